Background: an optimization exercise with open tools, aiming at small area, a short achievable clock period and few clock cycles per item. Do not read the settings as production practice.
Function was checked by simulation only, so behaviour that the tests miss may differ from the original.
Runs are listed by start time; runs that overlapped did not see each other's results, and the first one shown may already differ from the original design.
Not every run is shown, and edits may drop behaviour that the tests do not exercise.

==> flow/run.sh <==
#!/bin/bash
# synth_recipe.tcl (not shown) runs the flow's synth.tcl, then flattens the netlist and writes it again
# the make line also repeats each setting of config.mk as NAME=value (left out here)
make -C /OpenROAD-flow-scripts/flow DESIGN_CONFIG=/design/flow/config.mk WORK_HOME=/design/flow/orfs CLKGATE_MAP_FILE= SYNTH_SCRIPT=/design/flow/synth_recipe.tcl finish
==> flow/config.mk <==
export PLATFORM = sky130hd
export DESIGN_NAME = pll_search
export DESIGN_NICKNAME = pll_search
export VERILOG_FILES = /design/flow/design.v
export SDC_FILE = /design/flow/constraint.sdc
export NUM_CORES = 4
export LEC_CHECK = 0
export CAP_MARGIN = 20
export CORE_MARGIN = 2
export CORE_UTILIZATION = 40
export SLEW_MARGIN = 20
==> flow/constraint.sdc <==
create_clock -name core_clock -period 70.0 [get_ports {clk}]
set_input_delay 14.0000 -clock core_clock [delete_from_list [all_inputs] [get_ports {clk}]]
set_output_delay 14.0000 -clock core_clock [all_outputs]
set_load 0.01 [all_outputs]
==> flow/design.v <==
module pll_udiv #(
    parameter NW = 32,   
    parameter DW = 7     
) (
    input  wire [NW-1:0] n,
    input  wire [DW-1:0] d,
    output wire [NW-1:0] q,
    output wire [DW-1:0] r
);
    wire [DW-1:0] rem [0:NW];
    assign rem[0] = {DW{1'b0}};
    genvar i;
    generate
        for (i = 0; i < NW; i = i + 1) begin : g_stage
            wire [DW:0] trial = {rem[i], n[NW-1-i]};
            wire [DW:0] diff  = trial - {1'b0, d};
            assign q[NW-1-i] = ~diff[DW];
            assign rem[i+1]  = diff[DW] ? trial[DW-1:0] : diff[DW-1:0];
        end
    endgenerate
    assign r = rem[NW];
endmodule
module pll_search (
    input  wire        clk,
    input  wire        rst,         
    input  wire        start,       
    input  wire        calc,        
    input  wire        ext,         
    input  wire [31:0] fin,         
    input  wire [31:0] target,      
    output wire        ready,
    output reg         done,        
    output reg         res_valid,   
    output reg  [6:0]  res_n,       
    output reg  [2:0]  res_m,       
    output reg         res_e,       
    output reg  [6:0]  res_div,     
    output reg  [31:0] res_freq,    
    output reg  [31:0] res_err      
);
    localparam [31:0] FIN_MIN   = 32'd12_000_000;
    localparam [31:0] FIN_MAX   = 32'd192_000_000;
    localparam [34:0] FVCO_MIN  = 35'd900_000_000;
    localparam [34:0] FVCO_MAX  = 35'd1_800_000_000;
    localparam [31:0] FPFD_MIN  = 32'd12_000_000;
    localparam [31:0] FPFD_MAX  = 32'd24_000_000;
    localparam [34:0] FPRE_MAX  = 35'd1_039_500_000;
    localparam [2:0] S_IDLE   = 3'd0,
                     S_PAIR   = 3'd1,
                     S_FOUT   = 3'd2,
                     S_DIV    = 3'd3,
                     S_RUNEND = 3'd4;
    reg  [2:0]  state;
    reg  [31:0] fin_r;
    reg  [31:0] target_r;
    reg         calc_r;
    reg         run_e;         
    reg         second_run;    
    reg  [6:0]  np1;           
    reg  [2:0]  mp1;           
    reg  [6:0]  div;           
    reg  [29:0] fpre_r;        
    reg  [27:0] fout_r;        
    reg         best_valid;
    reg  [6:0]  best_n;
    reg  [2:0]  best_m;
    reg  [6:0]  best_div;
    reg  [31:0] best_freq;
    reg  [31:0] best_err;
    reg         r0_valid;
    reg  [6:0]  r0_n;
    reg  [2:0]  r0_m;
    reg  [6:0]  r0_div;
    reg  [31:0] r0_freq;
    reg  [31:0] r0_err;
    assign ready = (state == S_IDLE);
    wire [34:0] prod = fin_r * np1;
    wire [34:0] fvco;
    wire [31:0] fpfd;
    wire [2:0]  unused_r0;
    wire [2:0]  unused_r1;
    pll_udiv #(.NW(35), .DW(3)) u_div_vco (
        .n(prod), .d(mp1), .q(fvco), .r(unused_r0)
    );
    pll_udiv #(.NW(32), .DW(3)) u_div_pfd (
        .n(fin_r), .d(mp1), .q(fpfd), .r(unused_r1)
    );
    wire [34:0] fpre      = run_e ? {1'b0, fvco[34:1]} : fvco;
    wire        pair_ok   = (fvco >= FVCO_MIN) && (fvco <= FVCO_MAX) &&
                            (fpfd >= FPFD_MIN) && (fpfd <= FPFD_MAX) &&
                            (fpre <= FPRE_MAX);
    wire [29:0] fout_full;
    wire [2:0]  unused_r2;
    pll_udiv #(.NW(30), .DW(3)) u_div_post (
        .n(fpre_r), .d(3'd7), .q(fout_full), .r(unused_r2)
    );
    wire [27:0] cand;
    wire [6:0]  unused_r3;
    pll_udiv #(.NW(28), .DW(7)) u_div_out (
        .n(fout_r), .d(div), .q(cand), .r(unused_r3)
    );
    wire [31:0] cand32  = {4'd0, cand};
    wire [31:0] err     = (cand32 >= target_r) ? (cand32 - target_r)
                                               : (target_r - cand32);
    wire        better  = !best_valid || (err < best_err);
    wire        exact   = better && (err == 32'd0);
    wire        last_pair = (np1 == 7'd120) && (mp1 == 3'd7);
    wire        fin_ok    = (fin >= FIN_MIN) && (fin <= FIN_MAX);
    wire        pick_r1   = !r0_valid || (best_valid && (best_err < r0_err));
    always @(posedge clk) begin
        if (rst) begin
            state      <= S_IDLE;
            done       <= 1'b0;
            res_valid  <= 1'b0;
            best_valid <= 1'b0;
            r0_valid   <= 1'b0;
            second_run <= 1'b0;
        end else begin
            done <= 1'b0;
            case (state)
                S_IDLE: begin
                    if (start) begin
                        fin_r      <= fin;
                        target_r   <= target;
                        calc_r     <= calc;
                        run_e      <= calc ? 1'b0 : ext;
                        second_run <= 1'b0;
                        best_valid <= 1'b0;
                        np1        <= 7'd60;
                        mp1        <= 3'd1;
                        state      <= fin_ok ? S_PAIR : S_RUNEND;
                    end
                end
                S_PAIR: begin
                    fpre_r <= fpre[29:0];
                    if (pair_ok) begin
                        state <= S_FOUT;
                    end else if (last_pair) begin
                        state <= S_RUNEND;
                    end else if (mp1 == 3'd7) begin
                        mp1 <= 3'd1;
                        np1 <= np1 + 7'd1;
                    end else begin
                        mp1 <= mp1 + 3'd1;
                    end
                end
                S_FOUT: begin
                    fout_r <= fout_full[27:0];
                    div    <= 7'd1;
                    state  <= S_DIV;
                end
                S_DIV: begin
                    if (better) begin
                        best_valid <= 1'b1;
                        best_n     <= np1 - 7'd1;
                        best_m     <= mp1 - 3'd1;
                        best_div   <= div;
                        best_freq  <= cand32;
                        best_err   <= err;
                    end
                    if (exact) begin
                        state <= S_RUNEND;
                    end else if (div == 7'd64) begin
                        if (last_pair) begin
                            state <= S_RUNEND;
                        end else begin
                            state <= S_PAIR;
                            if (mp1 == 3'd7) begin
                                mp1 <= 3'd1;
                                np1 <= np1 + 7'd1;
                            end else begin
                                mp1 <= mp1 + 3'd1;
                            end
                        end
                    end else begin
                        div <= div + 7'd1;
                    end
                end
                S_RUNEND: begin
                    if (calc_r && !second_run) begin
                        r0_valid   <= best_valid;
                        r0_n       <= best_n;
                        r0_m       <= best_m;
                        r0_div     <= best_div;
                        r0_freq    <= best_freq;
                        r0_err     <= best_err;
                        second_run <= 1'b1;
                        run_e      <= 1'b1;
                        best_valid <= 1'b0;
                        np1        <= 7'd60;
                        mp1        <= 3'd1;
                        state      <= (fin_r >= FIN_MIN && fin_r <= FIN_MAX)
                                      ? S_PAIR : S_RUNEND;
                    end else begin
                        if (calc_r && !pick_r1) begin
                            res_valid <= r0_valid;
                            res_n     <= r0_n;
                            res_m     <= r0_m;
                            res_e     <= 1'b0;
                            res_div   <= r0_div;
                            res_freq  <= r0_freq;
                            res_err   <= r0_err;
                        end else begin
                            res_valid <= best_valid;
                            res_n     <= best_n;
                            res_m     <= best_m;
                            res_e     <= run_e;
                            res_div   <= best_div;
                            res_freq  <= best_freq;
                            res_err   <= best_err;
                        end
                        done  <= 1'b1;
                        state <= S_IDLE;
                    end
                end
                default: state <= S_IDLE;
            endcase
        end
    end
endmodule
==> impl_metrics.json, run 1 <==
{
  "outcome": "no timing/DRC/antenna violations",
  "grt_pass1_wl_um": 224000,
  "initial_core_util_pct": 40.3,
  "hold_path_class": "reg -> reg",
  "clock-sinks": 381,
  "multi_input_area_mm2": 0.0369,
  "seq_area_mm2": 0.0114,
  "synth_area_per_cell_um2": 8.94,
  "drive_above_1_share_pct": 10.4,
  "reg2reg_slack_ps": 4720,
  "finalInstanceArea_mm2": 0.0562,
  "synthCells": 5663,
  "postRouteAntennaNets": 0,
  "num_rows": 130,
  "route.detailed.drc": 0,
  "routed_via_density": 5.57,
  "yosysMostFrequentCell": "ha_1",
  "ios": 154,
  "clockRootBuffer": "clkbuf_16",
  "crit_slowest_cell": "or4_4",
  "design.core.area_mm2": 0.126,
  "synthTopCellsByCount": "580 x ha_1, 547 x inv_1, 504 x nand2_1",
  "whs_path_depth": 0,
  "syn_area_mm2": 0.0506,
  "maxCapViolations": 0,
  "fin_skew_ps": 57.6,
  "clk_path_buf_depth": 3,
  "grt-ovfl-total": 0,
  "grt_max_degree": 75,
  "startpoint": "np1[1]$_SDFFCE_PN0P_",
  "hold_start": "best_freq[27]$_DFFE_PP_",
  "crit_path_end_kind": "flop",
  "ys_warn_count": 5,
  "r2r_start": "np1[1]$_SDFFCE_PN0P_",
  "vias": 41626,
  "hpwl_um": 110000,
  "io_buffers": 149,
  "dpl-instance-area_mm2": 0.0538,
  "min_to": "r0_freq[27]$_DFFE_PP_",
  "nFillCells": 12133,
  "ys_types": 157,
  "synth_top_area_share_pct": 22.1,
  "arrival_ps": 65810,
  "min_period_ps": 65280,
  "seq_area_frac_synth_pct": 22.4,
  "cp_common_cell": "ha_1",
  "synth_edf_count": 373,
  "yosys.area.top_type": "edfxtp_1",
  "synth_ff_type": "edfxtp_1",
  "cts_tree": "done",
  "gp_congestion": 0.969,
  "die_area_mm2": 0.129,
  "max-slew-margin-rel_pct": 29.3,
  "rr_worst_depth": 288,
  "clkSlewWorstSetupHoldPaths_ps": 60,
  "syn_to_final_growth_pct": 11.0,
  "wl_per_cell_um": 18.7,
  "drt_iter0_drc": 2585,
  "path_max_fanout": 30,
  "grtUsageTotal_pct": 21.2,
  "die_x_um": 360,
  "cts_made_buffers": 47,
  "routed_wl_um": 140000,
  "required_ps": 70530,
  "r2r-end": "state[2]$_SDFFE_PP0P_",
  "layout.nets": 6674,
  "critPathLaunchType": "flop",
  "setup_violations": 0,
  "clock_latency_ps": 640,
  "final_hold_viol_count": 0,
  "max_freq_mhz": 15.3,
  "critPathMaxStageDelay_ps": 580,
  "drv_slew": 0,
  "die_y_um": 360,
  "worst_pin_slew_ps": 1050,
  "htreeDepth": 2,
  "first_global_vias": 40863,
  "worstSetupPathType": "reg -> reg",
  "period_share_pct": 93.3,
  "drtPass1Iterations": 6,
  "antenna_found_initial": 3,
  "synth.area.top_cells": "edfxtp_1 22%, ha_1 14%, fa_1 9.3%",
  "synthArstFlopShare_pct": 0,
  "yosys_register_bits": 381
}
cell type report:
| type | count | share of cell area [%] |
|---|---|---|
| Clock buffer | 55 | 2.15 |
| Antenna cell | 1 | 0.00446 |
| Multi-Input combinational cell | 4560 | 65.7 |
| Clock inverter | 29 | 0.515 |
| Sequential cell | 381 | 20.2 |
| Inverter | 554 | 3.72 |
| Tap cell | 1650 | 3.68 |
| Timing Repair Buffer | 246 | 4.03 |
registers in the layout, indices dropped and copies added (netlist names), 7 cells and up:
register,flops
target_r,32
fpre_r,30
best_err,32
best_n,7
r0_err,32
r0_freq,28
res_err,32
r0_div,7
best_freq,28
best_div,7
fin_r,32
res_n,7
r0_n,7
div,7
fout_r,28
res_div,7
np1,7
res_freq,28
per-stage QoR:
stage               util, %  cells  setup TNS, ps  hold WS (ps)  setup slack [ps]
CTS                    44.1   7435              0           450               125
global route           44.7   7475          -5360           457              -159
global placement       42.9   7350              0           428               658
floorplan                 -   5668              0           422              29.6
finish                 44.7   7476              0           444              4720
detailed placement     42.9   7350          -21.4           435             -2.32
what timing repair did:
action | CTS | global route
endpoints found under the setup margin | 11 | 129
hold buffers | 0 | 0
pin swaps | 1 | 11
setup buffers | 0 | 38
gates resized for setup | 1 | 119
gates cloned | 1 | 1
critical path: cells and delay by family, from the launching register on:
kind	cells	cell delay, ps
xor gates and xnor gates	5	1150
muxes	28	9030
AOI/OAI and AO/OA	79	15950
buffers and inverters	19	2070
adders and majority gates	40	11670
and+or+nand+nor	117	24840
DFF	1	340
routing by layer:
| metal | global-route usage (%) | routed length (um) | up-vias |
|---|---|---|---|
| met5 | 0 | 27 | - |
| met4 | 5.88 | 3810 | 4 |
| met3 | 2.10 | 6390 | 218 |
| met2 | 36.7 | 67400 | 965 |
| met1 | 27.9 | 62300 | 19987 |
| li1 | - | - | 20452 |
worst max-delay path by stage:
stage                                       end  slack [ps]
after floorplan           best_div[0]$_DFFE_PP_          30
after global routing      state[2]$_SDFFE_PP0P_        -160
after CTS                  np1[3]$_SDFFCE_PN1P_         120
after detailed placement   np1[1]$_SDFFCE_PN0P_          -2
after global placement     np1[1]$_SDFFCE_PN0P_         660
final                     state[2]$_SDFFE_PP0P_        4720
cells in the final DEF, fill, tap and decap left out, types with 41 or more instances in the layout:
cell type,n
xor2_1,148
nor2_1,299
a21oi_1,355
clkdlybuf4s50_1,149
nor2b_1,127
buf_4,88
or3_1,41
mux2i_1,94
mux2_2,108
xnor2_1,226
o21ai_0,331
fa_1,235
nor3_1,74
nand3_1,90
clkbuf_16,47
nand2_1,498
inv_1,545
edfxtp_1,373
nand2b_1,118
and2_1,76
nand4_1,56
a21o_1,185
ha_1,579
kinds of logic (layout without fill, tap and decap cells):
kind of cell    Yosys count  in the layout  synth area share, %
compound gates         1387           1389                 17.9
xor+xnor                397            397                 7.18
fa+ha+maj               816            816                 23.6
buf+inv                 729            884                 5.86
flops                   381            381                 22.4
mux                     228            228                 4.97
other cells               1              7              0.00741
simple gates           1724           1724                 18.0
Testbench counts, summed over its fixed seeds: cycles 1,916,071, items 320.
Power of run 1 is left out: the tool's default activity adds up to more than one toggle a clock period on the data nets, which glitch-free logic cannot reach.
==> run 2: changes to the inputs <==
==> flow/design.v (replaced) <==
module pll_udiv;
endmodule
module pll_search (
    input  wire        clk,
    input  wire        rst,         
    input  wire        start,       
    input  wire        calc,        
    input  wire        ext,         
    input  wire [31:0] fin,         
    input  wire [31:0] target,      
    output wire        ready,
    output wire        done,        
    output wire        res_valid,   
    output wire [6:0]  res_n,       
    output wire [2:0]  res_m,       
    output wire        res_e,       
    output wire [6:0]  res_div,     
    output wire [31:0] res_freq,    
    output wire [31:0] res_err      
);
    localparam SR = 4;              
    localparam [2:0] S_IDLE  = 3'd0,
                     S_DONE  = 3'd1,
                     S_MP    = 3'd2,
                     S_LANE  = 3'd3,
                     S_DLOOP = 3'd4,
                     S_EVAL  = 3'd5,
                     S_FIN   = 3'd6,
                     S_SETUP = 3'd7;
    localparam [1:0] M_LO = 2'd0,   
                     M_HI = 2'd1,   
                     M_A  = 2'd2,   
                     M_B  = 2'd3;   
    reg  [2:0]  state;
    reg  [27:0] F;
    reg  [31:0] T;
    reg         calc_r;
    reg         ext_r;
    reg  [2:0]  mp1;
    reg         e;
    reg  [6:0]  d;
    reg  [2:0]  lk;             
    reg  [34:0] XL, XH0, XH1;   
    reg  [6:0]  jL, jH0, jH1;
    reg  [27:0] crem;           
    reg  [7:0]  cq;             
    reg         csat;
    reg  [7:0]  Q;
    reg  [27:0] Rr;
    reg  [6:0]  A;
    reg  [27:0] B;
    reg         sat;
    reg  [12:0] K;
    reg  [1:0]  mode;
    reg  [12:0] srem;
    reg  [27:0] sq;
    reg  [27:0] sw;
    reg  [1:0]  cmp;            
    reg         noab;           
    reg  [2:0]  scnt;
    reg  [6:0]  c_np1;
    reg         post_hi;        
    reg         post_end;       
    reg         b_valid;
    reg  [31:0] b_err;
    reg  [27:0] b_cand;
    reg         b_e;
    reg  [6:0]  b_np1;
    reg  [2:0]  b_mp1;
    reg  [6:0]  b_d;
    assign ready     = (state == S_IDLE) || (state == S_DONE);
    assign done      = (state == S_DONE);
    assign res_valid = b_valid;
    assign res_n     = b_np1 - 7'd1;
    assign res_m     = b_mp1 - 3'd1;
    assign res_e     = b_e;
    assign res_div   = b_d;
    assign res_freq  = {4'd0, b_cand};
    assign res_err   = b_err;
    wire fin_ok = (fin >= 32'd12_000_000) && (fin <= 32'd192_000_000);
    reg [27:0] c_fpfd_lo;    
    reg [27:0] c_fpfd_hi;    
    reg [34:0] c_L;          
    reg [34:0] c_H0;         
    reg [34:0] c_H1;         
    always @(*) begin
        case (mp1)
            3'd1: begin c_fpfd_lo = 28'd12000000; c_fpfd_hi = 28'd24000000;
                        c_L = 35'd900000000;  c_H0 = 35'd1039500000; c_H1 = 35'd1800000000; end
            3'd2: begin c_fpfd_lo = 28'd24000000; c_fpfd_hi = 28'd48000001;
                        c_L = 35'd1800000000; c_H0 = 35'd2079000001; c_H1 = 35'd3600000001; end
            3'd3: begin c_fpfd_lo = 28'd36000000; c_fpfd_hi = 28'd72000002;
                        c_L = 35'd2700000000; c_H0 = 35'd3118500002; c_H1 = 35'd5400000002; end
            3'd4: begin c_fpfd_lo = 28'd48000000; c_fpfd_hi = 28'd96000003;
                        c_L = 35'd3600000000; c_H0 = 35'd4158000003; c_H1 = 35'd7200000003; end
            3'd5: begin c_fpfd_lo = 28'd60000000; c_fpfd_hi = 28'd120000004;
                        c_L = 35'd4500000000; c_H0 = 35'd5197500004; c_H1 = 35'd9000000004; end
            3'd6: begin c_fpfd_lo = 28'd72000000; c_fpfd_hi = 28'd144000005;
                        c_L = 35'd5400000000; c_H0 = 35'd6237000005; c_H1 = 35'd10800000005; end
            default: begin c_fpfd_lo = 28'd84000000; c_fpfd_hi = 28'd168000006;
                        c_L = 35'd6300000000; c_H0 = 35'd7276500006; c_H1 = 35'd12600000006; end
        endcase
    end
    wire mp_low  = (F < c_fpfd_lo);       
    wire mp_ok   = !mp_low && (F <= c_fpfd_hi);
    wire [34:0] tm  = ({35{mp1[0]}} & {3'd0, T}) +
                      ({35{mp1[1]}} & {2'd0, T, 1'b0}) +
                      ({35{mp1[2]}} & {1'd0, T, 2'b0});
    wire [37:0] tm7 = {tm, 3'b0} - {3'd0, tm};
    wire [2:0]  lbit = 3'd6 - lk;
    wire [34:0] Fsh  = {7'd0, F} << lbit;
    wire [6:0]  jbit = 7'd1 << lbit;
    wire        lgreedy = (lk != 3'd7);
    wire [34:0] tXL  = XL + (lgreedy ? Fsh : {7'd0, F});
    wire [6:0]  tjL  = lgreedy ? (jL | jbit) : (jL + 7'd1);
    wire        okL  = !lgreedy || (tXL < c_L) || (tjL <= 7'd59);
    wire [34:0] tXH0 = XH0 + Fsh;
    wire [6:0]  tjH0 = jH0 | jbit;
    wire        okH0 = lgreedy && (tXH0 <= c_H0);
    wire [34:0] tXH1 = XH1 + Fsh;
    wire [6:0]  tjH1 = jH1 | jbit;
    wire        okH1 = lgreedy && (tXH1 <= c_H1) && (tjH1 <= 7'd120);
    wire [28:0] ctrial = {crem, cq[7]} - {1'b0, F};
    wire        cbit   = !ctrial[28];
    wire [27:0] b2    = {crem[26:0], 1'b0};
    wire [28:0] b2s   = {crem, 1'b0} - {1'b0, F};
    wire        b2c   = !b2s[28];
    wire        sat0  = csat || cq[7];
    wire [6:0]  Lv   = jL;
    wire [6:0]  Hv   = e ? jH1 : jH0;
    wire [34:0] FHv  = e ? XH1 : XH0;
    wire        rnz  = (Rr != 28'd0);
    wire [8:0]  P    = {1'b0, Q} + {8'd0, rnz};
    wire [28:0] rsum = {1'b0, Rr} + {1'b0, B};
    wire [29:0] rsub = {1'b0, rsum} - {2'd0, F};
    wire        rc   = !rsub[29];
    wire [27:0] Rn   = rc ? rsub[27:0] : rsum[27:0];
    wire [8:0]  Qn   = {1'b0, Q} + {2'd0, A} + {8'd0, rc};
    wire [8:0]  Pn   = Qn + {8'd0, (Rn != 28'd0)};
    wire        all_below = sat || (P > {2'd0, Hv});
    wire        all_above = (P <= {2'd0, Lv});
    wire        skip_d    = (d != 7'd64) && (Pn <= {2'd0, Lv});
    wire [12:0] D1   = e ? {6'd0, mp1, 4'b0} - {9'd0, mp1, 1'b0}    
                         : {7'd0, mp1, 3'b0} - {10'd0, mp1};          
    reg  [12:0] st_rem [0:SR];
    reg  [27:0] st_q   [0:SR];
    reg  [27:0] st_w   [0:SR];
    reg  [1:0]  st_c   [0:SR];
    integer k;
    always @(*) begin
        st_rem[0] = srem;
        st_q[0]   = sq;
        st_w[0]   = sw;
        st_c[0]   = cmp;
        for (k = 0; k < SR; k = k + 1) begin : stg
            reg [13:0] tr;
            reg [13:0] df;
            reg        qb;
            reg        wb;
            tr = {st_rem[k], st_q[k][27]};
            df = tr - {1'b0, K};
            qb = !df[13];
            wb = st_w[k][27];
            st_rem[k+1] = qb ? df[12:0] : tr[12:0];
            st_q[k+1]   = {st_q[k][26:0], qb};
            st_w[k+1]   = {st_w[k][26:0], 1'b0};
            st_c[k+1]   = (st_c[k] != 2'd0) ? st_c[k] :
                          (qb && !wb) ? 2'd1 : (!qb && wb) ? 2'd2 : 2'd0;
        end
    end
    wire abort = !noab && ((mode == M_B) ? (st_c[SR] == 2'd2) : (st_c[SR] == 2'd1));
    reg  [32:0] ad_a, ad_b;
    reg         ad_sub;
    wire [32:0] ad_r = ad_sub ? (ad_a - ad_b) : (ad_a + ad_b);
    wire [27:0] qx   = sq + {27'd0, (mode == M_LO) && (srem != 13'd0)};
    reg  [1:0]  nmode;
    reg  [34:0] nN;
    always @(*) begin
        case (nmode)
            M_LO:    nN = {7'd0, Rr};
            M_HI:    nN = {7'd0, F - Rr};
            M_A:     nN = XL;
            default: nN = FHv;
        endcase
    end
    always @(*) begin
        if (state == S_FIN) begin
            ad_a   = (mode == M_A) ? {5'd0, sq} : {1'b0, T};
            ad_b   = (mode == M_A) ? {1'b0, T} : {5'd0, qx};
            ad_sub = (mode != M_HI);
        end else begin
            ad_a   = {1'b0, T};
            ad_b   = {1'b0, b_err};
            ad_sub = (nmode == M_B);
        end
    end
    wire [31:0] f_err  = (mode == M_LO || mode == M_HI) ? {4'd0, qx} : ad_r[31:0];
    wire [27:0] f_cand = (mode == M_LO || mode == M_HI) ? ad_r[27:0] : sq;
    wire        key_lt = {e, c_np1, mp1, d} < {b_e, b_np1, b_mp1, b_d};
    wire        f_better = !b_valid || (f_err < b_err) || ((f_err == b_err) && key_lt);
    wire        x_better = !b_valid || (b_err != 32'd0) ||
                           ({e, P[6:0], mp1, d} < {b_e, b_np1, b_mp1, b_d});
    task start_run;
        input ne;
        begin
            e     <= ne;
            d     <= 7'd1;
            K     <= ne ? ({6'd0, mp1, 4'b0} - {9'd0, mp1, 1'b0})
                        : ({7'd0, mp1, 3'b0} - {10'd0, mp1});
            if (ne) begin
                Q   <= {cq[6:0], b2c};
                Rr  <= b2c ? b2s[27:0] : b2;
                A   <= {cq[5:0], b2c};
                B   <= b2c ? b2s[27:0] : b2;
                sat <= sat0 || cq[6];
            end else begin
                Q   <= {1'b0, cq[6:0]};
                Rr  <= crem;
                A   <= cq[6:0];
                B   <= crem;
                sat <= sat0;
            end
            state <= S_DLOOP;
        end
    endtask
    wire run1_ok = (jL <= jH1);
    wire run0_ok = (jL <= jH0);
    task next_mp;
        begin
            if (mp1 == 3'd7) state <= S_DONE;
            else begin
                mp1   <= mp1 + 3'd1;
                state <= S_MP;
            end
        end
    endtask
    task end_run;
        begin
            if (calc_r && !e && run1_ok) start_run(1'b1);
            else next_mp;
        end
    endtask
    task advance;
        begin
            if (d == 7'd64) end_run;
            else begin
                d     <= d + 7'd1;
                Q     <= Qn[7:0];
                Rr    <= Rn;
                K     <= K + D1;
                state <= S_DLOOP;
            end
        end
    endtask
    task begin_eval;
        input [1:0] m;
        input [6:0] np;
        input       ph;
        input       pe;
        begin
            mode     <= m;
            c_np1    <= np;
            post_hi  <= ph;
            post_end <= pe;
            srem     <= {6'd0, nN[34:28]};
            sq       <= nN[27:0];
            scnt     <= 3'd0;
            cmp      <= 2'd0;
            if (m == M_LO || m == M_HI) begin
                sw   <= b_err[27:0];
                noab <= !b_valid || (b_err[31:28] != 4'd0);
            end else begin
                sw   <= ad_r[27:0];
                noab <= !b_valid || ((m == M_A) ? (ad_r[32:28] != 5'd0) : ad_r[32]);
            end
            state    <= S_EVAL;
        end
    endtask
    always @(*) begin
        if (state == S_EVAL || state == S_FIN) nmode = M_HI;    
        else if (all_below)                    nmode = M_B;
        else if (all_above)                    nmode = M_A;
        else                                   nmode = M_LO;
    end
    always @(posedge clk) begin
        if (rst) begin
            state <= S_IDLE;
        end else begin
            case (state)
                S_IDLE, S_DONE: begin
                    if (start) begin
                        F       <= fin[27:0];
                        T       <= target;
                        calc_r  <= calc;
                        ext_r   <= ext;
                        mp1     <= 3'd1;
                        b_valid <= 1'b0;
                        state   <= fin_ok ? S_MP : S_DONE;
                    end else begin
                        state   <= S_IDLE;
                    end
                end
                S_MP: begin
                    if (mp_low) begin
                        state <= S_DONE;
                    end else if (mp_ok) begin
                        XL  <= 35'd0; jL  <= 7'd0;
                        XH0 <= 35'd0; jH0 <= 7'd0;
                        XH1 <= 35'd0; jH1 <= 7'd0;
                        crem <= tm7[35:8];
                        cq   <= tm7[7:0];
                        csat <= (tm7[37:8] >= {2'd0, F});
                        lk   <= 3'd0;
                        state <= S_LANE;
                    end else begin
                        next_mp;
                    end
                end
                S_LANE: begin
                    if (okL)  begin XL  <= tXL;  jL  <= tjL;  end
                    if (okH0) begin XH0 <= tXH0; jH0 <= tjH0; end
                    if (okH1) begin XH1 <= tXH1; jH1 <= tjH1; end
                    crem <= cbit ? ctrial[27:0] : {crem[26:0], cq[7]};
                    cq   <= {cq[6:0], cbit};
                    lk   <= lk + 3'd1;
                    if (lk == 3'd7) state <= S_SETUP;
                end
                S_SETUP: begin
                    if (calc_r) begin
                        if (run0_ok)      start_run(1'b0);
                        else if (run1_ok) start_run(1'b1);
                        else              next_mp;
                    end else begin
                        if (ext_r ? run1_ok : run0_ok) start_run(ext_r);
                        else                           next_mp;
                    end
                end
                S_DLOOP: begin
                    if (all_below) begin
                        if (b_valid && !ad_r[32] && (ad_r[31:28] != 4'd0)) end_run;
                        else begin_eval(M_B, Hv, 1'b0, 1'b1);
                    end else if (all_above) begin
                        if (skip_d) advance;
                        else begin_eval(M_A, Lv, 1'b0, (d == 7'd64));
                    end else if (!rnz) begin
                        if (x_better) begin
                            b_valid <= 1'b1;
                            b_err   <= 32'd0;
                            b_cand  <= T[27:0];
                            b_e     <= e;
                            b_np1   <= P[6:0];
                            b_mp1   <= mp1;
                            b_d     <= d;
                        end
                        advance;
                    end else begin
                        begin_eval(M_LO, P[6:0] - 7'd1, 1'b1, (d == 7'd64));
                    end
                end
                S_EVAL: begin
                    srem <= st_rem[SR];
                    sq   <= st_q[SR];
                    sw   <= st_w[SR];
                    cmp  <= st_c[SR];
                    scnt <= scnt + 3'd1;
                    if (abort) begin
                        if (post_hi) begin_eval(M_HI, c_np1 + 7'd1, 1'b0, post_end);
                        else if (post_end) end_run;
                        else advance;
                    end else if (scnt == 3'd6) begin
                        state <= S_FIN;
                    end
                end
                S_FIN: begin
                    if (f_better) begin
                        b_valid <= 1'b1;
                        b_err   <= f_err;
                        b_cand  <= f_cand;
                        b_e     <= e;
                        b_np1   <= c_np1;
                        b_mp1   <= mp1;
                        b_d     <= d;
                    end
                    if (post_hi) begin_eval(M_HI, c_np1 + 7'd1, 1'b0, post_end);
                    else if (post_end) end_run;
                    else advance;
                end
                default: state <= S_IDLE;
            endcase
        end
    end
endmodule
==> impl_metrics.json, run 2 <==
{
  "tns_ps": 0,
  "synth.area.top_cells": "edfxtp_1 27%, ha_1 15%, a21oi_1 5.4%",
  "grt-ovfl-total": 0,
  "route.detailed.drc": 0,
  "required_ps": 56000,
  "first_global_vias": 47769,
  "rsz0062_at_grt": "false",
  "ys_warn_count": 5,
  "syn_to_final_growth_pct": 10.4,
  "antenna_found_initial": 10,
  "hold_path_class": "reg -> reg",
  "finalInstanceArea_mm2": 0.0603,
  "clockRootBuffer": "clkbuf_16",
  "min_period_ps": 16760,
  "dpl.cell_count": 8192,
  "gp_congestion": 0.999,
  "postRouteAntennaNets": 0,
  "die_y_um": 373,
  "drt_iter0_drc": 5080,
  "routed_via_density": 6.06,
  "worstSetupPathType": "reg -> out",
  "r2r-end": "B[2]$_DFFE_PP_",
  "reg2reg_slack_ps": 54950,
  "grt_pass1_wl_um": 296000,
  "arrival_ps": 2760,
  "seq_area_frac_synth_pct": 27.0,
  "min_to": "sw[6]$_DFFE_PP_",
  "yosys_register_bits": 492,
  "hold_start": "sw[2]$_DFFE_PP_",
  "synth_top_area_share_pct": 26.9,
  "synth_edf_count": 489,
  "max_freq_mhz": 59.7,
  "synthCells": 6434,
  "fin_util_pct": 44.5,
  "clock_latency_ps": 720,
  "cts_setup_buffers": 0,
  "drtPass1Iterations": 6,
  "ys_types": 101,
  "initial_core_util_pct": 40.3,
  "synthTopCellsByCount": "645 x ha_1, 593 x nor2_1, 589 x a21oi_1",
  "syn_area_mm2": 0.0546,
  "rr_worst_depth": 52,
  "ios": 154,
  "clk_path_buf_depth": 3,
  "drv_slew": 0,
  "period_share_pct": 23.9,
  "clkSlewWorstSetupHoldPaths_ps": 70,
  "drive_above_1_share_pct": 5.36,
  "cts_tree": "done",
  "setup_violations": 0,
  "max-slew-margin-rel_pct": 23.6,
  "synth_ff_type": "edfxtp_1",
  "r2r_start": "K[1]$_DFFE_PP_",
  "outcome": "no timing/DRC/antenna violations",
  "final_hold_viol_count": 0,
  "die_area_mm2": 0.139,
  "vias": 50357,
  "path_max_fanout": 10,
  "routed_wl_um": 199000,
  "final_common_cell": "ha_1",
  "grtUsageTotal_pct": 27.6,
  "grt_max_degree": 89,
  "wl_per_cell_um": 23.9,
  "synth_area_per_cell_um2": 8.49,
  "layout.nets": 7236,
  "critPathLaunchType": "flop",
  "crit_path_end_kind": "output port",
  "hpwl_um": 157000,
  "htreeDepth": 2,
  "yosysMostFrequentCell": "ha_1",
  "clock-sinks": 492,
  "fin_skew_ps": 39.6,
  "synthArstFlopShare_pct": 0,
  "top_regs": "XH0 (35), XH1 (35), XL (35)",
  "design.core.area_mm2": 0.135,
  "io_buffers": 149,
  "most-common-layout-cells": "644 x ha_1, 586 x a21oi_1, 586 x nor2_1, 525 x nand2_1, 489 x edfxtp_1",
  "yosys.area.top_type": "edfxtp_1",
  "dpl-instance-area_mm2": 0.0582,
  "worst_pin_slew_ps": 1140,
  "final_cells": 8311,
  "cts_made_buffers": 61,
  "num_rows": 135,
  "die_x_um": 373,
  "whs_path_depth": 1,
  "maxCapViolations": 0,
  "postCtsHoldBufs": 0,
  "cts.repair.resized": 0
}
## run 2: cell types whose count changed after synthesis, sizes merged, moves of 54 or more
cell | previous run | this run
nor2 | 306 | 594
a21oi | 383 | 589
fa | 235 | 47
inv | 552 | 403
edfxtp | 373 | 489
clkbuf | 132 | 198
ha | 580 | 645
and2 | 91 | 155
nand3 | 95 | 158
nand2b | 119 | 65
## run 2: critical path, stage by stage, from the launching register on
cell,delay (ps)
dfxtp_1,640
inv_1,230
nor3_1,380
buf_4,250
clkdlybuf4s50_1,560
## run 2: stage by stage
step | setup WS, ps | hold slack [ps]
after CTS | 53280 | 549
after floorplan | 48640 | 468
after global placement | 52840 | 537
after detailed placement | 52770 | 534
final | 53240 | 553
after global routing | 53200 | 568
## run 2: cells by family (layout without fill, tap and decap cells)
family                   count (synthesis)  count (layout)  synth area share, %
adder cells (fa/ha/maj)                692             692                 16.5
multiplexers                           257             257                 5.20
flip-flops                             492             492                 27.0
AO/OA/AOI/OAI                         1854            1854                 21.8
buffers and inverters                  671             761                 4.72
other                                    1               7              0.00687
AND/OR/NAND/NOR                       2034            2034                 17.8
XOR/XNOR                               433             433                 6.95
## run 2: cell type report
class	count	area [um2]
repair buffers	241	2180
well taps	1781	2230
clock buffers	64	1560
flip-flops and latches	492	14700
multi-input cells	5274	37500
fillers	13394	75200
inverters	405	1520
diodes	3	7.51
clock inverters	51	568
## run 2: routing by layer
metal  GRT usage, %  part of all wire (%)
met1           35.8                    42
met2           43.4                    44
met3           4.78                   8.2
met4           15.2                   6.2
met5              0                 0.027
## run 2: worst max path at each step
stage,startpoint,to,depth (start not counted),slack [ps]
floorplan,rst,A[0]$_DFFE_PP_,3,48640
global placement,rst,b_cand[10]$_DFFE_PP_,6,52840
detailed placement,rst,b_cand[15]$_DFFE_PP_,6,52770
CTS,state[0]$_SDFFE_PP0P_,done,4,53280
global route,state[0]$_SDFFE_PP0P_,done,4,53200
finish,state[0]$_SDFFE_PP0P_,done,4,53240
Testbench counts for the RTL of run 2, summed over its fixed seeds: cycles 20,943, items 320.
Power of run 2 is not shown: the default activity estimate is doubtful for this run.
==> run 3: changes to the inputs <==
==> flow/design.v (replaced) <==
module pll_udiv;
endmodule
module pll_search (
    input  wire        clk,
    input  wire        rst,         
    input  wire        start,       
    input  wire        calc,        
    input  wire        ext,         
    input  wire [31:0] fin,         
    input  wire [31:0] target,      
    output reg         ready,
    output reg         done,        
    output wire        res_valid,   
    output wire [6:0]  res_n,       
    output wire [2:0]  res_m,       
    output wire        res_e,       
    output wire [6:0]  res_div,     
    output wire [31:0] res_freq,    
    output wire [31:0] res_err      
);
    localparam SR = 5;              
    localparam [2:0] S_IDLE  = 3'd0,
                     S_MP    = 3'd1,
                     S_WAITL = 3'd2,
                     S_SETUP = 3'd3,
                     S_DLOOP = 3'd4,
                     S_EVAL  = 3'd5,
                     S_FIN   = 3'd6,
                     S_PEND  = 3'd7;
    localparam [1:0] M_LO = 2'd0,   
                     M_HI = 2'd1,   
                     M_A  = 2'd2,   
                     M_B  = 2'd3;   
    reg  [2:0]  state;
    reg  [27:0] F;
    reg         Fhi;            
    reg  [31:0] T;
    reg         calc_r;
    reg         ext_r;
    reg  [2:0]  mp1;
    reg  [2:0]  mp_min;         
    reg         e;
    reg  [6:0]  d;
    reg  [2:0]  lk;             
    reg  [2:0]  lmp;            
    reg         lrun;           
    reg         ldone;          
    reg         lf15;
    reg  [28:0] lrLH;
    reg  [6:0]  lqLH;
    reg  [27:0] lrH0;
    reg  [6:0]  lqH0;
    reg  [27:0] lcrem;
    reg  [7:0]  lcq;
    reg         lcsat;
    reg         f15;            
    reg  [28:0] rLH;            
    reg  [6:0]  qLH;
    reg  [27:0] rH0;
    reg  [6:0]  qH0;
    reg  [27:0] crem;           
    reg  [7:0]  cq;             
    reg         csat;
    reg  [7:0]  Q;
    reg  [27:0] Rr;
    reg         sat;
    reg  [12:0] K;
    reg         pendA;          
    reg  [6:0]  dA;
    reg  [12:0] KA;
    reg  [1:0]  mode;
    reg  [12:0] srem;
    reg  [29:0] sq;
    reg  [1:0]  cmp;            
    reg  [2:0]  scnt;
    reg         post_hi;        
    reg         post_end;       
    reg         b_valid;
    reg  [31:0] b_err;
    reg  [27:0] b_cand;
    reg         b_e;
    reg  [6:0]  b_n;
    reg  [2:0]  b_m;
    reg  [6:0]  b_d;
    assign res_valid = b_valid;
    assign res_n     = b_n;
    assign res_m     = b_m;
    assign res_e     = b_e;
    assign res_div   = b_d;
    assign res_freq  = {4'd0, b_cand};
    assign res_err   = b_err;
    function [27:0] c15_of;         
        input [2:0] m;
        case (m)
            3'd1: c15_of = 28'd15000000;  3'd2: c15_of = 28'd30000000;
            3'd3: c15_of = 28'd45000000;  3'd4: c15_of = 28'd60000000;
            3'd5: c15_of = 28'd75000000;  3'd6: c15_of = 28'd90000000;
            default: c15_of = 28'd105000000;
        endcase
    endfunction
    function [34:0] cL_of;          
        input [2:0] m;
        case (m)
            3'd1: cL_of = 35'd900000000;   3'd2: cL_of = 35'd1800000000;
            3'd3: cL_of = 35'd2700000000;  3'd4: cL_of = 35'd3600000000;
            3'd5: cL_of = 35'd4500000000;  3'd6: cL_of = 35'd5400000000;
            default: cL_of = 35'd6300000000;
        endcase
    endfunction
    function [34:0] cH0_of;         
        input [2:0] m;
        case (m)
            3'd1: cH0_of = 35'd1039500000;  3'd2: cH0_of = 35'd2079000001;
            3'd3: cH0_of = 35'd3118500002;  3'd4: cH0_of = 35'd4158000003;
            3'd5: cH0_of = 35'd5197500004;  3'd6: cH0_of = 35'd6237000005;
            default: cH0_of = 35'd7276500006;
        endcase
    endfunction
    function [34:0] cH1_of;         
        input [2:0] m;
        case (m)
            3'd1: cH1_of = 35'd1800000000;   3'd2: cH1_of = 35'd3600000001;
            3'd3: cH1_of = 35'd5400000002;   3'd4: cH1_of = 35'd7200000003;
            3'd5: cH1_of = 35'd9000000004;   3'd6: cH1_of = 35'd10800000005;
            default: cH1_of = 35'd12600000006;
        endcase
    endfunction
    wire       F_ok = !Fhi && (F >= 28'd12000000) && (F <= 28'd192000000);
    wire [3:0] mp_lo = (F <= 28'd24000000)  ? 4'd1 :
                       (F <= 28'd48000001)  ? 4'd2 :
                       (F <= 28'd72000002)  ? 4'd3 :
                       (F <= 28'd96000003)  ? 4'd4 :
                       (F <= 28'd120000004) ? 4'd5 :
                       (F <= 28'd144000005) ? 4'd6 :
                       (F <= 28'd168000006) ? 4'd7 : 4'd8;
    wire [2:0] mp_hi = (F >= 28'd84000000) ? 3'd7 :
                       (F >= 28'd72000000) ? 3'd6 :
                       (F >= 28'd60000000) ? 3'd5 :
                       (F >= 28'd48000000) ? 3'd4 :
                       (F >= 28'd36000000) ? 3'd3 :
                       (F >= 28'd24000000) ? 3'd2 : 3'd1;
    wire       mp_any   = F_ok && !mp_lo[3] && (mp_hi >= mp_lo[2:0]);
    wire [2:0] mp_new   = (state == S_MP) ? mp_hi : lmp - 3'd1;
    wire [34:0] tm  = ({35{mp_new[0]}} & {3'd0, T}) +
                      ({35{mp_new[1]}} & {2'd0, T, 1'b0}) +
                      ({35{mp_new[2]}} & {1'd0, T, 2'b0});
    wire [37:0] tm7 = {tm, 3'b0} - {3'd0, tm};
    wire        f15_new = (F >= c15_of(mp_new));
    wire [34:0] cLH_new = f15_new ? cH1_of(mp_new) : cL_of(mp_new);
    wire [34:0] cH0_new = cH0_of(mp_new);
    wire [34:0] cL   = cL_of(mp1);
    wire [34:0] cH0  = cH0_of(mp1);
    wire [34:0] cH1  = cH1_of(mp1);
    wire [34:0] lcLH = lf15 ? cH1_of(lmp) : cL_of(lmp);
    wire [34:0] lcH0 = cH0_of(lmp);
    wire [2:0]  lbit  = 3'd6 - lk;
    wire        lstep = (lk != 3'd7);
    wire [28:0] tLH   = lstep ? ({lrLH[27:0], lcLH[lbit]} - {1'b0, F})
                              : (lrLH - {1'b0, F});          
    wire        okLH  = !tLH[28];
    wire [28:0] tH0   = {lrH0, lcH0[lbit]} - {1'b0, F};
    wire        okH0  = !tH0[28];
    wire [28:0] ctrial = {lcrem, lcq[7]} - {1'b0, F};
    wire        cbit   = !ctrial[28];
    wire [6:0]  Lv   = f15 ? 7'd60 : qLH;
    wire [6:0]  H1v  = f15 ? qLH : 7'd120;
    wire [6:0]  Hv   = e ? H1v : qH0;
    wire        run0_ok = (Lv <= qH0);
    wire        run1_ok = (Lv <= H1v);
    wire [28:0] b2s  = {crem, 1'b0} - {1'b0, F};
    wire        b2c  = !b2s[28];
    wire [6:0]  A0   = cq[6:0];
    wire [27:0] B0   = crem;
    wire [6:0]  A1   = {cq[5:0], b2c};
    wire [27:0] B1   = b2c ? b2s[27:0] : {crem[26:0], 1'b0};
    wire        sat0 = csat || cq[7];
    wire        sat1 = sat0 || cq[6];
    wire [6:0]  Av   = e ? A1 : A0;
    wire [27:0] Bv   = e ? B1 : B0;
    wire        rnz  = (Rr != 28'd0);
    wire [8:0]  P    = {1'b0, Q} + {8'd0, rnz};
    wire [28:0] rsum = {1'b0, Rr} + {1'b0, Bv};
    wire [29:0] rsub = {1'b0, rsum} - {2'd0, F};
    wire        rc   = !rsub[29];
    wire [27:0] Rn   = rc ? rsub[27:0] : rsum[27:0];
    wire [8:0]  Qn   = {1'b0, Q} + {2'd0, Av} + {8'd0, rc};
    wire [8:0]  Pn   = Qn + {8'd0, (Rn != 28'd0)};
    wire        all_below = sat || (P > {2'd0, Hv});
    wire        all_above = (P <= {2'd0, Lv});
    wire        skip_d    = (d != 7'd64) && (Pn <= {2'd0, Lv});
    wire [12:0] D1   = e ? {6'd0, mp1, 4'b0} - {9'd0, mp1, 1'b0}    
                         : {7'd0, mp1, 3'b0} - {10'd0, mp1};          
    wire [29:0] f2r     = {2'd0, F} - {1'b0, Rr, 1'b0};
    wire        hi_only = f2r[29];
    wire        lo_only = !f2r[29] && ((f2r[28:13] != 16'd0) || (f2r[12:0] >= K - 13'd1));
    reg  [32:0] ad_a, ad_b;
    reg         ad_sub;
    wire [32:0] ad_r = ad_sub ? (ad_a - ad_b) : (ad_a + ad_b);
    wire        xmode = (mode == M_LO) || (mode == M_HI);
    wire [29:0] Wv    = {2'b00, xmode ? b_err[27:0] : ad_r[27:0]};
    wire        noab  = !b_valid || (xmode ? (b_err[31:25] != 7'd0) :
                                     (mode == M_A) ? (ad_r[32:28] != 5'd0) : ad_r[32]);
    reg  [12:0] st_rem [0:SR];
    reg  [29:0] st_q   [0:SR];
    reg  [1:0]  st_c   [0:SR];
    reg  [4:0]  wpos;
    integer k;
    always @(*) begin
        st_rem[0] = srem;
        st_q[0]   = sq;
        st_c[0]   = cmp;
        for (k = 0; k < SR; k = k + 1) begin : stg
            reg [13:0] tr;
            reg [13:0] df;
            reg        qb;
            reg        wb;
            tr = {st_rem[k], st_q[k][29]};
            df = tr - {1'b0, K};
            qb = !df[13];
            wpos = 5'd29 - {scnt, 2'b00} - {2'b00, scnt} - k[4:0];
            wb = Wv[wpos];
            st_rem[k+1] = qb ? df[12:0] : tr[12:0];
            st_q[k+1]   = {st_q[k][28:0], qb};
            st_c[k+1]   = (st_c[k] != 2'd0) ? st_c[k] :
                          (qb && !wb) ? 2'd1 : (!qb && wb) ? 2'd2 : 2'd0;
        end
    end
    wire abort = !noab && ((mode == M_B) ? (st_c[SR] == 2'd2) : (st_c[SR] == 2'd1));
    wire [27:0] qx   = sq[27:0] + {27'd0, (mode == M_LO) && (srem != 13'd0)};
    reg  [1:0]  nmode;
    reg  [34:0] sub_m, sub_s;
    always @(*) begin
        case (nmode)
            M_HI: begin sub_m = {7'd0, F};  sub_s = {7'd0, Rr}; end
            M_A:  if (f15) begin sub_m = {1'b0, F, 6'd0}; sub_s = {5'd0, F, 2'd0}; end    
                  else     begin sub_m = cL;  sub_s = {{6{rLH[28]}}, rLH}; end
            default:
                  if (!e)      begin sub_m = cH0; sub_s = {7'd0, rH0}; end
                  else if (f15) begin sub_m = cH1; sub_s = {{6{rLH[28]}}, rLH}; end
                  else         begin sub_m = {F, 7'd0}; sub_s = {4'd0, F, 3'd0}; end  
        endcase
    end
    wire [34:0] sub_r = sub_m - sub_s;
    wire [34:0] nN    = (nmode == M_LO) ? {7'd0, Rr} : sub_r;
    always @(*) begin
        if (state == S_FIN) begin
            ad_a   = (mode == M_A) ? {5'd0, sq[27:0]} : {1'b0, T};
            ad_b   = (mode == M_A) ? {1'b0, T} : {5'd0, qx};
            ad_sub = (mode != M_HI);
        end else if (state == S_EVAL) begin
            ad_a   = {1'b0, T};
            ad_b   = {1'b0, b_err};
            ad_sub = (mode == M_B);
        end else begin
            ad_a   = {1'b0, T};
            ad_b   = {1'b0, b_err};
            ad_sub = 1'b1;                  
        end
    end
    wire        b_skip = b_valid && !ad_r[32] && (ad_r[31:28] != 4'd0);
    reg  [6:0]  c_n;
    always @(*) begin
        case (mode)
            M_LO:    c_n = Q[6:0] - 7'd1;
            M_HI:    c_n = Q[6:0];
            M_A:     c_n = Lv - 7'd1;
            default: c_n = Hv - 7'd1;
        endcase
    end
    wire [2:0]  c_m    = mp1 - 3'd1;
    wire [31:0] f_err  = xmode ? {4'd0, qx} : ad_r[31:0];
    wire [27:0] f_cand = xmode ? ad_r[27:0] : sq[27:0];
    wire        key_lt = {e, c_n, c_m, d} < {b_e, b_n, b_m, b_d};
    wire        f_better = !b_valid || (f_err < b_err) || ((f_err == b_err) && key_lt);
    wire [6:0]  x_n      = Q[6:0] - 7'd1;
    wire        x_better = !b_valid || (b_err != 32'd0) ||
                           ({e, x_n, c_m, d} < {b_e, b_n, b_m, b_d});
    task start_lanes;
        begin
            lmp   <= mp_new;
            lf15  <= f15_new;
            lrLH  <= {1'b0, cLH_new[34:7]};
            lqLH  <= 7'd0;
            lrH0  <= cH0_new[34:7];
            lqH0  <= 7'd0;
            lcrem <= tm7[35:8];
            lcq   <= tm7[7:0];
            lcsat <= (tm7[37:8] >= {2'd0, F});
            lk    <= 3'd0;
            lrun  <= 1'b1;
            ldone <= 1'b0;
        end
    endtask
    task finish;
        begin
            done  <= 1'b1;
            ready <= 1'b1;
            state <= S_IDLE;
        end
    endtask
    task start_run;
        input ne;
        begin
            e     <= ne;
            d     <= 7'd1;
            K     <= ne ? ({6'd0, mp1, 4'b0} - {9'd0, mp1, 1'b0})
                        : ({7'd0, mp1, 3'b0} - {10'd0, mp1});
            Q     <= ne ? {1'b0, A1} : {1'b0, A0};
            Rr    <= ne ? B1 : B0;
            sat   <= ne ? sat1 : sat0;
            pendA <= 1'b0;
            state <= S_DLOOP;
        end
    endtask
    task next_mp;
        begin
            if (mp1 != mp_min) state <= S_WAITL;
            else               finish;
        end
    endtask
    task end_run;
        begin
            if (pendA) begin
                pendA <= 1'b0;
                d     <= dA;
                K     <= KA;
                state <= S_PEND;
            end else if (calc_r && e && run0_ok) start_run(1'b0);
            else next_mp;
        end
    endtask
    task advance;
        begin
            if (d == 7'd64) end_run;
            else begin
                d     <= d + 7'd1;
                Q     <= Qn[7:0];
                Rr    <= Rn;
                K     <= K + D1;
                state <= S_DLOOP;
            end
        end
    endtask
    task begin_eval;
        input [1:0] m;
        input       ph;
        input       pe;
        begin
            mode     <= m;
            post_hi  <= ph;
            post_end <= pe;
            cmp      <= 2'd0;
            if (m == M_LO || m == M_HI) begin
                srem <= {10'd0, nN[27:25]};
                sq   <= {nN[24:0], 5'd0};
                scnt <= 3'd1;
            end else begin
                srem <= {8'd0, nN[34:30]};
                sq   <= nN[29:0];
                scnt <= 3'd0;
            end
            state    <= S_EVAL;
        end
    endtask
    task after_eval;
        begin
            if (post_hi) begin_eval(M_HI, 1'b0, post_end);
            else if (post_end) end_run;
            else advance;
        end
    endtask
    always @(*) begin
        if (state == S_EVAL || state == S_FIN) nmode = M_HI;    
        else if (state == S_PEND)              nmode = M_A;
        else if (all_below)                    nmode = M_B;
        else if (hi_only)                      nmode = M_HI;
        else                                   nmode = M_LO;
    end
    always @(posedge clk) begin
        begin
            done <= 1'b0;
            if (lrun) begin
                if (lstep) begin
                    lrLH <= okLH ? tLH : {lrLH[27:0], lcLH[lbit]};
                    lqLH <= {lqLH[5:0], okLH};
                end else if (!lf15 && (lrLH != 29'd0)) begin
                    lrLH <= tLH;                 
                    lqLH <= lqLH + 7'd1;         
                end
                if (lstep) begin
                    lrH0 <= okH0 ? tH0[27:0] : {lrH0[26:0], lcH0[lbit]};
                    lqH0 <= {lqH0[5:0], okH0};
                end
                lcrem <= cbit ? ctrial[27:0] : {lcrem[26:0], lcq[7]};
                lcq   <= {lcq[6:0], cbit};
                lk    <= lk + 3'd1;
                if (lk == 3'd7) begin
                    lrun  <= 1'b0;
                    ldone <= 1'b1;
                end
            end
            case (state)
                S_IDLE: begin
                    F      <= fin[27:0];
                    Fhi    <= (fin[31:28] != 4'd0);
                    T      <= target;
                    calc_r <= calc;
                    ext_r  <= ext;
                    if (start) begin
                        ready   <= 1'b0;
                        b_valid <= 1'b0;
                        lrun    <= 1'b0;
                        state   <= S_MP;
                    end
                end
                S_MP: begin
                    mp_min <= mp_lo[2:0];
                    if (mp_any) begin
                        start_lanes;
                        state <= S_WAITL;
                    end else finish;
                end
                S_WAITL: begin
                    if (ldone) begin
                        mp1   <= lmp;
                        f15   <= lf15;
                        rLH   <= lrLH;
                        qLH   <= lqLH;
                        rH0   <= lrH0;
                        qH0   <= lqH0;
                        crem  <= lcrem;
                        cq    <= lcq;
                        csat  <= lcsat;
                        ldone <= 1'b0;
                        if (lmp != mp_min) start_lanes;
                        state <= S_SETUP;
                    end
                end
                S_SETUP: begin
                    if (calc_r) begin
                        if (run1_ok)      start_run(1'b1);
                        else if (run0_ok) start_run(1'b0);
                        else              next_mp;
                    end else begin
                        if (ext_r ? run1_ok : run0_ok) start_run(ext_r);
                        else                           next_mp;
                    end
                end
                S_DLOOP: begin
                    if (all_below) begin
                        if (b_skip) end_run;
                        else begin_eval(M_B, 1'b0, 1'b1);
                    end else if (all_above) begin
                        if (!skip_d) begin
                            pendA <= 1'b1;
                            dA    <= d;
                            KA    <= K;
                        end
                        if (!skip_d && d == 7'd64) begin
                            d     <= d;
                            state <= S_PEND;    
                            pendA <= 1'b0;
                        end else advance;
                    end else if (!rnz) begin
                        if (x_better) begin
                            b_valid <= 1'b1;
                            b_err   <= 32'd0;
                            b_cand  <= T[27:0];
                            b_e     <= e;
                            b_n     <= x_n;
                            b_m     <= c_m;
                            b_d     <= d;
                        end
                        advance;
                    end else if (hi_only) begin
                        begin_eval(M_HI, 1'b0, (d == 7'd64));
                    end else begin
                        begin_eval(M_LO, !lo_only, (d == 7'd64));
                    end
                end
                S_PEND: begin
                    begin_eval(M_A, 1'b0, 1'b1);
                end
                S_EVAL: begin
                    srem <= st_rem[SR];
                    sq   <= st_q[SR];
                    cmp  <= st_c[SR];
                    scnt <= scnt + 3'd1;
                    if (abort) after_eval;
                    else if (scnt == 3'd5) state <= S_FIN;
                end
                S_FIN: begin
                    if (f_better) begin
                        b_valid <= 1'b1;
                        b_err   <= f_err;
                        b_cand  <= f_cand;
                        b_e     <= e;
                        b_n     <= c_n;
                        b_m     <= c_m;
                        b_d     <= d;
                    end
                    after_eval;
                end
                default: state <= S_IDLE;
            endcase
        end
        if (rst) begin
            state <= S_IDLE;
            ready <= 1'b1;
            done  <= 1'b0;
        end
    end
endmodule
==> impl_metrics.json, run 3 <==
{
  "vias": 59532,
  "fin_skew_ps": 64.9,
  "max_freq_mhz": 57.1,
  "clock-sinks": 510,
  "grt_pass1_wl_um": 365000,
  "min_to": "qH0[2]$_DFFE_PP_",
  "gp_congestion": 1.01,
  "cts.repair.resized": 0,
  "rsz0062_at_grt": "false",
  "num_rows": 141,
  "ys_types": 102,
  "yosysMostFrequentCell": "nand2_1",
  "synthCells": 7454,
  "r2r_start": "K[1]$_DFFE_PP_",
  "maxCapViolations": 0,
  "critPathMaxStageDelay_ps": 660,
  "hold_path_class": "reg -> reg",
  "cp_common_cell": "o21ai_0",
  "drv_slew": 0,
  "required_ps": 70300,
  "grtUsageTotal_pct": 31.8,
  "cts_tree": "done",
  "layout.nets": 8200,
  "wl_per_cell_um": 26.3,
  "reg2reg_slack_ps": 52490,
  "synthArstFlopShare_pct": 0,
  "synth_ff_type": "edfxtp_1",
  "yosys.area.top_type": "edfxtp_1",
  "tns_ps": 0,
  "cts_made_buffers": 70,
  "outcome": "no timing/DRC/antenna violations",
  "grt_max_degree": 83,
  "synth.area.top_cells": "edfxtp_1 20%, ha_1 13%, a21oi_1 5.5%",
  "clockRootBuffer": "clkbuf_16",
  "routed_wl_um": 249000,
  "antenna_found_initial": 5,
  "ios": 154,
  "r2r-end": "Q[5]$_DFFE_PP_",
  "worstSetupPathType": "reg -> reg",
  "drt_iter0_drc": 6371,
  "seq_area_frac_synth_pct": 23.9,
  "hold_start": "lqH0[2]$_DFF_P_",
  "synthTopCellsByCount": "741 x nand2_1, 653 x a21oi_1, 652 x nor2_1",
  "design.core.area_mm2": 0.147,
  "route.detailed.drc": 0,
  "crit_slowest_cell": "o311ai_1",
  "min_period_ps": 17510,
  "final_hold_viol_count": 0,
  "grt-ovfl-total": 0,
  "first_global_vias": 55485,
  "arrival_ps": 17810,
  "drive_above_1_share_pct": 6.96,
  "ys_warn_count": 4,
  "clock_latency_ps": 730,
  "htreeDepth": 3,
  "nFillCells": 14904,
  "syn_area_mm2": 0.0593,
  "clk_path_buf_depth": 3,
  "yosys_register_bits": 510,
  "drtPass1Iterations": 7,
  "critPathLaunchType": "flop",
  "synth_edf_count": 393,
  "die_y_um": 389,
  "postRouteAntennaNets": 0,
  "period_share_pct": 25.0,
  "routed_via_density": 6.29,
  "multi_input_area_mm2": 0.0422,
  "postCtsHoldBufs": 0,
  "most-common-layout-cells": "738 x nand2_1, 649 x a21oi_1, 649 x nor2_1, 605 x ha_1, 570 x o21ai_0",
  "cts_setup_buffers": 0,
  "die_area_mm2": 0.151,
  "synth_area_per_cell_um2": 7.95,
  "crit_path_end_kind": "flop",
  "io_buffers": 149,
  "whs_path_depth": 0,
  "path_max_fanout": 37,
  "clkSlewWorstSetupHoldPaths_ps": 60,
  "die_x_um": 389,
  "setup_violations": 0,
  "seq_area_mm2": 0.0141,
  "rr_worst_depth": 65,
  "initial_core_util_pct": 40.2,
  "final_common_cell": "nand2_1",
  "synth_top_area_share_pct": 19.9,
  "hpwl_um": 192000,
  "top_regs": "T (32), b_err (32), sq (30)",
  "worst_pin_slew_ps": 1260,
  "max-slew-margin-rel_pct": 14.8,
  "syn_to_final_growth_pct": 10.7
}
[run 3: changes by cell type after synthesis, moves of 60 or more]
cell      change
mux2_2       +70
o21ai_0     +181
edfxtp_1     -96
clkbuf_1    +118
dfxtp_1     +114
a21oi_1      +64
o211ai_1     +60
nand2_1     +213
and2_1       -67
[run 3: routing by layer]
metal	track usage (%)	vias up	routed length, um
met5	0	-	17
met4	18.4	2	16500
met3	4.54	651	19800
met2	49.4	2932	108000
met1	42.2	28437	104000
li1	-	27510	-
[run 3: logic make-up after synthesis]
family / synth area share, %
fa+ha+maj: 14.5
xor+xnor: 6.47
compound gates: 24.9
flops: 23.9
buf+inv: 5.28
simple gates: 19.1
mux: 5.89
other cells: 0.00633
[run 3: how the worst max path moves through the flow]
| stage | startpoint | endpoint | slack, ps | cells past startpoint |
|---|---|---|---|---|
| after detailed placement | K[1]$_DFFE_PP_ | Rr[10]$_DFFE_PP_ | 52720 | 65 |
| after global placement | K[1]$_DFFE_PP_ | Rr[18]$_DFFE_PP_ | 52890 | 65 |
| after global routing | K[1]$_DFFE_PP_ | Rr[22]$_DFFE_PP_ | 50750 | 65 |
| after floorplan | K[1]$_DFFE_PP_ | K[0]$_DFFE_PP_ | 54670 | 67 |
| final | K[1]$_DFFE_PP_ | Q[5]$_DFFE_PP_ | 52490 | 65 |
| after CTS | K[1]$_DFFE_PP_ | Rr[18]$_DFFE_PP_ | 52590 | 65 |
[run 3: stage by stage]
| step | setup slack, ps | cells | util (%) | hold WS [ps] | cell area, um2 |
|---|---|---|---|---|---|
| 2_1_floorplan | 54670 | 7457 | - | 400 | 59300 |
| 3_3_place_gp | 52890 | 9330 | 42.8 | 419 | 63100 |
| 3_5_place_dp | 52720 | 9330 | 42.8 | 419 | 63100 |
| 4_1_cts | 52590 | 9460 | 44.5 | 420 | 65600 |
| 5_1_grt | 50750 | 9461 | 44.5 | 430 | 65600 |
| 6_report | 52490 | 9464 | 44.5 | 427 | 65700 |
[run 3: worst max-delay path, delay by kind of cell (launching register included)]
| family | cells | cell delay (ps) |
|---|---|---|
| adders and majority gates | 5 | 1470 |
| and+or+nand+nor | 18 | 3510 |
| xor gates and xnor gates | 1 | 250 |
| AOI/OAI and AO/OA | 33 | 9260 |
| buffers and inverters | 8 | 1870 |
| DFF | 1 | 650 |
[run 3: cell type report]
class | instances | share of cell area, %
diodes | 3 | 0.0114
multi-input cells | 6125 | 64.3
clock buffers | 84 | 2.79
flip-flops and latches | 510 | 21.5
clock inverters | 46 | 0.970
inverters | 454 | 2.60
repair buffers | 312 | 4.15
well taps | 1930 | 3.68
Testbench counts for the RTL of run 3, summed over its fixed seeds: cycles 13,105, items 320.
Power of run 3 is not shown: the default activity estimate is doubtful for this run.
==> run 4: changes to the inputs <==
--- a/flow/design.v
+++ b/flow/design.v
@@ -74,4 +74,5 @@
     reg  [1:0]  cmp;            
     reg  [2:0]  scnt;
+    reg         noab_r;         
     reg         post_hi;        
     reg         post_end;       
@@ -226,6 +227,6 @@
         end
     end
-    wire abort = !noab && ((mode == M_B) ? (st_c[SR] == 2'd2) : (st_c[SR] == 2'd1));
-    wire [27:0] qx   = sq[27:0] + {27'd0, (mode == M_LO) && (srem != 13'd0)};
+    wire abort = !noab && ((mode == M_B) ? (st_c[SR-1] == 2'd2) : (st_c[SR-1] == 2'd1));
+    wire [27:0] qx   = sq[27:0];    
     reg  [1:0]  nmode;
     reg  [34:0] sub_m, sub_s;
@@ -242,5 +243,5 @@
     end
     wire [34:0] sub_r = sub_m - sub_s;
-    wire [34:0] nN    = (nmode == M_LO) ? {7'd0, Rr} : sub_r;
+    wire [34:0] nN    = (nmode == M_LO) ? {7'd0, Rr + {15'd0, K} - 28'd1} : sub_r;
     always @(*) begin
         if (state == S_FIN) begin
@@ -272,5 +273,6 @@
     wire [27:0] f_cand = xmode ? ad_r[27:0] : sq[27:0];
     wire        key_lt = {e, c_n, c_m, d} < {b_e, b_n, b_m, b_d};
-    wire        f_better = !b_valid || (f_err < b_err) || ((f_err == b_err) && key_lt);
+    wire        f_better = noab_r || ((mode == M_B) ? (cmp == 2'd1) : (cmp == 2'd2)) ||
+                           ((cmp == 2'd0) && key_lt);
     wire [6:0]  x_n      = Q[6:0] - 7'd1;
     wire        x_better = !b_valid || (b_err != 32'd0) ||
@@ -325,4 +327,15 @@
                 d     <= dA;
                 K     <= KA;
+                begin_eval(M_A, 1'b0, 1'b1);
+            end else if (calc_r && e && run0_ok) start_run(1'b0);
+            else next_mp;
+        end
+    endtask
+    task end_run_pend;
+        begin
+            if (pendA) begin
+                pendA <= 1'b0;
+                d     <= dA;
+                K     <= KA;
                 state <= S_PEND;
             end else if (calc_r && e && run0_ok) start_run(1'b0);
@@ -332,5 +345,5 @@
     task advance;
         begin
-            if (d == 7'd64) end_run;
+            if (d == 7'd64) end_run_pend;
             else begin
                 d     <= d + 7'd1;
@@ -371,7 +384,7 @@
     endtask
     always @(*) begin
-        if (state == S_EVAL || state == S_FIN) nmode = M_HI;    
+        if (state == S_EVAL || state == S_FIN) nmode = post_hi ? M_HI : M_A;
         else if (state == S_PEND)              nmode = M_A;
-        else if (all_below)                    nmode = M_B;
+        else if (all_below)                    nmode = b_skip ? M_A : M_B;
         else if (hi_only)                      nmode = M_HI;
         else                                   nmode = M_LO;
@@ -486,4 +499,5 @@
                     sq   <= st_q[SR];
                     cmp  <= st_c[SR];
+                    noab_r <= noab;
                     scnt <= scnt + 3'd1;
                     if (abort) after_eval;
==> impl_metrics.json, run 4 <==
{
  "route.detailed.drc": 0,
  "first_global_vias": 56950,
  "maxCapViolations": 0,
  "reg2reg_slack_ps": 53950,
  "worst_pin_slew_ps": 1260,
  "ios": 154,
  "drive_above_1_share_pct": 7.10,
  "ys_types": 107,
  "synthArstFlopShare_pct": 0,
  "cts_made_buffers": 69,
  "seq_area_frac_synth_pct": 23.5,
  "synth_ff_type": "edfxtp_1",
  "antenna_found_initial": 15,
  "cts_tree": "done",
  "top_regs": "T (32), b_err (32), sq (30)",
  "hold_start": "lcsat$_DFFE_PP_",
  "nFillCells": 14979,
  "die_y_um": 393,
  "hold_path_class": "reg -> reg",
  "fin_skew_ps": 55.4,
  "max_freq_mhz": 62.3,
  "routed_via_density": 6.29,
  "postRouteAntennaNets": 0,
  "crit_slowest_cell": "edfxtp_1",
  "path_max_fanout": 21,
  "grtUsageTotal_pct": 31.2,
  "die_area_mm2": 0.154,
  "clkSlewWorstSetupHoldPaths_ps": 60,
  "ys_warn_count": 4,
  "cts.repair.resized": 0,
  "design.core.area_mm2": 0.150,
  "syn_to_final_growth_pct": 10.7,
  "grt_max_degree": 126,
  "cp_num_buf_inv": 7,
  "clock-sinks": 511,
  "wl_per_cell_um": 25.7,
  "layout.nets": 8369,
  "setup_violations": 0,
  "synthCells": 7613,
  "final_common_cell": "nand2_1",
  "crit_family": "compound AO/OA/AOI/OAI gates",
  "max-slew-margin-rel_pct": 14.9,
  "synth_edf_count": 394,
  "io_buffers": 149,
  "routed_wl_um": 249000,
  "num_rows": 142,
  "grt_pass1_wl_um": 366000,
  "yosysMostFrequentCell": "nand2_1",
  "postCtsHoldBufs": 0,
  "yosys_register_bits": 511,
  "period_share_pct": 22.9,
  "arrival_ps": 16630,
  "critPathLaunchType": "flop",
  "whs_path_depth": 0,
  "clock_latency_ps": 710,
  "crit_path_end_kind": "flop",
  "synthTopCellsByCount": "876 x nand2_1, 631 x a21oi_1, 620 x ha_1",
  "clk_path_buf_depth": 3,
  "drtPass1Iterations": 7,
  "drt_iter0_drc": 7225,
  "rr_worst_depth": 65,
  "die_x_um": 393,
  "startpoint": "K[1]$_DFFE_PP_",
  "tns_ps": 0,
  "most-common-layout-cells": "876 x nand2_1, 629 x a21oi_1, 617 x ha_1, 575 x nor2_1, 573 x o21ai_0",
  "initial_core_util_pct": 40.3,
  "worstSetupPathType": "reg -> reg",
  "drv_slew": 0,
  "critPathMaxStageDelay_ps": 640,
  "synth_top_area_share_pct": 19.6,
  "r2r-end": "srem[1]$_DFFE_PP_",
  "required_ps": 70580,
  "min_to": "csat$_DFFE_PP_",
  "min_period_ps": 16050,
  "outcome": "no timing/DRC/antenna violations",
  "cts_setup_buffers": 0,
  "synth.area.top_cells": "edfxtp_1 20%, ha_1 13%, nand2_1 5.4%",
  "final_hold_viol_count": 0,
  "gp_congestion": 1.06,
  "yosys.area.top_type": "edfxtp_1",
  "cp_common_cell": "o21ai_0",
  "r2r_start": "K[1]$_DFFE_PP_",
  "hpwl_um": 189000,
  "synth_area_per_cell_um2": 7.94,
  "rsz0062_at_grt": "false",
  "vias": 61112,
  "grt-ovfl-total": 0,
  "clockRootBuffer": "clkbuf_16",
  "syn_area_mm2": 0.0604,
  "htreeDepth": 3
}
run 4: layer usage:
metal,GRT usage [%],share of wire (%),vias to the layer above
li1,-,-,28163
met1,41.8,42,29026
met2,47.2,43,3232
met3,6.67,10,687
met4,15.9,5.6,4
met5,0,0.014,-
run 4: final cells by class:
cell class	count	area [um2]	area share (%)
flip-flops and latches	511	14200	21.2
multi-input cells	6265	43200	64.6
inverters	442	1660	2.48
clock buffers	85	1850	2.76
well taps	2016	2520	3.77
diodes	10	25.0	0.0374
repair buffers	340	2940	4.39
clock inverters	42	485	0.726
run 4: worst register-to-register path, delay by kind of cell (launching register included):
family / cells / cell delay (ps)
flops: 1 / 640
xor+xnor: 3 / 680
simple gates: 11 / 2270
mux: 3 / 1170
fa+ha+maj: 5 / 1390
compound gates: 36 / 8430
buf+inv: 7 / 1350
run 4: cell families after synthesis:
logic type      count (synthesis)  share of synthesized area, %
simple gates                 2380                          18.3
other cells                     1                       0.00621
buf+inv                       840                          5.30
xor+xnor                      454                          6.58
compound gates               2455                          26.4
mux                           296                          5.37
fa+ha+maj                     676                          14.6
flops                         511                          23.5
run 4: metrics by stage:
step	hold slack, ps	cell area (um2)	util, %	std cells	worst slack (ps)
floorplan	400	60400	-	7616	52460
global placement	410	64500	43.0	9574	54170
detailed placement	416	64500	43.0	9574	54070
CTS	424	66900	44.6	9701	53980
global route	429	66900	44.6	9703	52370
finish	426	66900	44.6	9711	53950
run 4: worst max-delay path by stage:
stage | endpoint | slack, ps | cells after the start
CTS | srem[1]$_DFFE_PP_ | 53980 | 65
global placement | srem[1]$_DFFE_PP_ | 54170 | 65
finish | srem[1]$_DFFE_PP_ | 53950 | 65
global route | srem[1]$_DFFE_PP_ | 52370 | 65
floorplan | K[0]$_DFFE_PP_ | 52460 | 52
detailed placement | srem[1]$_DFFE_PP_ | 54070 | 65
Testbench counts for the RTL of run 4, summed over its fixed seeds: cycles 12,794, items 320.
Power of run 4 is not shown: the default activity estimate is doubtful for this run.
==> run 5: changes to the inputs <==
--- a/flow/design.v
+++ b/flow/design.v
@@ -19,5 +19,5 @@
     output wire [31:0] res_err      
 );
-    localparam SR = 5;              
+    localparam SR = 4;              
     localparam [2:0] S_IDLE  = 3'd0,
                      S_MP    = 3'd1,
@@ -71,5 +71,5 @@
     reg  [1:0]  mode;
     reg  [12:0] srem;
-    reg  [29:0] sq;
+    reg  [27:0] sq;
     reg  [1:0]  cmp;            
     reg  [2:0]  scnt;
@@ -199,9 +199,9 @@
     wire [32:0] ad_r = ad_sub ? (ad_a - ad_b) : (ad_a + ad_b);
     wire        xmode = (mode == M_LO) || (mode == M_HI);
-    wire [29:0] Wv    = {2'b00, xmode ? b_err[27:0] : ad_r[27:0]};
-    wire        noab  = !b_valid || (xmode ? (b_err[31:25] != 7'd0) :
+    wire [27:0] Wv    = xmode ? b_err[27:0] : ad_r[27:0];
+    wire        noab  = !b_valid || (xmode ? (b_err[31:24] != 8'd0) :
                                      (mode == M_A) ? (ad_r[32:28] != 5'd0) : ad_r[32]);
     reg  [12:0] st_rem [0:SR];
-    reg  [29:0] st_q   [0:SR];
+    reg  [27:0] st_q   [0:SR];
     reg  [1:0]  st_c   [0:SR];
     reg  [4:0]  wpos;
@@ -216,16 +216,16 @@
             reg        qb;
             reg        wb;
-            tr = {st_rem[k], st_q[k][29]};
+            tr = {st_rem[k], st_q[k][27]};
             df = tr - {1'b0, K};
             qb = !df[13];
-            wpos = 5'd29 - {scnt, 2'b00} - {2'b00, scnt} - k[4:0];
+            wpos = 5'd27 - {scnt, 2'b00} - k[4:0];
             wb = Wv[wpos];
             st_rem[k+1] = qb ? df[12:0] : tr[12:0];
-            st_q[k+1]   = {st_q[k][28:0], qb};
+            st_q[k+1]   = {st_q[k][26:0], qb};
             st_c[k+1]   = (st_c[k] != 2'd0) ? st_c[k] :
                           (qb && !wb) ? 2'd1 : (!qb && wb) ? 2'd2 : 2'd0;
         end
     end
-    wire abort = !noab && ((mode == M_B) ? (st_c[SR-1] == 2'd2) : (st_c[SR-1] == 2'd1));
+    wire abort = !noab && ((mode == M_B) ? (st_c[SR] == 2'd2) : (st_c[SR] == 2'd1));
     wire [27:0] qx   = sq[27:0];    
     reg  [1:0]  nmode;
@@ -365,10 +365,10 @@
             cmp      <= 2'd0;
             if (m == M_LO || m == M_HI) begin
-                srem <= {10'd0, nN[27:25]};
-                sq   <= {nN[24:0], 5'd0};
+                srem <= {9'd0, nN[27:24]};
+                sq   <= {nN[23:0], 4'd0};
                 scnt <= 3'd1;
             end else begin
-                srem <= {8'd0, nN[34:30]};
-                sq   <= nN[29:0];
+                srem <= {6'd0, nN[34:28]};
+                sq   <= nN[27:0];
                 scnt <= 3'd0;
             end
@@ -502,5 +502,5 @@
                     scnt <= scnt + 3'd1;
                     if (abort) after_eval;
-                    else if (scnt == 3'd5) state <= S_FIN;
+                    else if (scnt == 3'd6) state <= S_FIN;
                 end
                 S_FIN: begin
==> impl_metrics.json, run 5 <==
{
  "crit_path_end_kind": "output port",
  "synth.area.top_cells": "edfxtp_1 20%, ha_1 13%, a21oi_1 6.3%",
  "final_cells": 9256,
  "layout.nets": 8009,
  "cts_made_buffers": 68,
  "arrival_ps": 1840,
  "first_global_vias": 53824,
  "clock-sinks": 509,
  "synthCells": 7276,
  "seq_area_frac_synth_pct": 24.5,
  "clock_latency_ps": 710,
  "synth_top_area_share_pct": 20.4,
  "reg2reg_slack_ps": 55440,
  "synth_ff_type": "edfxtp_1",
  "synthTopCellsByCount": "807 x nand2_1, 730 x a21oi_1, 625 x nor2_1",
  "grtUsageTotal_pct": 31.6,
  "rr_worst_depth": 51,
  "syn_area_mm2": 0.0577,
  "grt_pass1_wl_um": 353000,
  "critPathLaunchType": "flop",
  "critPathMaxStageDelay_ps": 660,
  "antenna_found_initial": 5,
  "yosys.area.top_type": "edfxtp_1",
  "grt-ovfl-total": 0,
  "tns_ps": 0,
  "drt_iter0_drc": 6906,
  "worst_pin_slew_ps": 1180,
  "die_x_um": 384,
  "hpwl_um": 184000,
  "ys_warn_count": 4,
  "postRouteAntennaNets": 0,
  "clk_path_buf_depth": 3,
  "crit_slowest_cell": "clkdlybuf4s50_1",
  "worstSetupPathType": "reg -> out",
  "postCtsHoldBufs": 0,
  "io_buffers": 149,
  "syn_to_final_growth_pct": 10.8,
  "final_common_cell": "nand2_1",
  "drv_slew": 0,
  "yosys_register_bits": 509,
  "htreeDepth": 3,
  "synth_area_per_cell_um2": 7.93,
  "crit_family": "buffers and inverters",
  "outcome": "no timing/DRC/antenna violations",
  "yosysMostFrequentCell": "nand2_1",
  "fin_skew_ps": 49.2,
  "min_to": "csat$_DFFE_PP_",
  "die_y_um": 384,
  "drtPass1Iterations": 8,
  "cts.repair.resized": 0,
  "pre_cts_ws_ps": 54490,
  "r2r_start": "state[1]$_SDFFE_PP0P_",
  "most-common-layout-cells": "807 x nand2_1, 726 x a21oi_1, 620 x nor2_1, 591 x ha_1, 532 x o21ai_0",
  "grt_max_degree": 166,
  "hold_path_class": "reg -> reg",
  "max_freq_mhz": 63.1,
  "path_max_fanout": 6,
  "dpl.cell_count": 9129,
  "routed_wl_um": 241000,
  "route.detailed.drc": 0,
  "routed_via_density": 6.28,
  "hold_start": "lcsat$_DFFE_PP_",
  "vias": 58136,
  "maxCapViolations": 0,
  "cp_num_buf_inv": 1,
  "whs_path_depth": 0,
  "ys_types": 104,
  "design.core.area_mm2": 0.143,
  "drive_above_1_share_pct": 6.22,
  "ios": 154,
  "synthArstFlopShare_pct": 0,
  "final_hold_viol_count": 0,
  "synth_edf_count": 392,
  "cts_setup_buffers": 0,
  "required_ps": 56000,
  "cts_tree": "done",
  "clkSlewWorstSetupHoldPaths_ps": 60,
  "die_area_mm2": 0.147,
  "top_regs": "T (32), b_err (32)",
  "fin_util_pct": 44.6,
  "worst_slack_ps": 54160,
  "wl_per_cell_um": 26.1,
  "max-slew-margin-rel_pct": 20.4,
  "num_rows": 139,
  "setup_violations": 0,
  "min_period_ps": 15840,
  "gp_congestion": 0.995,
  "period_share_pct": 22.6,
  "nFillCells": 14355,
  "initial_core_util_pct": 40.3,
  "clockRootBuffer": "clkbuf_16",
  "r2r-end": "srem[6]$_DFFE_PP_",
  "rsz0062_at_grt": "false",
  "cp_cell_sequence": "clkdlybuf4s50_1"
}
-- run 5: kinds of logic (layout without fill, tap and decap cells) --
family                     after synthesis  count (layout)  share of synthesized area, %
AOI/OAI and AO/OA                     2394            2394                          26.5
xor gates and xnor gates               419             419                          6.39
and+or+nand+nor                       2211            2211                          17.4
buffers and inverters                  801             874                          5.25
adders and majority gates              643             643                          14.6
other                                    1               5                       0.00650
muxes                                  298             298                          5.45
DFF                                    509             509                          24.5
-- run 5: worst max-delay path by stage --
| stage | slack [ps] | from | endpoint | cells after the start |
|---|---|---|---|---|
| after floorplan | 55240 | fin[29] | Fhi$_DFFE_PP_ | 1 |
| after global placement | 54450 | start | ready$_SDFFE_PP1P_ | 5 |
| after detailed placement | 54490 | start | ready$_SDFFE_PP1P_ | 5 |
| after CTS | 54140 | b_err[23]$_SDFFCE_PN0P_ | res_err[23] | 1 |
| after global routing | 54130 | b_err[23]$_SDFFCE_PN0P_ | res_err[23] | 1 |
| final | 54160 | b_err[23]$_SDFFCE_PN0P_ | res_err[23] | 1 |
-- run 5: layout make-up --
cell class / count / area, um2 / share of cell area (%)
Antenna cell: 1 / 2.50 / 0.00392
Clock buffer: 90 / 1900 / 2.97
Clock inverter: 34 / 439 / 0.687
Inverter: 447 / 1680 / 2.63
Multi-Input combinational cell: 5969 / 40700 / 63.7
Sequential cell: 509 / 14100 / 22.1
Tap cell: 1903 / 2380 / 3.73
Timing Repair Buffer: 303 / 2690 / 4.21
-- run 5: metal layers --
metal  up-vias  GRT usage, %  wire [um]
li1      26830             -          -
met1     27649          41.7      99400
met2      2988          47.4     102000
met3       665          6.14      22800
met4         4          19.4      17000
met5         -             0         26
-- run 5: worst register-to-register path: cells and delay by family, from the launching register on --
family / cells / cell delay (ps)
simple gates: 16 / 4020
fa+ha+maj: 3 / 1140
compound gates: 22 / 5440
xor+xnor: 3 / 760
flops: 1 / 300
buf+inv: 7 / 2610
-- run 5: stage by stage --
stage                     hold slack [ps]  instance area (um2)
after global placement                404                61500
after CTS                             428                63900
after floorplan                       400                57700
after global routing                  439                63900
final                                 426                63900
after detailed placement              414                61500
Testbench counts for the RTL of run 5, summed over its fixed seeds: cycles 12,823, items 320.
Power of run 5 is not shown: the default activity estimate is doubtful for this run.
==> run 6: changes to the inputs <==
--- a/flow/config.mk
+++ b/flow/config.mk
@@ -8,4 +8,4 @@
 export CAP_MARGIN = 20
 export CORE_MARGIN = 2
-export CORE_UTILIZATION = 40
+export CORE_UTILIZATION = 65
 export SLEW_MARGIN = 20
==> impl_metrics.json, run 6 <==
{
  "synthCells": 7276,
  "die_area_mm2": 0.0911,
  "hpwl_um": 177000,
  "most-common-layout-cells": "807 x nand2_1, 726 x a21oi_1, 620 x nor2_1, 591 x ha_1, 533 x o21ai_0",
  "wl_per_cell_um": 28.3,
  "critPathMaxStageDelay_ps": 610,
  "crit_slowest_cell": "clkdlybuf4s50_1",
  "worst_pin_slew_ps": 1260,
  "arrival_ps": 1850,
  "postCtsHoldBufs": 0,
  "critPathLaunchType": "flop",
  "clock_latency_ps": 700,
  "ios": 154,
  "synthArstFlopShare_pct": 0,
  "first_global_vias": 57229,
  "routed_via_density": 7.23,
  "required_ps": 56000,
  "yosysMostFrequentCell": "nand2_1",
  "grt.met3_usage_pct": 17.0,
  "tns_ps": 0,
  "gp_congestion": 1.10,
  "min_period_ps": 15850,
  "drtPass1Iterations": 8,
  "final_common_cell": "nand2_1",
  "io_buffers": 149,
  "route.detailed.drc": 0,
  "period_share_pct": 22.6,
  "crit_path_end_kind": "output port",
  "ys_types": 104,
  "finalInstanceArea_mm2": 0.0627,
  "outcome": "no timing/DRC/antenna violations",
  "path_max_fanout": 6,
  "top_regs": "T (32), b_err (32)",
  "dpl-instance-area_mm2": 0.0605,
  "max-slew-margin-rel_pct": 13.9,
  "layout.nets": 7984,
  "clockRootBuffer": "clkbuf_16",
  "cp_num_buf_inv": 1,
  "final_hold_viol_count": 0,
  "drive_above_1_share_pct": 5.91,
  "design.core.area_mm2": 0.0881,
  "synth_top_area_share_pct": 20.4,
  "htreeDepth": 2,
  "crit_family": "buffers and inverters",
  "clock-sinks": 509,
  "grt_max_degree": 152,
  "seq_area_frac_synth_pct": 24.5,
  "syn_area_mm2": 0.0577,
  "clkSlewWorstSetupHoldPaths_ps": 60,
  "cts_tree": "done",
  "cts_made_buffers": 58,
  "grt_use_met2_pct": 73.4,
  "cp_cell_sequence": "clkdlybuf4s50_1",
  "use_met1_pct": 62.1,
  "cts.repair.resized": 0,
  "drv_slew": 0,
  "rsz0062_at_grt": "false",
  "hold_path_class": "reg -> reg",
  "drt_iter0_drc": 9244,
  "maxCapViolations": 0,
  "fin_skew_ps": 62.2,
  "worstSetupPathType": "reg -> out",
  "num_rows": 109,
  "grt_pass1_wl_um": 352000,
  "ys_warn_count": 4,
  "cts_setup_buffers": 0,
  "yosys.area.top_type": "edfxtp_1",
  "top_usage_layer": "met2",
  "synth.area.top_cells": "edfxtp_1 20%, ha_1 13%, a21oi_1 6.3%",
  "max_freq_mhz": 63.1,
  "yosys_register_bits": 509,
  "antenna_found_initial": 8,
  "grtUsageTotal_pct": 50.9,
  "initial_core_util_pct": 65.5,
  "synthTopCellsByCount": "807 x nand2_1, 730 x a21oi_1, 625 x nor2_1",
  "fin_util_pct": 71.2,
  "die_y_um": 302,
  "clk_path_buf_depth": 3,
  "grt-ovfl-total": 0,
  "routed_wl_um": 240000,
  "postRouteAntennaNets": 0,
  "die_x_um": 302,
  "syn_to_final_growth_pct": 8.73,
  "setup_violations": 0,
  "synth_ff_type": "edfxtp_1",
  "synth_edf_count": 392,
  "synth_area_per_cell_um2": 7.93,
  "vias": 61419
}
[run 6: path summary, 6_finish.rpt]
kind / startpoint / endpoint / slack (ps) / cells past startpoint
worst min register to register: lcsat$_DFFE_PP_ / csat$_DFFE_PP_ / 430 / 0
worst max-delay path: b_err[23]$_SDFFCE_PN0P_ / res_err[23] / 54150 / 1
worst min-delay path: lcsat$_DFFE_PP_ / csat$_DFFE_PP_ / 430 / 0
worst max register to register: F[1]$_DFFE_PP_ / KA[0]$_DFFE_PP_ / 54520 / 57
[run 6: cells by family (layout without fill, tap and decap cells)]
logic type / after synthesis / after routing / synth area share (%)
AO/OA/AOI/OAI: 2394 / 2394 / 26.5
adder cells (fa/ha/maj): 643 / 643 / 14.6
multiplexers: 298 / 298 / 5.45
flip-flops: 509 / 509 / 24.5
XOR/XNOR: 419 / 419 / 6.39
buffers and inverters: 801 / 845 / 5.25
other: 1 / 9 / 0.00650
AND/OR/NAND/NOR: 2211 / 2211 / 17.4
[run 6: metrics by stage]
stage,worst slack (ps),hold WS [ps],cells
floorplan,55240,400,7279
global placement,54750,406,8377
detailed placement,54750,411,8378
CTS,54160,425,8488
global route,54080,442,8489
finish,54150,428,8493
[run 6: routing by layer]
layer	wire, um	vias up
met3	36000	1345
met5	41	-
met1	83300	28342
met4	24200	6
met2	96700	4955
li1	-	26771
[run 6: layout make-up]
cell class | instances | area [um2]
antenna | 5 | 12.5
clock buffer | 72 | 1530
clock inverter | 38 | 642
fill | 7098 | 25400
inverter | 447 | 1680
multi-input combinational | 5969 | 40700
sequential | 509 | 14100
tap | 1165 | 1460
timing repair buffer | 288 | 2570
Power of run 6 is not shown: the default activity estimate is doubtful for this run.
==> run 7: changes to the inputs <==
--- a/flow/design.v
+++ b/flow/design.v
@@ -52,5 +52,5 @@
     reg  [6:0]  lqH0;
     reg  [27:0] lcrem;
-    reg  [7:0]  lcq;
+    reg  [6:0]  lcq;
     reg         lcsat;
     reg         f15;            
@@ -60,5 +60,5 @@
     reg  [6:0]  qH0;
     reg  [27:0] crem;           
-    reg  [7:0]  cq;             
+    reg  [6:0]  cq;             
     reg         csat;
     reg  [7:0]  Q;
@@ -156,25 +156,33 @@
     wire [34:0] lcH0 = cH0_of(lmp);
     wire [2:0]  lbit  = 3'd6 - lk;
-    wire        lstep = (lk != 3'd7);
-    wire [28:0] tLH   = lstep ? ({lrLH[27:0], lcLH[lbit]} - {1'b0, F})
-                              : (lrLH - {1'b0, F});          
+    wire [28:0] tLH   = (lrun ? {lrLH[27:0], lcLH[lbit]} : lrLH) - {1'b0, F};
     wire        okLH  = !tLH[28];
+    wire        lfix  = !lf15 && (lrLH != 29'd0);
+    wire [28:0] tLHf  = tLH;
     wire [28:0] tH0   = {lrH0, lcH0[lbit]} - {1'b0, F};
     wire        okH0  = !tH0[28];
-    wire [28:0] ctrial = {lcrem, lcq[7]} - {1'b0, F};
+    wire [28:0] ctrial = {lcrem, lcq[6]} - {1'b0, F};
     wire        cbit   = !ctrial[28];
-    wire [6:0]  Lv   = f15 ? 7'd60 : qLH;
-    wire [6:0]  H1v  = f15 ? qLH : 7'd120;
-    wire [6:0]  Hv   = e ? H1v : qH0;
-    wire        run0_ok = (Lv <= qH0);
+    wire        tk    = (state == S_WAITL);
+    wire        f15_s = tk ? lf15 : f15;
+    wire [6:0]  qLH_s = tk ? (lfix ? lqLH + 7'd1 : lqLH) : qLH;
+    wire [6:0]  qH0_s = tk ? lqH0 : qH0;
+    wire [27:0] crem_s = tk ? lcrem : crem;
+    wire [6:0]  cq_s  = tk ? lcq : cq;
+    wire        csat_s = tk ? lcsat : csat;
+    wire [2:0]  mp_s  = tk ? lmp : mp1;
+    wire [6:0]  Lv   = f15_s ? 7'd60 : qLH_s;
+    wire [6:0]  H1v  = f15_s ? qLH_s : 7'd120;
+    wire [6:0]  Hv   = e ? H1v : qH0_s;
+    wire        run0_ok = (Lv <= qH0_s);
     wire        run1_ok = (Lv <= H1v);
-    wire [28:0] b2s  = {crem, 1'b0} - {1'b0, F};
+    wire [28:0] b2s  = {crem_s, 1'b0} - {1'b0, F};
     wire        b2c  = !b2s[28];
-    wire [6:0]  A0   = cq[6:0];
-    wire [27:0] B0   = crem;
-    wire [6:0]  A1   = {cq[5:0], b2c};
-    wire [27:0] B1   = b2c ? b2s[27:0] : {crem[26:0], 1'b0};
-    wire        sat0 = csat || cq[7];
-    wire        sat1 = sat0 || cq[6];
+    wire [6:0]  A0   = cq_s[6:0];
+    wire [27:0] B0   = crem_s;
+    wire [6:0]  A1   = {cq_s[5:0], b2c};
+    wire [27:0] B1   = b2c ? b2s[27:0] : {crem_s[26:0], 1'b0};
+    wire        sat0 = csat_s;
+    wire        sat1 = sat0 || cq_s[6];
     wire [6:0]  Av   = e ? A1 : A0;
     wire [27:0] Bv   = e ? B1 : B0;
@@ -286,7 +294,7 @@
             lrH0  <= cH0_new[34:7];
             lqH0  <= 7'd0;
-            lcrem <= tm7[35:8];
-            lcq   <= tm7[7:0];
-            lcsat <= (tm7[37:8] >= {2'd0, F});
+            lcrem <= tm7[34:7];
+            lcq   <= tm7[6:0];
+            lcsat <= (tm7[37:7] >= {3'd0, F});
             lk    <= 3'd0;
             lrun  <= 1'b1;
@@ -306,6 +314,6 @@
             e     <= ne;
             d     <= 7'd1;
-            K     <= ne ? ({6'd0, mp1, 4'b0} - {9'd0, mp1, 1'b0})
-                        : ({7'd0, mp1, 3'b0} - {10'd0, mp1});
+            K     <= ne ? ({6'd0, mp_s, 4'b0} - {9'd0, mp_s, 1'b0})
+                        : ({7'd0, mp_s, 3'b0} - {10'd0, mp_s});
             Q     <= ne ? {1'b0, A1} : {1'b0, A0};
             Rr    <= ne ? B1 : B0;
@@ -394,19 +402,12 @@
             done <= 1'b0;
             if (lrun) begin
-                if (lstep) begin
-                    lrLH <= okLH ? tLH : {lrLH[27:0], lcLH[lbit]};
-                    lqLH <= {lqLH[5:0], okLH};
-                end else if (!lf15 && (lrLH != 29'd0)) begin
-                    lrLH <= tLH;                 
-                    lqLH <= lqLH + 7'd1;         
-                end
-                if (lstep) begin
-                    lrH0 <= okH0 ? tH0[27:0] : {lrH0[26:0], lcH0[lbit]};
-                    lqH0 <= {lqH0[5:0], okH0};
-                end
-                lcrem <= cbit ? ctrial[27:0] : {lcrem[26:0], lcq[7]};
-                lcq   <= {lcq[6:0], cbit};
+                lrLH  <= okLH ? tLH : {lrLH[27:0], lcLH[lbit]};
+                lqLH  <= {lqLH[5:0], okLH};
+                lrH0  <= okH0 ? tH0[27:0] : {lrH0[26:0], lcH0[lbit]};
+                lqH0  <= {lqH0[5:0], okH0};
+                lcrem <= cbit ? ctrial[27:0] : {lcrem[26:0], lcq[6]};
+                lcq   <= {lcq[5:0], cbit};
                 lk    <= lk + 3'd1;
-                if (lk == 3'd7) begin
+                if (lk == 3'd6) begin
                     lrun  <= 1'b0;
                     ldone <= 1'b1;
@@ -438,6 +439,6 @@
                         mp1   <= lmp;
                         f15   <= lf15;
-                        rLH   <= lrLH;
-                        qLH   <= lqLH;
+                        rLH   <= lfix ? tLHf : lrLH;
+                        qLH   <= lfix ? lqLH + 7'd1 : lqLH;
                         rH0   <= lrH0;
                         qH0   <= lqH0;
@@ -447,15 +448,8 @@
                         ldone <= 1'b0;
                         if (lmp != mp_min) start_lanes;
-                        state <= S_SETUP;
-                    end
-                end
-                S_SETUP: begin
-                    if (calc_r) begin
-                        if (run1_ok)      start_run(1'b1);
-                        else if (run0_ok) start_run(1'b0);
-                        else              next_mp;
-                    end else begin
-                        if (ext_r ? run1_ok : run0_ok) start_run(ext_r);
-                        else                           next_mp;
+                        if (calc_r && run1_ok)                  start_run(1'b1);
+                        else if (calc_r && run0_ok)             start_run(1'b0);
+                        else if (!calc_r && (ext_r ? run1_ok : run0_ok)) start_run(ext_r);
+                        else if (lmp == mp_min)                 finish;
                     end
                 end
--- a/flow/config.mk
+++ b/flow/config.mk
@@ -8,4 +8,4 @@
 export CAP_MARGIN = 20
 export CORE_MARGIN = 2
-export CORE_UTILIZATION = 65
+export CORE_UTILIZATION = 40
 export SLEW_MARGIN = 20
==> impl_metrics.json, run 7 <==
{
  "clkSlewWorstSetupHoldPaths_ps": 60,
  "yosys_register_bits": 507,
  "ys_types": 106,
  "antenna_found_initial": 11,
  "startpoint": "state[0]$_SDFFE_PP0P_",
  "postCtsHoldBufs": 0,
  "drive_above_1_share_pct": 7.13,
  "vias": 59220,
  "syn_to_final_growth_pct": 10.7,
  "final_common_cell": "nand2_1",
  "synth-xor-area-share_pct": 6.41,
  "crit_slowest_cell": "or4_1",
  "hold_path_class": "reg -> reg",
  "synth.area.top_cells": "edfxtp_1 20%, ha_1 13%, a21oi_1 5.6%",
  "grtUsageTotal_pct": 31.2,
  "synthCells": 7478,
  "rsz0062_at_grt": "false",
  "initial_core_util_pct": 40.2,
  "synthAdderAreaFrac_pct": 14.3,
  "dpl-instance-area_mm2": 0.0631,
  "arrival_ps": 16940,
  "ys_warn_count": 4,
  "grt-ovfl-total": 0,
  "critPathMaxStageDelay_ps": 680,
  "max-slew-margin-rel_pct": 24.0,
  "seq_area_mm2": 0.0141,
  "min_period_ps": 16550,
  "crit_family": "compound AO/OA/AOI/OAI gates",
  "postRouteAntennaNets": 0,
  "r2r_start": "state[0]$_SDFFE_PP0P_",
  "hpwl_um": 186000,
  "route.detailed.drc": 0,
  "outcome": "no timing/DRC/antenna violations",
  "num_rows": 141,
  "cts_tree": "done",
  "clockRootBuffer": "clkbuf_16",
  "hold_start": "lqH0[6]$_DFF_P_",
  "worst_pin_slew_ps": 1140,
  "max_freq_mhz": 60.4,
  "clock_latency_ps": 710,
  "maxCapViolations": 0,
  "seq_area_frac_synth_pct": 23.8,
  "drtPass1Iterations": 7,
  "yosysMostFrequentCell": "nand2_1",
  "ios": 154,
  "syn_area_mm2": 0.0592,
  "io_buffers": 149,
  "most-common-layout-cells": "871 x nand2_1, 654 x a21oi_1, 653 x nor2_1, 596 x ha_1, 545 x o21ai_0",
  "tns_ps": 0,
  "wl_per_cell_um": 25.8,
  "cts.repair.resized": 0,
  "die_area_mm2": 0.151,
  "path_max_fanout": 46,
  "fin_util_pct": 44.4,
  "grt_max_degree": 139,
  "synth_edf_count": 391,
  "gp_congestion": 0.973,
  "clock-sinks": 507,
  "routed_via_density": 6.24,
  "synthArstFlopShare_pct": 0,
  "cp_common_cell": "a21oi_1",
  "finalInstanceArea_mm2": 0.0655,
  "fin_skew_ps": 54.8,
  "synthTopCellsByCount": "872 x nand2_1, 658 x nor2_1, 657 x a21oi_1",
  "required_ps": 70390,
  "crit_path_end_kind": "flop",
  "setup_violations": 0,
  "die_y_um": 389,
  "synth_ff_type": "edfxtp_1",
  "cts_made_buffers": 71,
  "final_hold_viol_count": 0,
  "yosys.area_share.simple_pct": 18.0,
  "drv_slew": 0,
  "cp_num_buf_inv": 7,
  "top_regs": "T (32), b_err (32)",
  "routed_wl_um": 245000,
  "cts_setup_buffers": 0,
  "drt_iter0_drc": 6035,
  "synth_top_area_share_pct": 19.8,
  "synth_compound_area_share_pct": 25.8,
  "die_x_um": 389,
  "grt_pass1_wl_um": 360000,
  "design.core.area_mm2": 0.147,
  "multi_input_area_mm2": 0.0422,
  "synth_comb_area_leader": "compound AO/OA/AOI/OAI gates",
  "synth_area_per_cell_um2": 7.91,
  "muxShareOfSynthArea_pct": 6.50,
  "htreeDepth": 3,
  "period_share_pct": 23.6,
  "layout.nets": 8213,
  "critPathLaunchType": "flop",
  "clk_path_buf_depth": 3,
  "nFillCells": 14666,
  "first_global_vias": 55373,
  "worstSetupPathType": "reg -> reg",
  "yosys.area.top_type": "edfxtp_1"
}
==> run 7: cell count changes after synthesis, moves of 23 or more <==
cell	previous run	this run
a211oi_1	54	96
a21oi_1	730	657
clkbuf_1	289	312
mux2_2	98	128
mux2i_1	197	221
nand2_1	807	872
nor2_1	625	658
o221ai_1	92	50
o22ai_1	60	32
or3_1	31	61
==> run 7: stage by stage <==
step	cells	hold WS (ps)	setup WS, ps
after floorplan	7481	426	55240
after global placement	9356	453	54030
after detailed placement	9356	451	53880
after CTS	9487	463	53830
after global routing	9487	478	52580
final	9492	463	53450
==> run 7: kinds of logic after synthesis <==
kind of cell / after synthesis
fa+ha+maj: 645
other cells: 1
simple gates: 2346
mux: 358
xor+xnor: 431
compound gates: 2377
flops: 507
buf+inv: 813
==> run 7: area by class of cell <==
cell class / instances / share of cell area, %
Tap cell: 1930 / 3.69
Timing Repair Buffer: 328 / 4.35
Multi-Input combinational cell: 6161 / 64.4
Sequential cell: 507 / 21.5
Clock inverter: 41 / 0.675
Antenna cell: 5 / 0.0191
Clock buffer: 90 / 2.88
Inverter: 430 / 2.47
==> run 7: routing by layer <==
layer | wire [um] | track usage, % | vias to the layer above
met5 | 98 | 0 | -
met4 | 16500 | 18.9 | 14
met3 | 20100 | 5.41 | 657
met2 | 107000 | 48.6 | 2710
met1 | 101000 | 40.3 | 28309
li1 | - | - | 27530
==> run 7: worst register-to-register path: cells and delay by family (launching register included) <==
kind                     cells  cell delay [ps]
XOR/XNOR                     2              560
adder cells (fa/ha/maj)      6             1970
multiplexers                 2              780
flip-flops                   1              300
AO/OA/AOI/OAI               33             7890
AND/OR/NAND/NOR              9             1910
buffers and inverters        7             2790
==> run 7: worst paths after layout <==
check | end | slack (ps) | cells past startpoint
max | KA[9]$_DFFE_PP_ | 53450 | 59
min | qH0[6]$_DFFE_PP_ | 460 | 0
max reg2reg | KA[9]$_DFFE_PP_ | 53450 | 59
min reg2reg | qH0[6]$_DFFE_PP_ | 460 | 0
Testbench counts for the RTL of run 7, summed over its fixed seeds: cycles 11,892, items 320.
Power of run 7 is not shown: the default activity estimate is doubtful for this run.
==> run 8: changes to the inputs <==
--- a/flow/design.v
+++ b/flow/design.v
@@ -164,26 +164,27 @@
     wire [28:0] ctrial = {lcrem, lcq[6]} - {1'b0, F};
     wire        cbit   = !ctrial[28];
-    wire        tk    = (state == S_WAITL);
-    wire        f15_s = tk ? lf15 : f15;
-    wire [6:0]  qLH_s = tk ? (lfix ? lqLH + 7'd1 : lqLH) : qLH;
-    wire [6:0]  qH0_s = tk ? lqH0 : qH0;
-    wire [27:0] crem_s = tk ? lcrem : crem;
-    wire [6:0]  cq_s  = tk ? lcq : cq;
-    wire        csat_s = tk ? lcsat : csat;
-    wire [2:0]  mp_s  = tk ? lmp : mp1;
-    wire [6:0]  Lv   = f15_s ? 7'd60 : qLH_s;
-    wire [6:0]  H1v  = f15_s ? qLH_s : 7'd120;
-    wire [6:0]  Hv   = e ? H1v : qH0_s;
-    wire        run0_ok = (Lv <= qH0_s);
+    wire [6:0]  Lv   = f15 ? 7'd60 : qLH;
+    wire [6:0]  H1v  = f15 ? qLH : 7'd120;
+    wire [6:0]  Hv   = e ? H1v : qH0;
+    wire        run0_ok = (Lv <= qH0);
     wire        run1_ok = (Lv <= H1v);
-    wire [28:0] b2s  = {crem_s, 1'b0} - {1'b0, F};
+    wire [28:0] b2s  = {crem, 1'b0} - {1'b0, F};
     wire        b2c  = !b2s[28];
-    wire [6:0]  A0   = cq_s[6:0];
-    wire [27:0] B0   = crem_s;
-    wire [6:0]  A1   = {cq_s[5:0], b2c};
-    wire [27:0] B1   = b2c ? b2s[27:0] : {crem_s[26:0], 1'b0};
-    wire        sat0 = csat_s;
-    wire        sat1 = sat0 || cq_s[6];
+    wire [6:0]  A0   = cq[6:0];
+    wire [27:0] B0   = crem;
+    wire [6:0]  A1   = {cq[5:0], b2c};
+    wire [27:0] B1   = b2c ? b2s[27:0] : {crem[26:0], 1'b0};
+    wire        sat0 = csat;
+    wire        sat1 = sat0 || cq[6];
     wire [6:0]  Av   = e ? A1 : A0;
+    wire [6:0]  wqLH  = lfix ? lqLH + 7'd1 : lqLH;
+    wire [6:0]  wLv   = lf15 ? 7'd60 : wqLH;
+    wire [6:0]  wH1v  = lf15 ? wqLH : 7'd120;
+    wire        wrun0_ok = (wLv <= lqH0);
+    wire        wrun1_ok = (wLv <= wH1v);
+    wire [28:0] wb2s  = {lcrem, 1'b0} - {1'b0, F};
+    wire        wb2c  = !wb2s[28];
+    wire [6:0]  wA1   = {lcq[5:0], wb2c};
+    wire [27:0] wB1   = wb2c ? wb2s[27:0] : {lcrem[26:0], 1'b0};
     wire [27:0] Bv   = e ? B1 : B0;
     wire        rnz  = (Rr != 28'd0);
@@ -314,6 +315,6 @@
             e     <= ne;
             d     <= 7'd1;
-            K     <= ne ? ({6'd0, mp_s, 4'b0} - {9'd0, mp_s, 1'b0})
-                        : ({7'd0, mp_s, 3'b0} - {10'd0, mp_s});
+            K     <= ne ? ({6'd0, mp1, 4'b0} - {9'd0, mp1, 1'b0})
+                        : ({7'd0, mp1, 3'b0} - {10'd0, mp1});
             Q     <= ne ? {1'b0, A1} : {1'b0, A0};
             Rr    <= ne ? B1 : B0;
@@ -323,4 +324,18 @@
         end
     endtask
+    task start_run_w;
+        input ne;
+        begin
+            e     <= ne;
+            d     <= 7'd1;
+            K     <= ne ? ({6'd0, lmp, 4'b0} - {9'd0, lmp, 1'b0})
+                        : ({7'd0, lmp, 3'b0} - {10'd0, lmp});
+            Q     <= ne ? {1'b0, wA1} : {1'b0, lcq};
+            Rr    <= ne ? wB1 : lcrem;
+            sat   <= ne ? (lcsat || lcq[6]) : lcsat;
+            pendA <= 1'b0;
+            state <= S_DLOOP;
+        end
+    endtask
     task next_mp;
         begin
@@ -448,8 +463,8 @@
                         ldone <= 1'b0;
                         if (lmp != mp_min) start_lanes;
-                        if (calc_r && run1_ok)                  start_run(1'b1);
-                        else if (calc_r && run0_ok)             start_run(1'b0);
-                        else if (!calc_r && (ext_r ? run1_ok : run0_ok)) start_run(ext_r);
-                        else if (lmp == mp_min)                 finish;
+                        if (calc_r && wrun1_ok)                   start_run_w(1'b1);
+                        else if (calc_r && wrun0_ok)              start_run_w(1'b0);
+                        else if (!calc_r && (ext_r ? wrun1_ok : wrun0_ok)) start_run_w(ext_r);
+                        else if (lmp == mp_min)                   finish;
                     end
                 end
==> impl_metrics.json, run 8 <==
{
  "outcome": "no timing/DRC/antenna violations",
  "cp_cell_sequence": "clkdlybuf4s50_1",
  "synth_top_area_share_pct": 19.6,
  "hold_path_class": "reg -> reg",
  "crit_path_end_kind": "output port",
  "synth_area_per_cell_um2": 7.97,
  "setup_violations": 0,
  "die_area_mm2": 0.153,
  "crit_slowest_cell": "clkdlybuf4s50_1",
  "cts.repair.resized": 0,
  "clock_latency_ps": 720,
  "cts_made_buffers": 72,
  "use_met1_pct": 42.9,
  "drive_above_1_share_pct": 6.87,
  "ys_warn_count": 4,
  "path_max_fanout": 3,
  "clk_path_buf_depth": 3,
  "worst_pin_slew_ps": 1260,
  "die_x_um": 391,
  "antenna_found_initial": 8,
  "seq_area_frac_synth_pct": 23.5,
  "grt_pass1_wl_um": 366000,
  "top_regs": "T (32), b_err (32)",
  "cp_num_buf_inv": 1,
  "io_buffers": 149,
  "yosys.area.top_type": "edfxtp_1",
  "cts_tree": "done",
  "synthCells": 7519,
  "synth.area.top_cells": "edfxtp_1 20%, ha_1 13%, a21oi_1 5.5%",
  "grt_max_degree": 136,
  "routed_via_density": 6.30,
  "critPathMaxStageDelay_ps": 730,
  "wl_per_cell_um": 26.3,
  "num_rows": 142,
  "layout.nets": 8249,
  "arrival_ps": 1930,
  "max_freq_mhz": 62.8,
  "ios": 154,
  "clkSlewWorstSetupHoldPaths_ps": 60,
  "most-common-layout-cells": "771 x nand2_1, 658 x a21oi_1, 651 x nor2_1, 603 x ha_1, 558 x o21ai_0",
  "max-slew-margin-rel_pct": 15.3,
  "route.detailed.drc": 0,
  "period_share_pct": 22.8,
  "final_common_cell": "nand2_1",
  "vias": 60075,
  "synth_edf_count": 391,
  "postRouteAntennaNets": 0,
  "postCtsHoldBufs": 0,
  "synthArstFlopShare_pct": 0,
  "tns_ps": 0,
  "critPathLaunchType": "flop",
  "ys_types": 89,
  "syn_area_mm2": 0.0599,
  "fin_skew_ps": 53.8,
  "maxCapViolations": 0,
  "nFillCells": 14769,
  "htreeDepth": 3,
  "rsz0062_at_grt": "false",
  "yosys_register_bits": 507,
  "crit_family": "buffers and inverters",
  "die_y_um": 391,
  "multi_input_area_mm2": 0.0431,
  "grt.met3_usage_pct": 5.36,
  "drtPass1Iterations": 7,
  "final_hold_viol_count": 0,
  "clock-sinks": 507,
  "grt_use_met2_pct": 48.3,
  "drt_iter0_drc": 7377,
  "worstSetupPathType": "reg -> out",
  "gp_congestion": 1.01,
  "required_ps": 56000,
  "routed_wl_um": 251000,
  "cts_setup_buffers": 0,
  "seq_area_mm2": 0.0141,
  "syn_to_final_growth_pct": 10.8,
  "first_global_vias": 55843,
  "design.core.area_mm2": 0.149,
  "initial_core_util_pct": 40.1,
  "top_usage_layer": "met2",
  "synthTopCellsByCount": "771 x nand2_1, 664 x a21oi_1, 655 x nor2_1",
  "grtUsageTotal_pct": 31.7,
  "grt-ovfl-total": 0,
  "synth_ff_type": "edfxtp_1",
  "clockRootBuffer": "clkbuf_16",
  "yosysMostFrequentCell": "nand2_1",
  "hpwl_um": 191000,
  "drv_slew": 0,
  "min_period_ps": 15930
}
[run 8: logic make-up (layout without fill, tap and decap cells)]
logic type | Yosys count | count (layout) | synth area share [%]
DFF | 507 | 507 | 23.5
other | 1 | 6 | 0.00626
AOI/OAI and AO/OA | 2363 | 2363 | 25.3
and+or+nand+nor | 2304 | 2304 | 17.7
xor gates and xnor gates | 471 | 471 | 6.91
muxes | 415 | 415 | 7.30
adders and majority gates | 654 | 654 | 14.3
buffers and inverters | 804 | 868 | 5.07
[run 8: final timing paths]
kind	from	endpoint	slack, ps	cells after the start
setup / recovery	b_valid$_DFFE_PP_	res_valid	54070	1
hold / removal	lqH0[6]$_DFF_P_	qH0[6]$_DFFE_PP_	490	0
setup reg to reg	F[0]$_DFFE_PP_	dA[1]$_DFFE_PP_	55100	56
hold reg to reg	lqH0[6]$_DFF_P_	qH0[6]$_DFFE_PP_	490	0
[run 8: worst reg2reg max path, delay by kind of cell, from the launching register on]
kind	cells	cell delay [ps]
AO/OA/AOI/OAI	29	7660
adder cells (fa/ha/maj)	6	2200
buffers and inverters	6	2050
AND/OR/NAND/NOR	11	1390
multiplexers	2	690
flip-flops	1	310
XOR/XNOR	2	280
[run 8: area by class of cell]
class                           instances  area share (%)
Multi-Input combinational cell       6211            64.9
Sequential cell                       507            21.2
Timing Repair Buffer                  317            4.19
Tap cell                             1944            3.67
Clock buffer                           92            2.95
Inverter                              417            2.36
Clock inverter                         42           0.722
Antenna cell                            2         0.00754
[run 8: stage by stage]
step | hold WS [ps] | setup slack, ps | instance area (um2) | std cells | utilization [%]
after floorplan | 428 | 55200 | 59900 | 7522 | -
after global placement | 453 | 54510 | 63900 | 9396 | 42.8
after detailed placement | 472 | 54570 | 63900 | 9396 | 42.8
after CTS | 487 | 54080 | 66400 | 9530 | 44.5
after global routing | 501 | 54090 | 66400 | 9532 | 44.5
final | 487 | 54070 | 66400 | 9532 | 44.5
[run 8: routing by layer]
layer	up-vias	share of wire, %
li1	27725	-
met1	28764	42
met2	3022	43
met3	564	9.1
met4	0	5.7
met5	-	0
Testbench counts for the RTL of run 8, summed over its fixed seeds: cycles 11,892, items 320.
Power of run 8 is not shown: the default activity estimate is doubtful for this run.
==> run 9: changes to the inputs <==
--- a/flow/design.v
+++ b/flow/design.v
@@ -19,5 +19,5 @@
     output wire [31:0] res_err      
 );
-    localparam SR = 4;              
+    localparam SR = 3;              
     localparam [2:0] S_IDLE  = 3'd0,
                      S_MP    = 3'd1,
@@ -71,5 +71,5 @@
     reg  [1:0]  mode;
     reg  [12:0] srem;
-    reg  [27:0] sq;
+    reg  [29:0] sq;
     reg  [1:0]  cmp;            
     reg  [2:0]  scnt;
@@ -208,11 +208,13 @@
     wire [32:0] ad_r = ad_sub ? (ad_a - ad_b) : (ad_a + ad_b);
     wire        xmode = (mode == M_LO) || (mode == M_HI);
-    wire [27:0] Wv    = xmode ? b_err[27:0] : ad_r[27:0];
+    wire [29:0] Wv    = {2'b00, xmode ? b_err[27:0] : ad_r[27:0]};
     wire        noab  = !b_valid || (xmode ? (b_err[31:24] != 8'd0) :
                                      (mode == M_A) ? (ad_r[32:28] != 5'd0) : ad_r[32]);
     reg  [12:0] st_rem [0:SR];
-    reg  [27:0] st_q   [0:SR];
+    reg  [29:0] st_q   [0:SR];
     reg  [1:0]  st_c   [0:SR];
     reg  [4:0]  wpos;
+    wire [14:0] K2 = {1'b0, K, 1'b0};
+    wire [14:0] K3 = {2'b0, K} + K2;
     integer k;
     always @(*) begin
@@ -221,17 +223,20 @@
         st_c[0]   = cmp;
         for (k = 0; k < SR; k = k + 1) begin : stg
-            reg [13:0] tr;
-            reg [13:0] df;
-            reg        qb;
-            reg        wb;
-            tr = {st_rem[k], st_q[k][27]};
-            df = tr - {1'b0, K};
-            qb = !df[13];
-            wpos = 5'd27 - {scnt, 2'b00} - k[4:0];
-            wb = Wv[wpos];
-            st_rem[k+1] = qb ? df[12:0] : tr[12:0];
-            st_q[k+1]   = {st_q[k][26:0], qb};
+            reg [14:0] tr;
+            reg [15:0] d1, d2, d3;
+            reg [1:0]  qd;
+            reg [1:0]  wd;
+            tr = {st_rem[k], st_q[k][29:28]};
+            d1 = {1'b0, tr} - {3'b0, K};
+            d2 = {1'b0, tr} - {1'b0, K2};
+            d3 = {1'b0, tr} - {1'b0, K3};
+            qd = !d3[15] ? 2'd3 : !d2[15] ? 2'd2 : !d1[15] ? 2'd1 : 2'd0;
+            wpos = 5'd29 - {scnt, 2'b00} - {1'b0, scnt, 1'b0} - {k[3:0], 1'b0};
+            wd = {Wv[wpos], Wv[wpos - 5'd1]};
+            st_rem[k+1] = !d3[15] ? d3[12:0] : !d2[15] ? d2[12:0] :
+                          !d1[15] ? d1[12:0] : tr[12:0];
+            st_q[k+1]   = {st_q[k][27:0], qd};
             st_c[k+1]   = (st_c[k] != 2'd0) ? st_c[k] :
-                          (qb && !wb) ? 2'd1 : (!qb && wb) ? 2'd2 : 2'd0;
+                          (qd > wd) ? 2'd1 : (qd < wd) ? 2'd2 : 2'd0;
         end
     end
@@ -389,9 +394,9 @@
             if (m == M_LO || m == M_HI) begin
                 srem <= {9'd0, nN[27:24]};
-                sq   <= {nN[23:0], 4'd0};
+                sq   <= {nN[23:0], 6'd0};
                 scnt <= 3'd1;
             end else begin
-                srem <= {6'd0, nN[34:28]};
-                sq   <= nN[27:0];
+                srem <= {8'd0, nN[34:30]};
+                sq   <= nN[29:0];
                 scnt <= 3'd0;
             end
@@ -511,5 +516,5 @@
                     scnt <= scnt + 3'd1;
                     if (abort) after_eval;
-                    else if (scnt == 3'd6) state <= S_FIN;
+                    else if (scnt == 3'd4) state <= S_FIN;
                 end
                 S_FIN: begin
==> impl_metrics.json, run 9 <==
{
  "outcome": "no timing/DRC/antenna violations",
  "ys_types": 107,
  "seq_area_frac_synth_pct": 21.8,
  "design.core.area_mm2": 0.161,
  "synthArstFlopShare_pct": 0,
  "cts_tree": "done",
  "synthAdderAreaFrac_pct": 15.4,
  "ios": 154,
  "pre_cts_ws_ps": 54510,
  "synth_edf_count": 393,
  "maxCapViolations": 0,
  "cts_setup_buffers": 0,
  "syn_to_final_growth_pct": 10.2,
  "critPathLaunchType": "flop",
  "dpl-instance-area_mm2": 0.0689,
  "synth-xor-area-share_pct": 7.09,
  "yosysMostFrequentCell": "nand2_1",
  "grt-ovfl-total": 0,
  "die_area_mm2": 0.165,
  "synth_compound_area_share_pct": 26.3,
  "grt_pass1_wl_um": 395000,
  "layout.nets": 9045,
  "muxShareOfSynthArea_pct": 6.58,
  "clk_path_buf_depth": 3,
  "clkSlewWorstSetupHoldPaths_ps": 60,
  "max_freq_mhz": 62.8,
  "routed_wl_um": 272000,
  "syn_area_mm2": 0.0648,
  "synthTopCellsByCount": "938 x nand2_1, 735 x a21oi_1, 708 x ha_1",
  "setup_violations": 0,
  "ys_warn_count": 4,
  "final_hold_viol_count": 0,
  "htreeDepth": 3,
  "die_y_um": 406,
  "synth_ff_type": "edfxtp_1",
  "die_x_um": 406,
  "crit_slowest_cell": "clkdlybuf4s50_1",
  "synthCells": 8224,
  "postCtsHoldBufs": 0,
  "cts.repair.resized": 0,
  "worst_pin_slew_ps": 1140,
  "yosys.area_share.simple_pct": 17.7,
  "num_rows": 147,
  "min_period_ps": 15920,
  "finalInstanceArea_mm2": 0.0713,
  "clockRootBuffer": "clkbuf_16",
  "initial_core_util_pct": 40.3,
  "drv_slew": 0,
  "worstSetupPathType": "reg -> out",
  "hold_path_class": "reg -> reg",
  "yosys_register_bits": 509,
  "cts_made_buffers": 68,
  "first_global_vias": 60042,
  "grt_max_degree": 176,
  "cp_num_buf_inv": 1,
  "drt_iter0_drc": 7652,
  "tns_ps": 0,
  "clock-sinks": 509,
  "period_share_pct": 22.7,
  "routed_via_density": 6.28,
  "synth_top_area_share_pct": 18.2,
  "io_buffers": 149,
  "required_ps": 56000,
  "max-slew-margin-rel_pct": 21.7,
  "hpwl_um": 208000,
  "grtUsageTotal_pct": 31.7,
  "yosys.area.top_type": "edfxtp_1",
  "drive_above_1_share_pct": 6.43,
  "crit_path_end_kind": "output port",
  "critPathMaxStageDelay_ps": 650,
  "drtPass1Iterations": 8,
  "arrival_ps": 1920,
  "cp_cell_sequence": "clkdlybuf4s50_1",
  "postRouteAntennaNets": 0,
  "final_common_cell": "nand2_1",
  "most-common-layout-cells": "936 x nand2_1, 730 x a21oi_1, 707 x ha_1, 681 x nor2_1, 604 x o21ai_0",
  "top_regs": "T (32), b_err (32), sq (30)",
  "clock_latency_ps": 720,
  "fin_skew_ps": 46.9,
  "antenna_found_initial": 7,
  "synth.area.top_cells": "edfxtp_1 18%, ha_1 14%, a21oi_1 5.7%",
  "crit_family": "buffers and inverters",
  "path_max_fanout": 2,
  "vias": 65490,
  "wl_per_cell_um": 26.1,
  "synth_area_per_cell_um2": 7.88,
  "route.detailed.drc": 0,
  "gp_congestion": 0.985,
  "worst_slack_ps": 54080,
  "synth_comb_area_leader": "compound AO/OA/AOI/OAI gates",
  "rsz0062_at_grt": "false"
}
## run 9: changes by cell type after synthesis, sizes merged, moves of 23 or more
cell | before | now
o211ai | 76 | 122
a21o | 178 | 228
xnor2 | 303 | 350
nand2b | 79 | 102
a21oi | 664 | 737
o21ai | 573 | 635
ha | 605 | 708
mux2i | 295 | 259
inv | 407 | 451
o22ai | 26 | 51
nor2 | 656 | 686
nand2 | 771 | 939
nor3 | 186 | 157
buf | 56 | 80
## run 9: layout make-up
cell class	count	area, um2
clock inverters	44	602
well taps	2160	2700
fillers	16195	89400
flip-flops and latches	509	14100
repair buffers	328	2850
multi-input cells	6847	47500
inverters	459	1730
clock buffers	82	1810
diodes	2	5.00
## run 9: path summary, 6_finish.rpt
kind / from / to / slack, ps / depth (start not counted)
worst min register to register: lqH0[6]$_DFF_P_ / qH0[6]$_DFFE_PP_ / 490 / 0
worst max register to register: K[1]$_DFFE_PP_ / Rr[6]$_DFFE_PP_ / 54380 / 58
worst max-delay path: ready$_SDFFE_PP1P_ / ready / 54080 / 1
worst min-delay path: lqH0[6]$_DFF_P_ / qH0[6]$_DFFE_PP_ / 490 / 0
## run 9: metrics by stage
step / std cells / hold WS [ps] / util (%)
after detailed placement: 10303 / 472 / 42.9
after global routing: 10429 / 509 / 44.4
final: 10431 / 489 / 44.4
after floorplan: 8227 / 427 / -
after global placement: 10303 / 470 / 42.9
after CTS: 10429 / 486 / 44.4
## run 9: metal layers
layer	track usage [%]	vias to the layer above	wire length [um]
met5	0	-	25
met4	17.5	4	17300
met1	42.8	31262	114000
li1	-	30283	-
met2	47.8	3311	115000
met3	5.62	630	25500
## run 9: kinds of logic (layout without fill, tap and decap cells)
| logic type | count (synthesis) | after routing |
|---|---|---|
| compound gates | 2662 | 2662 |
| mux | 381 | 381 |
| flops | 509 | 509 |
| other cells | 1 | 6 |
| buf+inv | 871 | 913 |
| fa+ha+maj | 763 | 763 |
| simple gates | 2513 | 2513 |
| xor+xnor | 524 | 524 |
Testbench counts for the RTL of run 9, summed over its fixed seeds: cycles 10,734, items 320.
Power of run 9 is not shown: the default activity estimate is doubtful for this run.
==> run 10: changes to the inputs <==
--- a/flow/design.v
+++ b/flow/design.v
@@ -216,5 +216,5 @@
     reg  [4:0]  wpos;
     wire [14:0] K2 = {1'b0, K, 1'b0};
-    wire [14:0] K3 = {2'b0, K} + K2;
+    reg  [14:0] K3;             
     integer k;
     always @(*) begin
@@ -355,4 +355,5 @@
                 d     <= dA;
                 K     <= KA;
+                K3    <= {2'b0, KA} + {1'b0, KA, 1'b0};
                 begin_eval(M_A, 1'b0, 1'b1);
             end else if (calc_r && e && run0_ok) start_run(1'b0);
@@ -421,4 +422,5 @@
         begin
             done <= 1'b0;
+            K3   <= {2'b0, K} + K2;
             if (lrun) begin
                 lrLH  <= okLH ? tLH : {lrLH[27:0], lcLH[lbit]};
==> impl_metrics.json, run 10 <==
{
  "outcome": "no timing/DRC/antenna violations",
  "wl_met1_um": 117000,
  "io_buffers": 149,
  "first_global_vias": 61604,
  "synth_top_area_share_pct": 17.9,
  "gp_congestion": 1.01,
  "wl_per_cell_um": 26.4,
  "yosys_register_bits": 524,
  "cts_setup_buffers": 0,
  "setup_violations": 0,
  "tns_ps": 0,
  "crit_family": "buffers and inverters",
  "grt_max_degree": 159,
  "routed_via_density": 6.24,
  "rsz0062_at_grt": "false",
  "multi_input_area_mm2": 0.0483,
  "drt_iter0_drc": 7348,
  "whs_path_depth": 0,
  "yosys.area.top_type": "edfxtp_1",
  "path_max_fanout": 5,
  "seq_area_mm2": 0.0144,
  "postRouteAntennaNets": 0,
  "most-common-layout-cells": "887 x nand2_1, 750 x a21oi_1, 734 x nor2_1, 727 x ha_1, 663 x o21ai_0",
  "arrival_ps": 1890,
  "ios": 154,
  "htreeDepth": 3,
  "clkSlewWorstSetupHoldPaths_ps": 60,
  "postCtsHoldBufs": 0,
  "synthArstFlopShare_pct": 0,
  "worstSetupPathType": "reg -> out",
  "drive_above_1_share_pct": 6.21,
  "required_ps": 56000,
  "clock_latency_ps": 730,
  "ys_types": 101,
  "synthCells": 8371,
  "wl_met2_um": 122000,
  "die_x_um": 410,
  "hold_path_class": "reg -> reg",
  "max_freq_mhz": 62.9,
  "syn_to_final_growth_pct": 9.99,
  "worst_pin_slew_ps": 1220,
  "dpl-instance-area_mm2": 0.0701,
  "max-slew-margin-rel_pct": 17.7,
  "cts_made_buffers": 72,
  "fin_skew_ps": 59.8,
  "cp_cell_sequence": "clkdlybuf4s50_1",
  "seq_area_frac_synth_pct": 21.9,
  "cp_num_buf_inv": 1,
  "muxShareOfSynthArea_pct": 6.96,
  "synthAdderAreaFrac_pct": 15.5,
  "rr_worst_depth": 54,
  "critical_path_depth": 1,
  "layout.nets": 9201,
  "met3WireLength_um": 24400,
  "maxCapViolations": 0,
  "num_rows": 149,
  "maxUsedRoutingLayer": "met5",
  "synth_comb_area_leader": "compound AO/OA/AOI/OAI gates",
  "finalInstanceArea_mm2": 0.0726,
  "top_regs": "T (32), b_err (32), sq (30)",
  "synth_ff_type": "edfxtp_1",
  "die_y_um": 410,
  "grtUsageTotal_pct": 32.2,
  "crit_slowest_cell": "clkdlybuf4s50_1",
  "yosysMostFrequentCell": "nand2_1",
  "routed_wl_um": 280000,
  "synthTopCellsByCount": "887 x nand2_1, 751 x a21oi_1, 738 x nor2_1",
  "drtPass1Iterations": 7,
  "critPathLaunchType": "flop",
  "cts.repair.resized": 0,
  "crit_path_end_kind": "output port",
  "critPathMaxStageDelay_ps": 610,
  "initial_core_util_pct": 40.1,
  "yosys.area_share.simple_pct": 17.6,
  "antenna_found_initial": 16,
  "drv_slew": 0,
  "final_common_cell": "nand2_1",
  "clock-sinks": 524,
  "synth-xor-area-share_pct": 6.86,
  "min_period_ps": 15890,
  "synth_compound_area_share_pct": 25.9,
  "hpwl_um": 217000,
  "nFillCells": 16433,
  "final_hold_viol_count": 0,
  "period_share_pct": 22.7,
  "clockRootBuffer": "clkbuf_16",
  "route.detailed.drc": 0,
  "grt-ovfl-total": 0,
  "synth_edf_count": 393,
  "clk_path_buf_depth": 3,
  "die_area_mm2": 0.168,
  "synth.area.top_cells": "edfxtp_1 18%, ha_1 14%, a21oi_1 5.7%",
  "cts_tree": "done",
  "vias": 66140,
  "design.core.area_mm2": 0.164,
  "synth_area_per_cell_um2": 7.89,
  "syn_area_mm2": 0.0660,
  "ys_warn_count": 4,
  "grt_pass1_wl_um": 409000
}
[run 10: cell count changes after synthesis, moves of 16 or more]
cell and delta:
o21ai_0 +55, ha_1 +22, nor2_1 +53, inv_1 +45, mux2i_1 +22, nand2_1 -51, nand2b_1 +25, a31oi_1 -27
nand3_1 -21, a21o_1 -30, a21oi_1 +16
[run 10: kinds of logic after synthesis]
kind of cell / Yosys count
other: 1
XOR/XNOR: 517
flip-flops: 524
adder cells (fa/ha/maj): 786
AND/OR/NAND/NOR: 2540
buffers and inverters: 913
multiplexers: 413
AO/OA/AOI/OAI: 2677
[run 10: cell type report]
class | instances | share of cell area, %
antenna | 7 | 0.0241
clock buffer | 92 | 2.73
clock inverter | 41 | 0.720
inverter | 495 | 2.56
multi-input combinational | 6937 | 66.5
sequential | 524 | 19.9
tap | 2189 | 3.77
timing repair buffer | 316 | 3.80
[run 10: path summary, 6_finish.rpt]
path                          startpoint               end  slack, ps
setup reg to reg          F[0]$_DFFE_PP_  KA[12]$_DFFE_PP_      54950
hold / removal           lqH0[6]$_DFF_P_  qH0[6]$_DFFE_PP_        410
hold reg to reg          lqH0[6]$_DFF_P_  qH0[6]$_DFFE_PP_        410
setup / recovery  b_err[1]$_SDFFCE_PN0P_        res_err[1]      54110
[run 10: metal layers]
layer	vias up	GRT usage (%)
met3	676	5.80
met5	-	0
met1	31666	42.4
li1	30696	-
met4	10	17.4
met2	3092	49.8
[run 10: stage by stage]
step	worst slack (ps)	utilization [%]	hold WS (ps)	std cells
finish	54110	44.2	408	10601
global route	54070	44.1	443	10594
CTS	54090	44.1	406	10594
detailed placement	54490	42.6	453	10461
global placement	54380	42.6	458	10461
floorplan	55140	-	427	8374
Testbench counts for the RTL of run 10, summed over its fixed seeds: cycles 10,734, items 320.
Power of run 10 is not shown: the default activity estimate is doubtful for this run.

## re-timing with driven ports
The flow's constraints put no driver on any port. The routed layouts listed below were extracted and timed again, unchanged, in two steps.
Step 1, drivers: a clkbuf_16 drives clk and a buf_2 each remaining input, both assumed.
Step 2 also shifts input and output timing later by t, the mid clock arrival at the registers, as if the neighbouring blocks saw the same clock.
Slacks: ideal ports / drivers / drivers and shift; pairs: ideal ports / drivers.
| run | t, ns | setup slack, ns | worst setup path after step 2 |
|---|---|---|---|
| run 1 | 0.688 | 4.715 / 4.715 / 4.715 | register to register |
| run 2 | 0.780 | 53.236 / 53.158 / 52.721 | input to register |
| run 3 | 0.774 | 52.492 / 52.492 / 52.492 | register to register |
| run 4 | 0.772 | 53.951 / 53.931 / 53.951 | register to register |
| run 5 | 0.770 | 54.158 / 54.071 / 54.426 | input to register |
| run 6 | 0.748 | 54.151 / 54.072 / 54.521 | register to register |
| run 7 | 0.767 | 53.450 / 53.450 / 53.450 | register to register |
| run 8 | 0.783 | 54.069 / 53.981 / 54.457 | input to register |
| run 9 | 0.786 | 54.082 / 53.990 / 54.378 | register to register |
| run 10 | 0.778 | 54.108 / 54.026 / 54.407 | input to register |
After both steps setup and hold are still met in every run listed. The setup slack of run 2, which loses most, moves by -0.078 ns with the drivers and by -0.515 ns with both steps.
